Background: an optimization exercise with open tools, aiming at small area, a short achievable clock period and few clock cycles. Do not read the settings as production practice.
RTL that was checked went through simulation tests only; none was proved equivalent to the original.
Runs are listed by start time; runs that overlapped did not see each other's results, and the first one shown may already differ from the original design.
Not every run is shown, and edits may drop behaviour that the tests do not exercise.
The RTL of runs 1 and 2 was laid out without a check of its function.
Power figures rest on the tool's default switching activity, not on a simulated workload.

## run.sh

```bash
#!/bin/bash
# synth_recipe.tcl (not shown) runs the flow's synth.tcl, then flattens the netlist and writes it again
# the make line also repeats each setting of config.mk as NAME=value (left out here)
make -C /OpenROAD-flow-scripts/flow DESIGN_CONFIG=/design/flow/config.mk WORK_HOME=/design/flow/orfs CLKGATE_MAP_FILE= SYNTH_SCRIPT=/design/flow/synth_recipe.tcl finish
```

## config.mk

```make
export PLATFORM = sky130hd
export DESIGN_NAME = simplecpu
export DESIGN_NICKNAME = simplecpu
export VERILOG_FILES = /design/flow/design.v
export SDC_FILE = /design/flow/constraint.sdc
export NUM_CORES = 4
export LEC_CHECK = 0
export CAP_MARGIN = 20
export CORE_MARGIN = 2
export CORE_UTILIZATION = 40
export SLEW_MARGIN = 20
```

## constraint.sdc

```tcl
create_clock -name core_clock -period 11.0 [get_ports {clk}]
set_input_delay 2.2000 -clock core_clock [delete_from_list [all_inputs] [get_ports {clk}]]
set_output_delay 2.2000 -clock core_clock [all_outputs]
set_load 0.01 [all_outputs]
```

## design.v

```verilog
module simplecpu (
    input  wire        clk,
    input  wire        rst,
    output wire        mem_req,
    output wire        mem_we,
    output wire [15:0] mem_addr,
    output wire [7:0]  mem_wdata,
    input  wire        mem_ready,
    input  wire [7:0]  mem_rdata,
    output wire        out_valid,
    output wire [7:0]  out_data,
    output wire        in_req,
    input  wire        in_ack,
    input  wire [7:0]  in_data,
    output wire        halted,
    output wire [1:0]  fault,
    input  wire [3:0]  dbg_sel,
    output reg  [15:0] dbg_data
);
    localparam [7:0] OP_NOP  = 8'h00, OP_LDI  = 8'h01, OP_LDM  = 8'h02,
                     OP_ST   = 8'h03, OP_MOV  = 8'h04, OP_PUSH = 8'h05,
                     OP_POP  = 8'h06, OP_ADD  = 8'h10, OP_ADDI = 8'h11,
                     OP_SUB  = 8'h12, OP_SUBI = 8'h13, OP_MUL  = 8'h14,
                     OP_DIV  = 8'h15, OP_INC  = 8'h16, OP_DEC  = 8'h17,
                     OP_AND  = 8'h20, OP_OR   = 8'h21, OP_XOR  = 8'h22,
                     OP_NOT  = 8'h23, OP_SHL  = 8'h24, OP_SHR  = 8'h25,
                     OP_CMP  = 8'h30, OP_CMPI = 8'h31, OP_JMP  = 8'h40,
                     OP_JZ   = 8'h41, OP_JNZ  = 8'h42, OP_JC   = 8'h43,
                     OP_JNC  = 8'h44, OP_CALL = 8'h45, OP_RET  = 8'h46,
                     OP_IN   = 8'h50, OP_OUT  = 8'h51, OP_HLT  = 8'hFF;
    localparam [3:0] S_FETCH = 4'd0,   
                     S_OPND  = 4'd1,   
                     S_EXEC  = 4'd2,
                     S_RD0   = 4'd3,   
                     S_RD1   = 4'd4,   
                     S_WR0   = 4'd5,   
                     S_WR1   = 4'd6,   
                     S_IO    = 4'd7,   
                     S_DIV   = 4'd8,
                     S_WB    = 4'd9,
                     S_HALT  = 4'd10;
    localparam [1:0] FAULT_NONE = 2'd0, FAULT_DIV0 = 2'd1, FAULT_UNKNOWN = 2'd2;
    reg [15:0] ra, rb, rc, rd, sp, pc_arch;
    reg [3:0]  flags;             
    reg [63:0] cycles;
    reg        timer_en;
    reg [15:0] timer_val;
    reg [1:0]  fault_q;
    reg [3:0]  state;
    reg [15:0] pc;                
    reg [7:0]  op, b1, b2, b3;
    reg [1:0]  nopnd;             
    reg [1:0]  opnd_idx;          
    reg [15:0] addr_q;            
    reg [15:0] wdata_q;           
    reg [7:0]  tmp_lo;            
    reg [15:0] div_q, div_d;
    reg [16:0] div_r;
    reg [4:0]  div_cnt;
    function [15:0] xread;
        input [7:0] idx;
        begin
            case (idx)
                8'd0: xread = ra;
                8'd1: xread = rb;
                8'd2: xread = rc;
                8'd3: xread = rd;
                8'd4: xread = sp;
                8'd5: xread = pc_arch;
                default: xread = 16'h0000;
            endcase
        end
    endfunction
    function [2:0] opnd_count;
        input [7:0] o;
        begin
            case (o)
                OP_NOP, OP_RET, OP_HLT: opnd_count = 3'd0;
                OP_MOV, OP_PUSH, OP_POP, OP_ADD, OP_SUB, OP_MUL, OP_DIV,
                OP_INC, OP_DEC, OP_AND, OP_OR, OP_XOR, OP_NOT, OP_CMP:
                    opnd_count = 3'd1;
                OP_SHL, OP_SHR, OP_JMP, OP_JZ, OP_JNZ, OP_JC, OP_JNC, OP_CALL:
                    opnd_count = 3'd2;
                OP_LDI, OP_LDM, OP_ST, OP_ADDI, OP_SUBI, OP_CMPI, OP_IN, OP_OUT:
                    opnd_count = 3'd3;
                default: opnd_count = 3'd7;
            endcase
        end
    endfunction
    wire        acc_state = (state == S_FETCH) || (state == S_OPND) ||
                            (state == S_RD0) || (state == S_RD1) ||
                            (state == S_WR0) || (state == S_WR1) ||
                            (state == S_IO);
    wire        acc_we    = (state == S_WR0) || (state == S_WR1) ||
                            (state == S_IO && op == OP_OUT);
    wire [15:0] acc_addr  = (state == S_FETCH || state == S_OPND) ? pc : addr_q;
    wire [7:0]  acc_wdata = (state == S_WR1) ? wdata_q[15:8] : wdata_q[7:0];
    wire        acc_port  = (acc_addr[15:2] == 14'h3FC0);    
    wire [1:0]  port_sel  = acc_addr[1:0];
    reg        acc_done;
    reg [7:0]  acc_rdata;
    always @(*) begin
        acc_done  = 1'b0;
        acc_rdata = 8'h00;
        if (acc_state) begin
            if (!acc_port) begin
                acc_done  = mem_ready;
                acc_rdata = mem_rdata;
            end else begin
                case (port_sel)
                    2'd0: acc_done = 1'b1;                          
                    2'd1: begin                                      
                        if (acc_we) acc_done = 1'b1;
                        else begin
                            acc_done  = in_ack;
                            acc_rdata = in_data;
                        end
                    end
                    2'd2: begin                                      
                        acc_done  = 1'b1;
                        acc_rdata = {7'd0, timer_en};
                    end
                    default: begin                                   
                        acc_done  = 1'b1;
                        acc_rdata = timer_val[7:0];
                    end
                endcase
            end
        end
    end
    assign mem_req   = acc_state && !acc_port;
    assign mem_we    = acc_we;
    assign mem_addr  = acc_addr;
    assign mem_wdata = acc_wdata;
    assign out_valid = acc_state && acc_port && acc_we && port_sel == 2'd0;
    assign out_data  = acc_wdata;
    assign in_req    = acc_state && acc_port && !acc_we && port_sel == 2'd1;
    wire [2:0]  fetch_cnt    = opnd_count(acc_rdata);
    wire [2:0]  fetch_cnt_m1 = fetch_cnt - 3'd1;
    wire [7:0]  p_rd   = {4'd0, b1[7:4]};
    wire [7:0]  p_rs   = {4'd0, b1[3:0]};
    wire [15:0] imm_rw = {b3, b2};           
    wire [15:0] imm_w  = {b2, b1};           
    reg  [7:0]  dst_idx;
    reg  [15:0] opa, opb;
    always @(*) begin
        case (op)
            OP_MOV, OP_ADD, OP_SUB, OP_MUL, OP_DIV, OP_AND, OP_OR, OP_XOR,
            OP_CMP: begin
                dst_idx = p_rd;
                opa     = xread(p_rd);
                opb     = xread(p_rs);
            end
            OP_ADDI, OP_SUBI, OP_CMPI: begin
                dst_idx = b1;
                opa     = xread(b1);
                opb     = imm_rw;
            end
            default: begin
                dst_idx = b1;
                opa     = xread(b1);
                opb     = 16'h0000;
            end
        endcase
    end
    wire [16:0] add_r = {1'b0, opa} + {1'b0, opb};
    wire [16:0] sub_r = {1'b0, opa} - {1'b0, opb};
    wire [31:0] mul_r = opa * opb;
    wire [15:0] inc_r = opa + 16'd1;
    wire [15:0] dec_r = opa - 16'd1;
    wire [7:0]  shamt = b2;
    wire [15:0] shl_r = (shamt >= 8'd16) ? 16'h0000 : (opa << shamt[3:0]);
    wire [15:0] shr_r = (shamt >= 8'd16) ? 16'h0000 : (opa >> shamt[3:0]);
    wire [4:0]  shl_bit = 5'd16 - shamt[4:0];
    wire [4:0]  shr_bit = shamt[4:0] - 5'd1;
    wire        shl_c = (shamt == 8'd0 || shamt > 8'd16) ? 1'b0 : opa[shl_bit[3:0]];
    wire        shr_c = (shamt == 8'd0 || shamt > 8'd16) ? 1'b0 : opa[shr_bit[3:0]];
    wire        add_o = (opa[15] == opb[15]) && (add_r[15] != opa[15]);
    wire        sub_o = (opa[15] != opb[15]) && (sub_r[15] != opa[15]);
    reg  [15:0] alu_v;
    reg         alu_c, alu_o;
    reg         alu_wr_flags, alu_wr_reg;
    always @(*) begin
        alu_v        = 16'h0000;
        alu_c        = 1'b0;
        alu_o        = 1'b0;
        alu_wr_flags = 1'b1;
        alu_wr_reg   = 1'b1;
        case (op)
            OP_ADD, OP_ADDI: begin alu_v = add_r[15:0]; alu_c = add_r[16]; alu_o = add_o; end
            OP_SUB, OP_SUBI: begin alu_v = sub_r[15:0]; alu_c = sub_r[16]; alu_o = sub_o; end
            OP_CMP, OP_CMPI: begin alu_v = sub_r[15:0]; alu_c = sub_r[16]; alu_o = sub_o;
                                   alu_wr_reg = 1'b0; end
            OP_MUL:  begin alu_v = mul_r[15:0]; alu_c = (mul_r[31:16] != 16'h0000); end
            OP_INC:  alu_v = inc_r;
            OP_DEC:  alu_v = dec_r;
            OP_AND:  alu_v = opa & opb;
            OP_OR:   alu_v = opa | opb;
            OP_XOR:  alu_v = opa ^ opb;
            OP_NOT:  alu_v = ~opa;
            OP_SHL:  begin alu_v = shl_r; alu_c = shl_c; end
            OP_SHR:  begin alu_v = shr_r; alu_c = shr_c; end
            OP_MOV:  begin alu_v = opb; alu_wr_flags = 1'b0; end
            OP_LDI:  begin alu_v = imm_rw; alu_wr_flags = 1'b0; end
            default: begin alu_wr_flags = 1'b0; alu_wr_reg = 1'b0; end
        endcase
    end
    reg take_branch;
    always @(*) begin
        case (op)
            OP_JMP:  take_branch = 1'b1;
            OP_JZ:   take_branch = flags[3];
            OP_JNZ:  take_branch = !flags[3];
            OP_JC:   take_branch = flags[2];
            OP_JNC:  take_branch = !flags[2];
            default: take_branch = 1'b0;
        endcase
    end
    wire [16:0] div_r_sh  = {div_r[15:0], div_q[15]};
    wire [16:0] div_r_sub = div_r_sh - {1'b0, div_d};
    wire        div_ge    = !div_r_sub[16];
    task xwrite;
        input [7:0]  idx;
        input [15:0] v;
        begin
            case (idx)
                8'd0: ra <= v;
                8'd1: rb <= v;
                8'd2: rc <= v;
                8'd3: rd <= v;
                8'd4: sp <= v;
                default: ;
            endcase
        end
    endtask
    always @(posedge clk) begin
        if (rst) begin
            ra        <= 16'h0000;
            rb        <= 16'h0000;
            rc        <= 16'h0000;
            rd        <= 16'h0000;
            sp        <= 16'hFEFF;
            pc_arch   <= 16'h0100;
            pc        <= 16'h0100;
            flags     <= 4'h0;
            cycles    <= 64'd0;
            timer_en  <= 1'b0;
            timer_val <= 16'h0000;
            fault_q   <= FAULT_NONE;
            state     <= S_FETCH;
        end else begin
            if (acc_state && acc_port && acc_we) begin
                if (port_sel == 2'd2) begin
                    if (acc_wdata != 8'h00) begin
                        timer_en  <= 1'b1;
                        timer_val <= 16'h0000;
                    end else begin
                        timer_en  <= 1'b0;
                    end
                end else if (port_sel == 2'd3) begin
                    timer_val <= {8'h00, acc_wdata};
                end
            end
            case (state)
                S_FETCH: if (acc_done) begin
                    op <= acc_rdata;
                    pc <= pc + 16'd1;
                    if (timer_en) timer_val <= timer_val + 16'd1;
                    if (fetch_cnt == 3'd7) begin
                        fault_q <= FAULT_UNKNOWN;
                        state   <= S_HALT;
                    end else if (fetch_cnt == 3'd0) begin
                        state <= S_EXEC;
                    end else begin
                        nopnd    <= fetch_cnt_m1[1:0];
                        opnd_idx <= 2'd1;
                        state    <= S_OPND;
                    end
                end
                S_OPND: if (acc_done) begin
                    case (opnd_idx)
                        2'd1: b1 <= acc_rdata;
                        2'd2: b2 <= acc_rdata;
                        default: b3 <= acc_rdata;
                    endcase
                    pc       <= pc + 16'd1;
                    opnd_idx <= opnd_idx + 2'd1;
                    nopnd    <= nopnd - 2'd1;
                    if (nopnd == 2'd0) state <= S_EXEC;
                end
                S_EXEC: begin
                    state <= S_WB;
                    case (op)
                        OP_HLT: state <= S_HALT;
                        OP_LDM: begin
                            addr_q <= imm_rw;
                            state  <= S_RD0;
                        end
                        OP_ST: begin
                            addr_q  <= imm_w;
                            wdata_q <= xread(b3);
                            state   <= S_WR0;
                        end
                        OP_PUSH: begin
                            wdata_q <= xread(b1);
                            sp      <= sp - 16'd2;
                            addr_q  <= sp - 16'd2;
                            state   <= S_WR0;
                        end
                        OP_CALL: begin
                            wdata_q <= pc;
                            sp      <= sp - 16'd2;
                            addr_q  <= sp - 16'd2;
                            pc      <= imm_w;
                            state   <= S_WR0;
                        end
                        OP_POP, OP_RET: begin
                            addr_q <= sp;
                            state  <= S_RD0;
                        end
                        OP_IN: begin
                            addr_q <= imm_rw;
                            state  <= S_IO;
                        end
                        OP_OUT: begin
                            addr_q  <= imm_w;
                            wdata_q <= xread(b3);
                            state   <= S_IO;
                        end
                        OP_DIV: begin
                            if (opb == 16'h0000) begin
                                fault_q <= FAULT_DIV0;
                                state   <= S_HALT;
                            end else begin
                                div_q   <= opa;
                                div_d   <= opb;
                                div_r   <= 17'd0;
                                div_cnt <= 5'd16;
                                state   <= S_DIV;
                            end
                        end
                        OP_JMP, OP_JZ, OP_JNZ, OP_JC, OP_JNC: begin
                            if (take_branch) pc <= imm_w;
                        end
                        default: begin
                            if (alu_wr_flags)
                                flags <= {alu_v == 16'h0000, alu_c, alu_v[15], alu_o};
                            if (alu_wr_reg)
                                xwrite(dst_idx, alu_v);
                        end
                    endcase
                end
                S_RD0: if (acc_done) begin
                    tmp_lo <= acc_rdata;
                    addr_q <= addr_q + 16'd1;
                    state  <= S_RD1;
                end
                S_RD1: if (acc_done) begin
                    state <= S_WB;
                    case (op)
                        OP_LDM: xwrite(b1, {acc_rdata, tmp_lo});
                        OP_POP: begin
                            sp <= sp + 16'd2;
                            xwrite(b1, {acc_rdata, tmp_lo});    
                        end
                        default: begin                           
                            sp <= sp + 16'd2;
                            pc <= {acc_rdata, tmp_lo};
                        end
                    endcase
                end
                S_WR0: if (acc_done) begin
                    addr_q <= addr_q + 16'd1;
                    state  <= S_WR1;
                end
                S_WR1: if (acc_done) state <= S_WB;
                S_IO: if (acc_done) begin
                    if (op == OP_IN) xwrite(b1, {8'h00, acc_rdata});
                    state <= S_WB;
                end
                S_DIV: begin
                    div_r   <= div_ge ? div_r_sub : div_r_sh;
                    div_q   <= {div_q[14:0], div_ge};
                    div_cnt <= div_cnt - 5'd1;
                    if (div_cnt == 5'd1) begin
                        flags <= {{div_q[14:0], div_ge} == 16'h0000, 1'b0, div_q[14], 1'b0};
                        xwrite(p_rd, {div_q[14:0], div_ge});
                        xwrite(p_rs, div_ge ? div_r_sub[15:0] : div_r_sh[15:0]);
                        state <= S_WB;
                    end
                end
                S_WB: begin
                    pc_arch <= pc;
                    cycles  <= cycles + 64'd1;
                    state   <= S_FETCH;
                end
                default: state <= S_HALT;    
            endcase
        end
    end
    assign halted = (state == S_HALT);
    assign fault  = fault_q;
    always @(*) begin
        case (dbg_sel)
            4'd0:  dbg_data = ra;
            4'd1:  dbg_data = rb;
            4'd2:  dbg_data = rc;
            4'd3:  dbg_data = rd;
            4'd4:  dbg_data = sp;
            4'd5:  dbg_data = pc_arch;
            4'd6:  dbg_data = {8'h00, flags, 4'h0};
            4'd7:  dbg_data = timer_val;
            4'd8:  dbg_data = {15'd0, timer_en};
            4'd9:  dbg_data = cycles[15:0];
            4'd10: dbg_data = cycles[31:16];
            4'd11: dbg_data = cycles[47:32];
            4'd12: dbg_data = cycles[63:48];
            default: dbg_data = 16'h0000;
        endcase
    end
endmodule
```

==> impl_metrics.yaml, run 1 <==
worst_setup_path:
  slowest_stage: "a22o_1"
  end_kind: "flop"
  required_ns: 11.42
  cp_num_buf_inv: 6
  crit_family: "adder cells"
  crit_path_frequent_cell: "fa_1"
  setup.worst_path.start_class: "flop"
  cpPeakStageDelay_ns: 0.77
  worst-setup-path-type: "reg -> reg"
  critPathArrivalTime_ns: 10.72
  cp_max_fo: 15
floorplanning:
  dieArea_mm2: 0.0941
  fp.dieW_um: 307
  io_pins: 79
  placementRows: 111
  core_mm2: 0.0912
  start_util_pct: 40.2
  die_y_um: 307
power_and_ir_drop:
  ir_drop_uv: 121
  p_leak_nw: 14.8
  power.density_mw_per_mm2: 139
routing:
  wl_um: 176000
  drt_first_pass_iters: 10
  first_iter_violations: 5542
  antenna_left: 0
  viasPerCell: 6.69
  route.detailed.drc: 0
  wire_per_inst_um: 30.8
  vias: 38297
cts:
  cts_resized: 0
  clkTransAtPathRegs_ns: 0.06
  htree_levels: 2
  numCtsBuffers: 41
  cts_setup_buffers: 0
  insertion_delay_ns: 0.61
  hold_buffers: 0
  cts.sinks: 332
  cts_root_buf: "clkbuf_16"
  cts_tree: "done"
  clk_path_buf_depth: 3
cells_and_area:
  multi_input_area_mm2: 0.0262
  drive_gt1_share_pct: 8.36
  stdcell_area_mm2: 0.0402
  syn2layout_area_growth_pct: 9.76
  fill_cells: 9153
  final_nets: 4919
  regArea_mm2: 0.00794
global_route:
  grt_use_met1_pct: 46.5
  grt_first_pass_wirelength_um: 253000
  track_usage_pct: 36.4
  met2_usage_pct: 53.7
  grt_pass1_vias: 35641
  grt.busiest_layer: "met2"
  grt_util_met3_pct: 9.94
  grt_max_degree: 102
  overflow: 0
  antenna_found_initial: 13
synth:
  synth_ff_type: "dfxtp_1"
  yosysWarnings: 1
  async_flop_share_pct: 0
  avgSynthCellArea_um2: 8.04
  syn_nets: 4976
  synth-seq-cells: 332
  synth_top_area_share_pct: 11.1
  ys_seq_area_share_pct: 21.7
  netlist_area_mm2: 0.0367
  synth_edf_count: 129
  synth_cells: 4561
  synth.distinct_cells: 99
  yosysTopAreaCell: "dfxtp_1"
  netlist_top_cells_area: "dfxtp_1 11%, fa_1 11%, edfxtp_1 11%, ha_1 6.6%, nor2_1 6.3%"
  yosysMostFrequentCell: "nor2_1"
  ys_top_cells_by_count: "619 x nor2_1, 457 x nand2_1, 330 x inv_1"
job:
  max_cap_violations: 0
timing:
  setup-violations-final: 0
  rsz0062_at_grt: "false"
  max-slew-margin-rel_pct: 19.0
  period_minus_slack_ns: 10.30
  worstMarginPinSlew_ns: 1.21
  period_share_pct: 93.7
  maxSlewViolCount: 0
  fmax_ghz: 0.0971
  fin_skew_ns: 0.0383
  setup_tns_ns: 0
  final-hold-violation-count: 0
placement:
  place.gp.congestion: 1.06
  placed_area_mm2: 0.0388
  io_buffers: 78
  hpwl_um: 133000
outcome:
  status: "complete, no violations"
min_path:
  hold_path.class: "reg -> reg"
[cells in the final DEF (no fill, tap or decap), drive strengths merged, types with 28 or more instances in the layout]
master / count
nor2: 619
nand2: 457
inv: 348
a21oi: 252
dfxtp: 203
fa: 198
ha: 193
o21ai: 188
buf: 150
edfxtp: 129
mux2i: 111
nand3: 98
nor3: 92
a221oi: 86
a22oi: 80
xor2: 77
clkdlybuf4s50: 77
xnor2: 69
o211ai: 63
a211oi: 62
clkbuf: 56
o22ai: 51
or3: 48
a311oi: 48
and3: 47
a22o: 44
mux4: 40
nand4: 37
nand2b: 34
a222oi: 34
mux2: 32
and2: 29
o221ai: 28
a21o: 28
[final cells by class]
class | instances | share of cell area, %
multi-input combinational | 3552 | 65.1
inverter | 348 | 3.25
tap | 1186 | 3.69
antenna | 8 | 0.0497
timing repair buffer | 229 | 4.81
sequential | 332 | 19.7
clock buffer | 54 | 2.83
clock inverter | 18 | 0.516
[cell families (layout without fill, tap and decap cells)]
| kind of cell | Yosys count | count (layout) | synth area share (%) |
|---|---|---|---|
| buffers and inverters | 677 | 649 | 7.21 |
| AND/OR/NAND/NOR | 1620 | 1620 | 20.2 |
| adder cells (fa/ha/maj) | 392 | 392 | 17.4 |
| other | 0 | 8 | 0 |
| XOR/XNOR | 146 | 146 | 3.49 |
| AO/OA/AOI/OAI | 1211 | 1211 | 23.3 |
| multiplexers | 183 | 183 | 6.66 |
| flip-flops | 332 | 332 | 21.7 |
[flip-flops by register name (all words and copies together), names as in the netlist, 16 cells and up]
signal and flops:
pc_arch 16, addr_q 16, div_q 16, cycles 64, rc 16, rb 16, wdata_q 16, div_r 16
timer_val 16, rd 16, sp 16, div_d 16, ra 16, pc 16
[worst paths after layout]
check,from,endpoint,slack [ns],depth (start not counted)
setup / recovery,op[2],rb[14],0.70,28
hold / removal,fault_q[1],fault_q[1],0.47,1
setup reg to reg,op[2],rb[14],0.70,28
hold reg to reg,fault_q[1],fault_q[1],0.47,1
[routing by layer]
metal | part of all wire, % | wire (um)
met5 | 0.078 | 138
met4 | 8.1 | 14300
met3 | 12 | 20400
met2 | 42 | 73900
met1 | 38 | 67500
[through the flow]
| step | util (%) | instances | power (W) | hold slack (ns) | setup WS, ns |
|---|---|---|---|---|---|
| detailed placement | 42.6 | 5643 | 0.00407 | 0.459 | 0.959 |
| global route | 44.1 | 5719 | 0.00575 | 0.481 | 0.221 |
| finish | 44.1 | 5727 | 0.00558 | 0.466 | 0.696 |
| CTS | 44.0 | 5715 | 0.00545 | 0.472 | 0.914 |
| floorplan | - | 4561 | 0.00310 | 0.432 | 2.33 |
| global placement | 42.5 | 5642 | 0.00406 | 0.453 | 0.991 |
[power by group]
| part | leakage [nW] | switching (W) | total (W) | internal [W] |
|---|---|---|---|---|
| Sequential | 2.85 | 0.000338 | 0.00179 | 0.00145 |
| Combinational | 11.3 | 0.00158 | 0.00239 | 0.000805 |
| Clock | 0.658 | 0.000593 | 0.00140 | 0.000806 |
| Total | 14.8 | 0.00251 | 0.00558 | 0.00306 |
==> run 2: changes to the inputs <==
==> design.v (replaced) <==
module simplecpu (
    input  wire        clk,
    input  wire        rst,
    output wire        mem_req,
    output wire        mem_we,
    output wire [15:0] mem_addr,
    output wire [7:0]  mem_wdata,
    input  wire        mem_ready,
    input  wire [7:0]  mem_rdata,
    output wire        out_valid,
    output wire [7:0]  out_data,
    output wire        in_req,
    input  wire        in_ack,
    input  wire [7:0]  in_data,
    output wire        halted,
    output wire [1:0]  fault,
    input  wire [3:0]  dbg_sel,
    output reg  [15:0] dbg_data
);
    localparam [7:0] OP_NOP  = 8'h00, OP_LDI  = 8'h01, OP_LDM  = 8'h02,
                     OP_ST   = 8'h03, OP_MOV  = 8'h04, OP_PUSH = 8'h05,
                     OP_POP  = 8'h06, OP_ADD  = 8'h10, OP_ADDI = 8'h11,
                     OP_SUB  = 8'h12, OP_SUBI = 8'h13, OP_MUL  = 8'h14,
                     OP_DIV  = 8'h15, OP_INC  = 8'h16, OP_DEC  = 8'h17,
                     OP_AND  = 8'h20, OP_OR   = 8'h21, OP_XOR  = 8'h22,
                     OP_NOT  = 8'h23, OP_SHL  = 8'h24, OP_SHR  = 8'h25,
                     OP_CMP  = 8'h30, OP_CMPI = 8'h31, OP_JMP  = 8'h40,
                     OP_JZ   = 8'h41, OP_JNZ  = 8'h42, OP_JC   = 8'h43,
                     OP_JNC  = 8'h44, OP_CALL = 8'h45, OP_RET  = 8'h46,
                     OP_IN   = 8'h50, OP_OUT  = 8'h51, OP_HLT  = 8'hFF;
    localparam [3:0] S_F    = 4'd0,    
                     S_O    = 4'd1,    
                     S_RD0  = 4'd2,
                     S_RD1  = 4'd3,
                     S_WR0  = 4'd4,
                     S_WR1  = 4'd5,
                     S_IO   = 4'd6,    
                     S_RETW = 4'd7,    
                     S_MD0  = 4'd8,    
                     S_MD   = 4'd9,    
                     S_HALT = 4'd10;
    reg [15:0] ra, rb, rc, rd, sp, pc;
    reg [3:0]  flags;             
    reg [63:0] icount;
    reg        timer_en;
    reg [15:0] timer_val;
    reg [1:0]  fault_q;
    reg [3:0]  state;
    reg [15:0] addr;              
    reg        pend;              
    reg [7:0]  op;
    reg [1:0]  opos, olast;
    reg [2:0]  ca, cb;            
    reg [15:0] imm;               
    reg [15:0] mq;
    reg [16:0] mr;
    reg [3:0]  mcnt;
    function [2:0] opnd_count;    
        input [7:0] o;
        begin
            case (o)
                OP_NOP, OP_RET, OP_HLT: opnd_count = 3'd0;
                OP_MOV, OP_PUSH, OP_POP, OP_ADD, OP_SUB, OP_MUL, OP_DIV,
                OP_INC, OP_DEC, OP_AND, OP_OR, OP_XOR, OP_NOT, OP_CMP:
                    opnd_count = 3'd1;
                OP_SHL, OP_SHR, OP_JMP, OP_JZ, OP_JNZ, OP_JC, OP_JNC, OP_CALL:
                    opnd_count = 3'd2;
                OP_LDI, OP_LDM, OP_ST, OP_ADDI, OP_SUBI, OP_CMPI, OP_IN, OP_OUT:
                    opnd_count = 3'd3;
                default: opnd_count = 3'd7;
            endcase
        end
    endfunction
    function [2:0] code8;
        input [7:0] x;
        code8 = (x < 8'd6) ? x[2:0] : 3'd7;
    endfunction
    function [2:0] code4;
        input [3:0] x;
        code4 = (x < 4'd6) ? x[2:0] : 3'd7;
    endfunction
    wire        acc_state = (state == S_F) || (state == S_O) ||
                            (state == S_RD0) || (state == S_RD1) ||
                            (state == S_WR0) || (state == S_WR1) ||
                            (state == S_IO);
    wire        acc_we    = (state == S_WR0) || (state == S_WR1) ||
                            (state == S_IO && op == OP_OUT);
    wire        acc_port  = (addr[15:2] == 14'h3FC0);
    wire [1:0]  port_sel  = addr[1:0];
    reg  [15:0] rA, rB;
    always @(*) begin
        case (ca)
            3'd0: rA = ra;
            3'd1: rA = rb;
            3'd2: rA = rc;
            3'd3: rA = rd;
            3'd4: rA = sp;
            3'd5: rA = pc;
            default: rA = 16'h0000;
        endcase
        case (cb)
            3'd0: rB = ra;
            3'd1: rB = rb;
            3'd2: rB = rc;
            3'd3: rB = rd;
            3'd4: rB = sp;
            3'd5: rB = pc;
            default: rB = 16'h0000;
        endcase
    end
    wire [15:0] npc = pc + ((op == OP_PUSH || op == OP_POP) ? 16'd2 :
                            (op == OP_CALL) ? 16'd3 : 16'd4);
    wire [15:0] wval = (op == OP_CALL) ? npc : rA;
    wire [7:0]  acc_wdata = (state == S_WR1) ? wval[15:8] : wval[7:0];
    reg        acc_done;
    reg [7:0]  acc_rdata;
    always @(*) begin
        acc_done  = 1'b0;
        acc_rdata = 8'h00;
        if (acc_state) begin
            if (!acc_port) begin
                acc_done  = mem_ready;
                acc_rdata = mem_rdata;
            end else begin
                case (port_sel)
                    2'd0: acc_done = 1'b1;
                    2'd1: begin
                        if (acc_we) acc_done = 1'b1;
                        else begin
                            acc_done  = in_ack;
                            acc_rdata = in_data;
                        end
                    end
                    2'd2: begin
                        acc_done  = 1'b1;
                        acc_rdata = {7'd0, timer_en};
                    end
                    default: begin
                        acc_done  = 1'b1;
                        acc_rdata = timer_val[7:0];
                    end
                endcase
            end
        end
    end
    assign mem_req   = acc_state && !acc_port;
    assign mem_we    = acc_we;
    assign mem_addr  = addr;
    assign mem_wdata = acc_wdata;
    assign out_valid = acc_state && acc_port && acc_we && port_sel == 2'd0;
    assign out_data  = acc_wdata;
    assign in_req    = acc_state && acc_port && !acc_we && port_sel == 2'd1;
    wire [15:0] addr_inc = addr + 16'd1;
    wire [15:0] sp_pm2   = sp + ((state == S_RD1) ? 16'd2 : 16'hFFFE);
    wire f_packed = (op == OP_MOV) || (op == OP_ADD) || (op == OP_SUB) ||
                    (op == OP_MUL) || (op == OP_DIV) || (op == OP_AND) ||
                    (op == OP_OR)  || (op == OP_XOR) || (op == OP_CMP);
    wire f_store  = (op == OP_ST) || (op == OP_OUT);
    wire f_jump   = (op[7:4] == 4'h4);            
    wire f_rfirst = !f_packed && !f_store && !f_jump;
    wire o_last   = (opos == olast);
    wire is_sub  = (op == OP_SUB) || (op == OP_SUBI) || (op == OP_CMP) ||
                   (op == OP_CMPI) || (op == OP_DEC);
    wire is_incdec = (op == OP_INC) || (op == OP_DEC);
    wire [15:0] opb  = f_packed ? rB : (is_incdec ? 16'd1 : imm);
    wire [16:0] addsub = {1'b0, rA} + {1'b0, is_sub ? ~opb : opb} + {16'd0, is_sub};
    wire        as_c = is_sub ? !addsub[16] : addsub[16];
    wire        as_o = is_sub ? ((rA[15] != opb[15]) && (addsub[15] != rA[15]))
                              : ((rA[15] == opb[15]) && (addsub[15] != rA[15]));
    wire [7:0]  shamt = imm[7:0];
    wire        sh_left = (op == OP_SHL);
    wire [15:0] rA_rev;
    genvar gi;
    generate for (gi = 0; gi < 16; gi = gi + 1) begin : g_rev
        assign rA_rev[gi] = rA[15 - gi];
    end endgenerate
    wire [16:0] sh_in  = {sh_left ? rA_rev : rA, 1'b0};
    wire        sh_big = (shamt[7:5] != 3'd0) || (shamt[4] && shamt[3:0] != 4'd0);
    wire [16:0] sh_out = sh_big ? 17'd0 : (sh_in >> shamt[4:0]);
    wire [15:0] sh_res;
    generate for (gi = 0; gi < 16; gi = gi + 1) begin : g_shr
        assign sh_res[gi] = sh_left ? sh_out[16 - gi] : sh_out[gi + 1];
    end endgenerate
    reg  [15:0] alu_v;
    reg         alu_c, alu_o, alu_wf, alu_wr;
    always @(*) begin
        alu_v  = addsub[15:0];
        alu_c  = 1'b0;
        alu_o  = 1'b0;
        alu_wf = 1'b1;
        alu_wr = 1'b1;
        case (op)
            OP_ADD, OP_ADDI, OP_SUB, OP_SUBI: begin alu_c = as_c; alu_o = as_o; end
            OP_CMP, OP_CMPI: begin alu_c = as_c; alu_o = as_o; alu_wr = 1'b0; end
            OP_INC, OP_DEC: ;
            OP_AND:  alu_v = rA & rB;
            OP_OR:   alu_v = rA | rB;
            OP_XOR:  alu_v = rA ^ rB;
            OP_NOT:  alu_v = ~rA;
            OP_SHL, OP_SHR: begin alu_v = sh_res; alu_c = sh_out[0]; end
            OP_MOV:  begin alu_v = rB;  alu_wf = 1'b0; end
            OP_LDI:  begin alu_v = imm; alu_wf = 1'b0; end
            default: begin alu_wf = 1'b0; alu_wr = 1'b0; end
        endcase
    end
    reg take;
    always @(*) begin
        case (op[2:0])
            3'd0: take = 1'b1;
            3'd1: take = flags[3];
            3'd2: take = !flags[3];
            3'd3: take = flags[2];
            3'd4: take = !flags[2];
            default: take = 1'b0;
        endcase
    end
    wire        md_div = op[0];                   
    wire [16:0] md_rsh = {mr[15:0], mq[15]};
    wire [16:0] md_x   = md_div ? md_rsh : {1'b0, mr[15:0]};
    wire [16:0] md_y   = md_div ? {1'b1, ~imm} : (mq[0] ? {1'b0, imm} : 17'd0);
    wire [16:0] md_s   = md_x + md_y + {16'd0, md_div};
    wire        md_ge  = !md_s[16];
    wire [16:0] mr_n   = md_div ? (md_ge ? md_s : md_rsh) : {1'b0, md_s[16:1]};
    wire [15:0] mq_n   = md_div ? {mq[14:0], md_ge} : {md_s[0], mq[15:1]};
    reg         we1, we2, spw;
    reg  [15:0] w1;
    always @(*) begin
        we1 = 1'b0;
        we2 = 1'b0;
        spw = 1'b0;
        w1  = alu_v;
        case (state)
            S_F: we1 = pend && alu_wr;
            S_RD1: if (acc_done) begin
                w1  = {acc_rdata, imm[7:0]};
                we1 = (op != OP_RET);
                spw = (op != OP_LDM);
            end
            S_WR1: spw = acc_done && (op != OP_ST);
            S_IO: if (acc_done) begin
                w1  = {8'h00, acc_rdata};
                we1 = (op == OP_IN);
            end
            S_MD: if (mcnt == 4'd0) begin
                w1  = mq_n;
                we1 = 1'b1;
                we2 = md_div;
            end
            default: ;
        endcase
    end
    always @(posedge clk) begin
        if (rst) begin
            ra <= 16'h0000; rb <= 16'h0000; rc <= 16'h0000; rd <= 16'h0000;
            sp <= 16'hFEFF;
        end else begin
            if      (we2 && cb == 3'd0) ra <= mr_n[15:0];
            else if (we1 && ca == 3'd0) ra <= w1;
            if      (we2 && cb == 3'd1) rb <= mr_n[15:0];
            else if (we1 && ca == 3'd1) rb <= w1;
            if      (we2 && cb == 3'd2) rc <= mr_n[15:0];
            else if (we1 && ca == 3'd2) rc <= w1;
            if      (we2 && cb == 3'd3) rd <= mr_n[15:0];
            else if (we1 && ca == 3'd3) rd <= w1;
            if      (we2 && cb == 3'd4) sp <= mr_n[15:0];
            else if (we1 && ca == 3'd4) sp <= w1;
            else if (spw)               sp <= sp_pm2;
        end
    end
    always @(posedge clk) begin
        if (rst) begin
            pc        <= 16'h0100;
            addr      <= 16'h0100;
            flags     <= 4'h0;
            icount    <= 64'd0;
            timer_en  <= 1'b0;
            timer_val <= 16'h0000;
            fault_q   <= 2'd0;
            state     <= S_F;
            pend      <= 1'b0;
        end else begin
            if (acc_state && acc_port && acc_we) begin
                if (port_sel == 2'd2) begin
                    if (acc_wdata != 8'h00) begin
                        timer_en  <= 1'b1;
                        timer_val <= 16'h0000;
                    end else begin
                        timer_en  <= 1'b0;
                    end
                end else if (port_sel == 2'd3) begin
                    timer_val <= {8'h00, acc_wdata};
                end
            end
            case (state)
                S_F: begin
                    pend <= 1'b0;
                    if (pend && alu_wf)
                        flags <= {alu_v == 16'h0000, alu_c, alu_v[15], alu_o};
                    if (acc_done) begin
                        op   <= acc_rdata;
                        pc   <= addr;
                        addr <= addr_inc;
                        if (timer_en) timer_val <= timer_val + 16'd1;
                        opos  <= 2'd0;
                        olast <= opnd_count(acc_rdata) - 3'd1;
                        case (opnd_count(acc_rdata))
                            3'd7: begin fault_q <= 2'd2; state <= S_HALT; end
                            3'd0: begin
                                if (acc_rdata == OP_HLT) state <= S_HALT;
                                else if (acc_rdata == OP_RET) state <= S_RETW;
                                else icount <= icount + 64'd1;       
                            end
                            default: state <= S_O;
                        endcase
                    end
                end
                S_O: if (acc_done) begin
                    opos <= opos + 2'd1;
                    addr <= addr_inc;
                    if ((opos == 2'd0 && (f_store || f_jump)) || (opos == 2'd1 && f_rfirst))
                        imm[7:0] <= acc_rdata;
                    if ((opos == 2'd1 && (f_store || f_jump)) || (opos == 2'd2 && f_rfirst))
                        imm[15:8] <= acc_rdata;
                    if (f_packed) begin
                        ca <= code4(acc_rdata[7:4]);
                        cb <= code4(acc_rdata[3:0]);
                    end else if ((opos == 2'd0 && f_rfirst) || (opos == 2'd2 && f_store))
                        ca <= code8(acc_rdata);
                    if (o_last) begin
                        case (op)
                            OP_LDM: begin addr <= {acc_rdata, imm[7:0]}; state <= S_RD0; end
                            OP_ST:  begin addr <= imm; state <= S_WR0; end
                            OP_IN:  begin addr <= {acc_rdata, imm[7:0]}; state <= S_IO; end
                            OP_OUT: begin addr <= imm; state <= S_IO; end
                            OP_PUSH, OP_CALL: begin addr <= sp_pm2; state <= S_WR0; end
                            OP_POP: begin addr <= sp; state <= S_RD0; end
                            OP_MUL, OP_DIV: state <= S_MD0;
                            OP_JMP, OP_JZ, OP_JNZ, OP_JC, OP_JNC: begin
                                if (take) addr <= {acc_rdata, imm[7:0]};
                                icount <= icount + 64'd1;
                                state  <= S_F;
                            end
                            default: begin
                                pend   <= 1'b1;
                                icount <= icount + 64'd1;
                                state  <= S_F;
                            end
                        endcase
                    end
                end
                S_RETW: begin addr <= sp; state <= S_RD0; end
                S_RD0: if (acc_done) begin
                    imm[7:0] <= acc_rdata;
                    addr     <= addr_inc;
                    state    <= S_RD1;
                end
                S_RD1: if (acc_done) begin
                    addr   <= (op == OP_RET) ? {acc_rdata, imm[7:0]} : npc;
                    icount <= icount + 64'd1;
                    state  <= S_F;
                end
                S_WR0: if (acc_done) begin
                    addr  <= addr_inc;
                    state <= S_WR1;
                end
                S_WR1: if (acc_done) begin
                    addr   <= (op == OP_CALL) ? imm : npc;
                    icount <= icount + 64'd1;
                    state  <= S_F;
                end
                S_IO: if (acc_done) begin
                    addr   <= npc;
                    icount <= icount + 64'd1;
                    state  <= S_F;
                end
                S_MD0: begin
                    mr   <= 17'd0;
                    mcnt <= 4'd15;
                    if (md_div) begin
                        if (rB == 16'h0000) begin
                            fault_q <= 2'd1;
                            state   <= S_HALT;
                        end else begin
                            mq    <= rA;
                            imm   <= rB;
                            state <= S_MD;
                        end
                    end else begin
                        mq    <= rB;
                        imm   <= rA;
                        state <= S_MD;
                    end
                end
                S_MD: begin
                    mr   <= mr_n;
                    mq   <= mq_n;
                    mcnt <= mcnt - 4'd1;
                    if (mcnt == 4'd0) begin
                        flags  <= {mq_n == 16'h0000, !md_div && (mr_n[15:0] != 16'h0000),
                                   mq_n[15], 1'b0};
                        icount <= icount + 64'd1;
                        state  <= S_F;
                    end
                end
                default: state <= S_HALT;
            endcase
        end
    end
    assign halted = (state == S_HALT);
    assign fault  = fault_q;
    always @(*) begin
        case (dbg_sel)
            4'd0:  dbg_data = ra;
            4'd1:  dbg_data = rb;
            4'd2:  dbg_data = rc;
            4'd3:  dbg_data = rd;
            4'd4:  dbg_data = sp;
            4'd5:  dbg_data = pc;
            4'd6:  dbg_data = {8'h00, flags, 4'h0};
            4'd7:  dbg_data = timer_val;
            4'd8:  dbg_data = {15'd0, timer_en};
            4'd9:  dbg_data = icount[15:0];
            4'd10: dbg_data = icount[31:16];
            4'd11: dbg_data = icount[47:32];
            4'd12: dbg_data = icount[63:48];
            default: dbg_data = 16'h0000;
        endcase
    end
endmodule
==> run 2 against run 1 <==
Effect of this change: clock power is 11% lower; first-iteration DRC count is 20% lower; non-clock buffer count is 69 lower; register-to-register slack better by 3.2 ns; critical endpoint is now mem_wdata[7]; largest power group unchanged; critical path depth is 17 lower; sequential power is 28% lower; maximum frequency is 24% higher; final area is 30% lower; combinational power is 12% lower; largest cell class unchanged; flip-flop and latch count is 58 lower; count of clock-buffer cells in the layout is 7 lower.
==> impl_metrics.yaml, run 2 <==
worst_setup_path:
  required_ns: 8.80
  cpPeakStageDelay_ns: 0.72
  cp_num_buf_inv: 2
  path_cells: "nor4_1 -> nand2_1 -> o21ai_0 -> inv_1 -> ha_1 -> a21oi_1 -> nor4_1 -> xnor2_1 -> mux2_2 -> o21ai_0 -> clkdlybuf4s50_1"
  crit_family: "compound AO/OA/AOI/OAI gates"
  setup.worst_path.start_class: "flop"
  rrSetupSlack_ns: 3.93
  cp_max_fo: 24
  end_kind: "output pin"
  worst-setup-path-type: "reg -> out"
  critPathArrivalTime_ns: 6.09
  slowest_stage: "o21ai_0"
timing:
  period_share_pct: 75.4
  fin_skew_ns: 0.0252
  fmax_ghz: 0.121
  maxSlewViolCount: 0
  final-hold-violation-count: 0
  max-slew-margin-rel_pct: 14.7
  period_minus_slack_ns: 8.29
  setup_tns_ns: 0
  setup-violations-final: 0
  rsz0062_at_grt: "false"
  worstMarginPinSlew_ns: 1.28
cells_and_area:
  final_nets: 3332
  max_flop_register: "icount"
  instances_no_fill: 4085
  stdcell_area_mm2: 0.0281
  syn2layout_area_growth_pct: 10.3
  drive_gt1_share_pct: 10.0
  final_common_cell: "nor2_1"
  utilization_pct: 44.6
  final_cell_mix: "339 x nor2_1, 269 x nand2_1, 208 x o21ai_0, 208 x a21oi_1, 204 x dfxtp_1"
  fill_cells: 6385
  largest_reg_flops: 64
synth:
  netlist_top_cells_area: "dfxtp_1 16%, edfxtp_1 8.2%, nor2_1 5.1%, ha_1 4.4%, o21ai_0 4.1%"
  synth_edf_count: 70
  synth_ff_type: "dfxtp_1"
  synth.distinct_cells: 100
  syn_nets: 3408
  yosysTopAreaCell: "dfxtp_1"
  synth_top_area_share_pct: 16.0
  yosysMostFrequentCell: "nor2_1"
  async_flop_share_pct: 0
  synth_cells: 3289
  yosysWarnings: 1
  ys_top_cells_by_count: "344 x nor2_1, 269 x nand2_1, 210 x o21ai_0"
  synth-seq-cells: 274
  netlist_area_mm2: 0.0255
  ys_seq_area_share_pct: 24.3
  avgSynthCellArea_um2: 7.75
power_and_ir_drop:
  power.density_mw_per_mm2: 165
  total_power_w: 0.00463
  p_leak_nw: 9.73
  ir_drop_uv: 123
cts:
  cts_root_buf: "clkbuf_16"
  hold_buffers: 0
  cts_setup_buffers: 0
  numCtsBuffers: 35
  cts.sinks: 274
  clkTransAtPathRegs_ns: 0.05
  insertion_delay_ns: 0.59
  cts_resized: 0
  cts_tree: "done"
  clk_path_buf_depth: 3
  htree_levels: 2
placement:
  hpwl_um: 97100
  dp_cells: 4021
  place.gp.congestion: 1.06
  placed_area_mm2: 0.0269
  io_buffers: 78
global_route:
  grt_pass1_vias: 26811
  antenna_found_initial: 3
  grt_max_degree: 115
  overflow: 0
  track_usage_pct: 38.0
  grt_first_pass_wirelength_um: 187000
floorplanning:
  io_pins: 79
  fp.dieW_um: 256
  dieArea_mm2: 0.0658
  core_mm2: 0.0631
  start_util_pct: 40.4
  placementRows: 92
  die_y_um: 256
routing:
  first_iter_violations: 4426
  viasPerCell: 7.13
  wl_um: 130000
  vias: 29107
  drt_first_pass_iters: 7
  antenna_left: 0
  wire_per_inst_um: 31.9
  route.detailed.drc: 0
outcome:
  status: "complete, no violations"
min_path:
  hold_path.class: "reg -> reg"
job:
  max_cap_violations: 0
==> run 2: cell count changes in the layout (fill, tap and decap cells not counted), moves of 65 or more <==
cell	delta
nor2_1	-278
inv_1	-213
fa_1	-193
nand2_1	-187
ha_1	-103
buf_4	-65
==> run 2: area by class of cell <==
cell class              instances  area [um2]  share of cell area, %
multi-input cells            2618       17800                   63.2
flip-flops and latches        274        6190                   22.0
repair buffers                160        1410                   5.02
well taps                     846        1060                   3.76
clock buffers                  47         991                   3.52
inverters                     124         465                   1.66
clock inverters                15         221                  0.788
diodes                          1        2.50                0.00890
==> run 2: path summary, 6_finish.rpt <==
path,start,depth (start not counted),end
worst max-delay path,op[5],11,mem_wdata[7]
worst min-delay path,fault_q[1],2,fault_q[1]
worst max register to register,op[0],20,flags[2]
worst min register to register,fault_q[1],2,fault_q[1]
==> run 2: kinds of logic after synthesis <==
family	after synthesis	synth area share [%]
mux	184	9.59
flops	274	24.3
fa+ha+maj	95	4.81
compound gates	1072	29.4
simple gates	1188	23.0
xor+xnor	79	2.71
buf+inv	397	6.26
==> run 2: power breakdown <==
group / internal (W) / switching (W) / leakage (nW)
registers: 0.00112 / 0.000161 / 2.28
clock network: 0.000733 / 0.000509 / 0.588
logic: 0.000656 / 0.00145 / 6.86
total: 0.00251 / 0.00212 / 9.73
==> run 2: tightest hold or removal path, cell delays in order, from the launching register on <==
cell      delay, ns
dfxtp_1        0.31
inv_1          0.05
a211oi_1       0.05
==> run 2: per-stage QoR <==
stage	hold WS, ns	worst slack (ns)
2_1_floorplan	0.432	4.36
3_3_place_gp	0.447	3.39
3_5_place_dp	0.467	3.59
4_1_cts	0.478	3.00
5_1_grt	0.497	2.56
6_report	0.470	2.71
==> run 2: metal layers <==
layer / share of wire [%] / GRT usage, %
met1: 38 / 47.8
met2: 43 / 58.7
met3: 11 / 8.89
met4: 7.5 / 23.9
met5: 0.011 / 0
==> run 3: changes to the inputs <==
--- a/design.v
+++ b/design.v
@@ -38,7 +38,8 @@
                      S_RETW = 4'd7,    
                      S_MD0  = 4'd8,    
                      S_MD   = 4'd9,    
-                     S_HALT = 4'd10;
+                     S_HALT = 4'd10,
+                     S_MD1  = 4'd11;   
     reg [15:0] ra, rb, rc, rd, sp, pc;
     reg [3:0]  flags;             
     reg [63:0] icount;
@@ -53,7 +54,8 @@
     reg [2:0]  ca, cb;            
     reg [15:0] imm;               
     reg [15:0] mq;
-    reg [16:0] mr;
+    reg [15:0] mr;
+    reg        msticky;
     reg [3:0]  mcnt;
     function [2:0] opnd_count;    
         input [7:0] o;
@@ -108,9 +110,7 @@
             default: rB = 16'h0000;
         endcase
     end
-    wire [15:0] npc = pc + ((op == OP_PUSH || op == OP_POP) ? 16'd2 :
-                            (op == OP_CALL) ? 16'd3 : 16'd4);
-    wire [15:0] wval = (op == OP_CALL) ? npc : rA;
+    wire [15:0] wval = (op == OP_CALL) ? mr : rA;
     wire [7:0]  acc_wdata = (state == S_WR1) ? wval[15:8] : wval[7:0];
     reg        acc_done;
     reg [7:0]  acc_rdata;
@@ -159,6 +159,29 @@
     wire f_jump   = (op[7:4] == 4'h4);            
     wire f_rfirst = !f_packed && !f_store && !f_jump;
     wire o_last   = (opos == olast);
+    function [3:0] lzc16;
+        input [15:0] x;
+        integer k;
+        begin
+            lzc16 = 4'd0;
+            for (k = 0; k < 16; k = k + 1)
+                if (x[k]) lzc16 = 4'd15 - k[3:0];
+        end
+    endfunction
+    wire        md_div  = op[0];                  
+    wire        zA      = (rA == 16'h0000);
+    wire        zB      = (rB == 16'h0000);
+    wire [3:0]  la      = lzc16(rA);
+    wire [3:0]  lb      = lzc16(rB);
+    wire        selA    = !md_div && (la > lb);
+    wire [3:0]  lm      = selA ? la : lb;
+    wire [16:0] md_x   = md_div ? {1'b0, mr} : {1'b0, mr[14:0], 1'b0};
+    wire [16:0] md_y   = md_div ? {1'b1, ~imm} : (mq[15] ? {1'b0, imm} : 17'd0);
+    wire [16:0] md_s   = md_x + md_y + {16'd0, md_div};
+    wire        md_ge  = !md_s[16];
+    wire [15:0] mr_n   = (md_div && !md_ge) ? mr : md_s[15:0];
+    wire [15:0] mq_n   = md_div ? {mq[14:0], md_ge} : {mq[14:0], 1'b0};
+    wire        mst_n  = msticky | mr[15] | md_s[16];
     wire is_sub  = (op == OP_SUB) || (op == OP_SUBI) || (op == OP_CMP) ||
                    (op == OP_CMPI) || (op == OP_DEC);
     wire is_incdec = (op == OP_INC) || (op == OP_DEC);
@@ -167,16 +190,19 @@
     wire        as_c = is_sub ? !addsub[16] : addsub[16];
     wire        as_o = is_sub ? ((rA[15] != opb[15]) && (addsub[15] != rA[15]))
                               : ((rA[15] == opb[15]) && (addsub[15] != rA[15]));
-    wire [7:0]  shamt = imm[7:0];
-    wire        sh_left = (op == OP_SHL);
+    wire        md1     = (state == S_MD1);
+    wire [7:0]  shamt   = imm[7:0];
+    wire        sh_left = md1 || (op == OP_SHL);
+    wire [15:0] sh_src  = md1 ? mq : rA;
+    wire [4:0]  sh_k    = md1 ? {1'b0, mcnt} : shamt[4:0];
     wire [15:0] rA_rev;
     genvar gi;
     generate for (gi = 0; gi < 16; gi = gi + 1) begin : g_rev
-        assign rA_rev[gi] = rA[15 - gi];
+        assign rA_rev[gi] = sh_src[15 - gi];
     end endgenerate
-    wire [16:0] sh_in  = {sh_left ? rA_rev : rA, 1'b0};
-    wire        sh_big = (shamt[7:5] != 3'd0) || (shamt[4] && shamt[3:0] != 4'd0);
-    wire [16:0] sh_out = sh_big ? 17'd0 : (sh_in >> shamt[4:0]);
+    wire [16:0] sh_in  = {sh_left ? rA_rev : sh_src, 1'b0};
+    wire        sh_big = !md1 && ((shamt[7:5] != 3'd0) || (shamt[4] && shamt[3:0] != 4'd0));
+    wire [16:0] sh_out = sh_big ? 17'd0 : (sh_in >> sh_k);
     wire [15:0] sh_res;
     generate for (gi = 0; gi < 16; gi = gi + 1) begin : g_shr
         assign sh_res[gi] = sh_left ? sh_out[16 - gi] : sh_out[gi + 1];
@@ -200,6 +226,7 @@
             OP_SHL, OP_SHR: begin alu_v = sh_res; alu_c = sh_out[0]; end
             OP_MOV:  begin alu_v = rB;  alu_wf = 1'b0; end
             OP_LDI:  begin alu_v = imm; alu_wf = 1'b0; end
+            OP_MUL, OP_DIV: begin alu_v = mr; alu_wf = 1'b0; end
             default: begin alu_wf = 1'b0; alu_wr = 1'b0; end
         endcase
     end
@@ -214,19 +241,10 @@
             default: take = 1'b0;
         endcase
     end
-    wire        md_div = op[0];                   
-    wire [16:0] md_rsh = {mr[15:0], mq[15]};
-    wire [16:0] md_x   = md_div ? md_rsh : {1'b0, mr[15:0]};
-    wire [16:0] md_y   = md_div ? {1'b1, ~imm} : (mq[0] ? {1'b0, imm} : 17'd0);
-    wire [16:0] md_s   = md_x + md_y + {16'd0, md_div};
-    wire        md_ge  = !md_s[16];
-    wire [16:0] mr_n   = md_div ? (md_ge ? md_s : md_rsh) : {1'b0, md_s[16:1]};
-    wire [15:0] mq_n   = md_div ? {mq[14:0], md_ge} : {md_s[0], mq[15:1]};
-    reg         we1, we2, spw;
+    reg         we1, spw;
     reg  [15:0] w1;
     always @(*) begin
         we1 = 1'b0;
-        we2 = 1'b0;
         spw = 1'b0;
         w1  = alu_v;
         case (state)
@@ -243,8 +261,7 @@
             end
             S_MD: if (mcnt == 4'd0) begin
                 w1  = mq_n;
-                we1 = 1'b1;
-                we2 = md_div;
+                we1 = md_div;
             end
             default: ;
         endcase
@@ -254,16 +271,11 @@
             ra <= 16'h0000; rb <= 16'h0000; rc <= 16'h0000; rd <= 16'h0000;
             sp <= 16'hFEFF;
         end else begin
-            if      (we2 && cb == 3'd0) ra <= mr_n[15:0];
-            else if (we1 && ca == 3'd0) ra <= w1;
-            if      (we2 && cb == 3'd1) rb <= mr_n[15:0];
-            else if (we1 && ca == 3'd1) rb <= w1;
-            if      (we2 && cb == 3'd2) rc <= mr_n[15:0];
-            else if (we1 && ca == 3'd2) rc <= w1;
-            if      (we2 && cb == 3'd3) rd <= mr_n[15:0];
-            else if (we1 && ca == 3'd3) rd <= w1;
-            if      (we2 && cb == 3'd4) sp <= mr_n[15:0];
-            else if (we1 && ca == 3'd4) sp <= w1;
+            if (we1 && ca == 3'd0) ra <= w1;
+            if (we1 && ca == 3'd1) rb <= w1;
+            if (we1 && ca == 3'd2) rc <= w1;
+            if (we1 && ca == 3'd3) rd <= w1;
+            if      (we1 && ca == 3'd4) sp <= w1;
             else if (spw)               sp <= sp_pm2;
         end
     end
@@ -327,6 +339,7 @@
                     end else if ((opos == 2'd0 && f_rfirst) || (opos == 2'd2 && f_store))
                         ca <= code8(acc_rdata);
                     if (o_last) begin
+                        mr <= addr_inc;
                         case (op)
                             OP_LDM: begin addr <= {acc_rdata, imm[7:0]}; state <= S_RD0; end
                             OP_ST:  begin addr <= imm; state <= S_WR0; end
@@ -355,7 +368,7 @@
                     state    <= S_RD1;
                 end
                 S_RD1: if (acc_done) begin
-                    addr   <= (op == OP_RET) ? {acc_rdata, imm[7:0]} : npc;
+                    addr   <= (op == OP_RET) ? {acc_rdata, imm[7:0]} : mr;
                     icount <= icount + 64'd1;
                     state  <= S_F;
                 end
@@ -364,40 +377,52 @@
                     state <= S_WR1;
                 end
                 S_WR1: if (acc_done) begin
-                    addr   <= (op == OP_CALL) ? imm : npc;
+                    addr   <= (op == OP_CALL) ? imm : mr;
                     icount <= icount + 64'd1;
                     state  <= S_F;
                 end
                 S_IO: if (acc_done) begin
-                    addr   <= npc;
+                    addr   <= mr;
                     icount <= icount + 64'd1;
                     state  <= S_F;
                 end
                 S_MD0: begin
-                    mr   <= 17'd0;
-                    mcnt <= 4'd15;
+                    mr      <= md_div ? rA : 16'h0000;
+                    mq      <= selA ? rA : rB;        
+                    imm     <= selA ? rB : rA;        
+                    msticky <= 1'b0;
+                    mcnt    <= lm;
+                    if (md_div && zB) begin
+                        fault_q <= 2'd1;
+                        state   <= S_HALT;
+                    end else if (!md_div && (zA || zB)) begin
+                        flags  <= 4'b1000;            
+                        pend   <= 1'b1;
+                        icount <= icount + 64'd1;
+                        state  <= S_F;
+                    end else
+                        state <= S_MD1;
+                end
+                S_MD1: begin
+                    mcnt  <= md_div ? mcnt : 4'd15 - mcnt;
                     if (md_div) begin
-                        if (rB == 16'h0000) begin
-                            fault_q <= 2'd1;
-                            state   <= S_HALT;
-                        end else begin
-                            mq    <= rA;
-                            imm   <= rB;
-                            state <= S_MD;
-                        end
-                    end else begin
-                        mq    <= rB;
-                        imm   <= rA;
-                        state <= S_MD;
-                    end
+                        mq  <= 16'h0000;
+                        imm <= sh_res;
+                    end else
+                        mq  <= sh_res;
+                    state <= S_MD;
                 end
                 S_MD: begin
-                    mr   <= mr_n;
-                    mq   <= mq_n;
-                    mcnt <= mcnt - 4'd1;
+                    mr      <= mr_n;
+                    mq      <= mq_n;
+                    msticky <= mst_n;
+                    if (md_div) imm <= {1'b0, imm[15:1]};
+                    mcnt    <= mcnt - 4'd1;
                     if (mcnt == 4'd0) begin
-                        flags  <= {mq_n == 16'h0000, !md_div && (mr_n[15:0] != 16'h0000),
-                                   mq_n[15], 1'b0};
+                        flags  <= md_div ? {mq_n == 16'h0000, 1'b0, mq_n[15], 1'b0}
+                                         : {mr_n == 16'h0000, mst_n, mr_n[15], 1'b0};
+                        ca     <= md_div ? cb : ca;   
+                        pend   <= 1'b1;
                         icount <= icount + 64'd1;
                         state  <= S_F;
                     end
--- a/config.mk
+++ b/config.mk
@@ -8,4 +8,5 @@
 export CAP_MARGIN = 20
 export CORE_MARGIN = 2
 export CORE_UTILIZATION = 40
+export SETUP_SLACK_MARGIN = 5
 export SLEW_MARGIN = 20
==> run 3 against run 2 <==
Effect of this change: global-route usage grew 3.6 points; synthesized cell count rose by 3.6%; final cell count grew 5.0%; via count up 5.1%; largest cell class unchanged; largest power group unchanged.
==> impl_metrics.yaml, run 3 <==
synth:
  synth_edf_count: 71
  synth.distinct_cells: 102
  synth_top_area_share_pct: 15.9
  synth_ff_type: "dfxtp_1"
  syn_nets: 3527
  synth_cells: 3408
  ys_seq_area_share_pct: 24.2
  netlist_top_cells_area: "dfxtp_1 16%, edfxtp_1 8.3%, a21oi_1 5.1%, nand2_1 5.0%, nor2_1 4.8%"
  netlist_area_mm2: 0.0257
  avgSynthCellArea_um2: 7.54
  synth-seq-cells: 275
  yosysTopAreaCell: "dfxtp_1"
  ys_top_cells_by_count: "342 x nand2_1, 327 x nor2_1, 260 x a21oi_1"
  yosysWarnings: 1
  async_flop_share_pct: 0
  yosysMostFrequentCell: "nand2_1"
timing:
  fin_skew_ns: 0.0291
  worstMarginPinSlew_ns: 1.20
  fmax_ghz: 0.166
  setup_tns_ns: 0
  max-slew-margin-rel_pct: 19.3
  timing.final.ws_setup_ns: 4.99
  hold_slack_ns: 0.479
  period_minus_slack_ns: 6.01
  maxSlewViolCount: 0
  period_share_pct: 54.7
  setup-violations-final: 0
  final-hold-violation-count: 0
  rsz0062_at_grt: "true"
cts:
  hold_buffers: 0
  numCtsBuffers: 36
  cts.sinks: 275
  cts_tree: "done"
  htree_levels: 2
  cts_root_buf: "clkbuf_16"
  insertion_delay_ns: 0.59
  clk_path_buf_depth: 3
  clkTransAtPathRegs_ns: 0.06
routing:
  drt_first_pass_iters: 10
  vias: 30597
  route.detailed.drc: 0
  wire_per_inst_um: 33.5
  first_iter_violations: 5423
  antenna_left: 0
  viasPerCell: 7.13
  wl_um: 144000
cells_and_area:
  max_flop_register: "icount"
  drive_gt1_share_pct: 13.3
  instances_no_fill: 4291
  final_common_cell: "nand2_1"
  final_nets: 3531
  final_cell_mix: "339 x nand2_1, 321 x nor2_1, 257 x a21oi_1"
  syn2layout_area_growth_pct: 14.9
  largest_reg_flops: 64
placement:
  dp_cells: 4168
  io_buffers: 78
  place.gp.congestion: 1.09
  dpl_worst_slack_ns: 3.61
  hpwl_um: 107000
worst_setup_path:
  cpPeakStageDelay_ns: 0.85
  setup.worst_path.start_class: "flop"
  path_cells: "buf_4 -> nand4bb_1 -> and2_1 -> o31ai_2 -> clkdlybuf4s50_1"
  cp_num_buf_inv: 2
  slowest_stage: "nand4bb_1"
  rrSetupSlack_ns: 5.09
  critPathArrivalTime_ns: 3.81
  required_ns: 8.80
  worst-setup-path-type: "reg -> out"
  crit_family: "simple AND/OR/NAND/NOR gates"
  end_kind: "output pin"
  cp_max_fo: 36
global_route:
  grt_max_degree: 69
  grt_first_pass_wirelength_um: 203000
  track_usage_pct: 41.6
  antenna_found_initial: 9
  grt_pass1_vias: 27139
  overflow: 0
floorplanning:
  io_pins: 79
  dieArea_mm2: 0.0663
  fp.dieW_um: 257
  core_mm2: 0.0633
  placementRows: 92
  start_util_pct: 40.6
  die_y_um: 257
power_and_ir_drop:
  p_leak_nw: 10.7
  power.density_mw_per_mm2: 173
  ir_drop_uv: 87.6
min_path:
  hold_path.class: "reg -> reg"
job:
  max_cap_violations: 0
outcome:
  status: "complete, no violations"
## run 3: cell types whose count changed after synthesis, moves of 21 or more
| cell | delta |
|---|---|
| nand2_1 | +73 |
| a21oi_1 | +52 |
| mux4_2 | -36 |
| o32ai_1 | -35 |
| a211oi_1 | +28 |
| a221oi_1 | +26 |
| o211ai_1 | +26 |
| or4_1 | -26 |
| inv_1 | -23 |
| nand4_1 | -21 |
| o21ai_0 | +21 |
| o221ai_1 | +21 |
## run 3: final cells by class
cell class,count,area [um2]
fillers,6388,33800
clock inverters,18,218
well taps,846,1060
diodes,6,15.0
clock buffers,47,982
inverters,102,412
flip-flops and latches,275,6220
multi-input cells,2752,18500
repair buffers,245,2130
## run 3: where the power goes
group	internal, W	total, W	switching (W)
combinational	0.000792	0.00249	0.00170
clock	0.000729	0.00125	0.000525
sequential	0.00116	0.00138	0.000222
total	0.00268	0.00512	0.00244
## run 3: worst paths after layout
check	from	end	cells past startpoint
max reg2reg	ca[2]	imm[3]	17
max	state[3]	mem_wdata[6]	5
min reg2reg	fault_q[0]	fault_q[0]	2
min	fault_q[0]	fault_q[0]	2
## run 3: worst reg2reg max path, stage by stage (launching register included)
cell and delay [ns]:
edfxtp_1 0.48, buf_4 0.21, or2_2 0.38, o22ai_1 0.25, or2_2 0.38, inv_1 0.47, a21oi_1 0.28, o211ai_1 0.11
a31o_2 0.27, a21oi_1 0.51, ha_1 0.24, nand3_1 0.10, o22ai_1 0.19, o221a_4 0.42, buf_6 0.37, a21oi_1 0.18
a221oi_1 0.37, o21ai_0 0.36
## run 3: logic make-up after synthesis
kind of cell	Yosys count	share of synthesized area (%)
adders and majority gates	95	4.74
DFF	275	24.2
xor gates and xnor gates	106	3.61
AOI/OAI and AO/OA	1169	31.5
and+or+nand+nor	1232	23.5
muxes	148	6.41
buffers and inverters	383	6.03
## run 3: per-stage QoR
stage	util, %	instance area, um2	power, W
6_report	46.6	29500	0.00512
5_1_grt	46.6	29500	0.00526
4_1_cts	45.8	29000	0.00491
3_5_place_dp	43.2	27400	0.00364
3_3_place_gp	43.2	27400	0.00366
2_1_floorplan	-	25700	0.00269
## run 3: metal layers
metal  GRT usage [%]  vias up  wire [um]
met5               0        -        103
met4            29.5        8      12700
met3            12.0      616      20000
met2            57.0     2545      56000
met1            55.5    14435      54900
li1                -    12993          -
## run 3: what timing repair did
action,4_1_cts,5_1_grt
gates cloned,2,2
setup buffers,23,24
pin swaps,13,13
resized for setup,95,64
setup endpoints to repair,77,79
Testbench counts for the RTL of run 3, summed over its fixed seeds: cycles 452,487.
==> run 4: changes to the inputs <==
--- a/design.v
+++ b/design.v
@@ -49,6 +49,7 @@
     reg [3:0]  state;
     reg [15:0] addr;              
     reg        pend;              
+    reg        retire;            
     reg [7:0]  op;
     reg [1:0]  opos, olast;
     reg [2:0]  ca, cb;            
@@ -151,7 +152,8 @@
     assign out_data  = acc_wdata;
     assign in_req    = acc_state && acc_port && !acc_we && port_sel == 2'd1;
     wire [15:0] addr_inc = addr + 16'd1;
-    wire [15:0] sp_pm2   = sp + ((state == S_RD1) ? 16'd2 : 16'hFFFE);
+    wire        sp_dec   = (state == S_WR1) || (state == S_O && op != OP_POP);
+    wire [15:0] sp_adj   = sp + ((state == S_RD1) ? 16'd2 : sp_dec ? 16'hFFFE : 16'd0);
     wire f_packed = (op == OP_MOV) || (op == OP_ADD) || (op == OP_SUB) ||
                     (op == OP_MUL) || (op == OP_DIV) || (op == OP_AND) ||
                     (op == OP_OR)  || (op == OP_XOR) || (op == OP_CMP);
@@ -225,7 +227,7 @@
             OP_NOT:  alu_v = ~rA;
             OP_SHL, OP_SHR: begin alu_v = sh_res; alu_c = sh_out[0]; end
             OP_MOV:  begin alu_v = rB;  alu_wf = 1'b0; end
-            OP_LDI:  begin alu_v = imm; alu_wf = 1'b0; end
+            OP_LDI, OP_LDM, OP_POP, OP_IN: begin alu_v = imm; alu_wf = 1'b0; end
             OP_MUL, OP_DIV: begin alu_v = mr; alu_wf = 1'b0; end
             default: begin alu_wf = 1'b0; alu_wr = 1'b0; end
         endcase
@@ -249,16 +251,8 @@
         w1  = alu_v;
         case (state)
             S_F: we1 = pend && alu_wr;
-            S_RD1: if (acc_done) begin
-                w1  = {acc_rdata, imm[7:0]};
-                we1 = (op != OP_RET);
-                spw = (op != OP_LDM);
-            end
+            S_RD1: spw = acc_done && (op != OP_LDM);
             S_WR1: spw = acc_done && (op != OP_ST);
-            S_IO: if (acc_done) begin
-                w1  = {8'h00, acc_rdata};
-                we1 = (op == OP_IN);
-            end
             S_MD: if (mcnt == 4'd0) begin
                 w1  = mq_n;
                 we1 = md_div;
@@ -276,7 +270,7 @@
             if (we1 && ca == 3'd2) rc <= w1;
             if (we1 && ca == 3'd3) rd <= w1;
             if      (we1 && ca == 3'd4) sp <= w1;
-            else if (spw)               sp <= sp_pm2;
+            else if (spw)               sp <= sp_adj;
         end
     end
     always @(posedge clk) begin
@@ -290,7 +284,10 @@
             fault_q   <= 2'd0;
             state     <= S_F;
             pend      <= 1'b0;
+            retire    <= 1'b0;
         end else begin
+            retire <= 1'b0;
+            if (retire) icount <= icount + 64'd1;
             if (acc_state && acc_port && acc_we) begin
                 if (port_sel == 2'd2) begin
                     if (acc_wdata != 8'h00) begin
@@ -319,8 +316,14 @@
                             3'd7: begin fault_q <= 2'd2; state <= S_HALT; end
                             3'd0: begin
                                 if (acc_rdata == OP_HLT) state <= S_HALT;
-                                else if (acc_rdata == OP_RET) state <= S_RETW;
-                                else icount <= icount + 64'd1;       
+                                else if (acc_rdata == OP_RET) begin
+                                    if (pend && alu_wr && ca == 3'd4) state <= S_RETW;
+                                    else begin
+                                        addr  <= sp_adj;
+                                        state <= S_RD0;
+                                    end
+                                end
+                                else retire <= 1'b1;       
                             end
                             default: state <= S_O;
                         endcase
@@ -345,31 +348,33 @@
                             OP_ST:  begin addr <= imm; state <= S_WR0; end
                             OP_IN:  begin addr <= {acc_rdata, imm[7:0]}; state <= S_IO; end
                             OP_OUT: begin addr <= imm; state <= S_IO; end
-                            OP_PUSH, OP_CALL: begin addr <= sp_pm2; state <= S_WR0; end
-                            OP_POP: begin addr <= sp; state <= S_RD0; end
+                            OP_PUSH, OP_CALL: begin addr <= sp_adj; state <= S_WR0; end
+                            OP_POP: begin addr <= sp_adj; state <= S_RD0; end
                             OP_MUL, OP_DIV: state <= S_MD0;
                             OP_JMP, OP_JZ, OP_JNZ, OP_JC, OP_JNC: begin
                                 if (take) addr <= {acc_rdata, imm[7:0]};
-                                icount <= icount + 64'd1;
+                                retire <= 1'b1;
                                 state  <= S_F;
                             end
                             default: begin
                                 pend   <= 1'b1;
-                                icount <= icount + 64'd1;
+                                retire <= 1'b1;
                                 state  <= S_F;
                             end
                         endcase
                     end
                 end
-                S_RETW: begin addr <= sp; state <= S_RD0; end
+                S_RETW: begin addr <= sp_adj; state <= S_RD0; end
                 S_RD0: if (acc_done) begin
                     imm[7:0] <= acc_rdata;
                     addr     <= addr_inc;
                     state    <= S_RD1;
                 end
                 S_RD1: if (acc_done) begin
+                    imm[15:8] <= acc_rdata;
+                    pend   <= (op != OP_RET);
                     addr   <= (op == OP_RET) ? {acc_rdata, imm[7:0]} : mr;
-                    icount <= icount + 64'd1;
+                    retire <= 1'b1;
                     state  <= S_F;
                 end
                 S_WR0: if (acc_done) begin
@@ -378,12 +383,14 @@
                 end
                 S_WR1: if (acc_done) begin
                     addr   <= (op == OP_CALL) ? imm : mr;
-                    icount <= icount + 64'd1;
+                    retire <= 1'b1;
                     state  <= S_F;
                 end
                 S_IO: if (acc_done) begin
+                    imm    <= {8'h00, acc_rdata};
+                    pend   <= (op == OP_IN);
                     addr   <= mr;
-                    icount <= icount + 64'd1;
+                    retire <= 1'b1;
                     state  <= S_F;
                 end
                 S_MD0: begin
@@ -398,7 +405,7 @@
                     end else if (!md_div && (zA || zB)) begin
                         flags  <= 4'b1000;            
                         pend   <= 1'b1;
-                        icount <= icount + 64'd1;
+                        retire <= 1'b1;
                         state  <= S_F;
                     end else
                         state <= S_MD1;
@@ -423,7 +430,7 @@
                                          : {mr_n == 16'h0000, mst_n, mr_n[15], 1'b0};
                         ca     <= md_div ? cb : ca;   
                         pend   <= 1'b1;
-                        icount <= icount + 64'd1;
+                        retire <= 1'b1;
                         state  <= S_F;
                     end
                 end
--- a/config.mk
+++ b/config.mk
@@ -5,8 +5,8 @@
 export SDC_FILE = /design/flow/constraint.sdc
 export NUM_CORES = 4
 export LEC_CHECK = 0
-export CAP_MARGIN = 20
+export CAP_MARGIN = 10
 export CORE_MARGIN = 2
-export CORE_UTILIZATION = 40
+export CORE_UTILIZATION = 55
 export SETUP_SLACK_MARGIN = 5
-export SLEW_MARGIN = 20
+export SLEW_MARGIN = 10
==> run 4 against run 3 <==
Effect of this change: clock power shrank 12%; clock skew is 0.0042 ns higher; flip-flop and latch count is 1 higher; highest routed layer unchanged; first-iteration DRC count is 27% higher; via count down 0.60%; worst hold slack better by 0.0015 ns; worst setup slack got worse by 0.33 ns; maximum frequency down 5.2%; synthesized cell count fell by 4.3%.
==> impl_metrics.yaml, run 4 <==
outcome:
  status: "complete, no violations"
routing:
  wire_per_inst_um: 33.2
  viasPerCell: 7.70
  vias: 30413
  wl_um: 131000
  first_iter_violations: 6912
  drt_first_pass_iters: 12
  antenna_left: 0
  route.detailed.drc: 0
timing:
  timing.final.ws_setup_ns: 4.65
  final-hold-violation-count: 0
  maxSlewViolCount: 0
  worstMarginPinSlew_ns: 1.28
  max-slew-margin-rel_pct: 14.0
  fin_skew_ns: 0.0333
  period_share_pct: 57.7
  fmax_ghz: 0.158
  rsz0062_at_grt: "true"
  setup_tns_ns: 0
  setup-violations-final: 0
  period_minus_slack_ns: 6.35
global_route:
  antenna_found_initial: 7
  grt_max_degree: 89
  track_usage_pct: 53.4
  grt_first_pass_wirelength_um: 185000
  overflow: 0
  grt_pass1_vias: 27253
cells_and_area:
  final_nets: 3450
  regArea_mm2: 0.00624
  final_cell_mix: "368 x nor2_1, 360 x nand2_1, 262 x a21oi_1"
  final_common_cell: "nor2_1"
  syn2layout_area_growth_pct: 15.0
  largest_reg_flops: 64
  max_flop_register: "icount"
  fill_cells: 3717
  multi_input_area_mm2: 0.0174
  drive_gt1_share_pct: 12.8
cts:
  cts_tree: "done"
  cts_root_buf: "clkbuf_16"
  clk_path_buf_depth: 3
  numCtsBuffers: 31
  clkTransAtPathRegs_ns: 0.09
  htree_levels: 1
  insertion_delay_ns: 0.63
  cts.sinks: 276
placement:
  io_buffers: 78
  place.gp.congestion: 1.11
  dpl_worst_slack_ns: 3.66
  hpwl_um: 94700
power_and_ir_drop:
  total_power_w: 0.00556
  power.density_mw_per_mm2: 196
  ir_drop_uv: 200
  p_leak_nw: 10.5
synth:
  synth_edf_count: 71
  async_flop_share_pct: 0
  synth.distinct_cells: 108
  synth_ff_type: "dfxtp_1"
  netlist_top_cells_area: "dfxtp_1 17%, edfxtp_1 8.7%, nor2_1 5.7%, nand2_1 5.5%, a21oi_1 5.3%"
  netlist_area_mm2: 0.0246
  synth_top_area_share_pct: 16.7
  synth-seq-cells: 276
  yosysWarnings: 1
  ys_seq_area_share_pct: 25.3
  syn_nets: 3380
  yosysTopAreaCell: "dfxtp_1"
  yosysMostFrequentCell: "nor2_1"
  ys_top_cells_by_count: "374 x nor2_1, 361 x nand2_1, 263 x a21oi_1"
  synth_cells: 3260
  avgSynthCellArea_um2: 7.55
worst_setup_path:
  r2r_cells: 32
  end_kind: "flop"
  required_ns: 11.56
  crit_path_frequent_cell: "buf_4"
  rrSetupSlack_ns: 4.65
  r2r-end: "flags[3]"
  worst-setup-path-type: "reg -> reg"
  critPathArrivalTime_ns: 6.91
  crit_start: "mr[0]"
  r2r_start: "mr[0]"
  slowest_stage: "edfxtp_1"
  cpPeakStageDelay_ns: 0.62
  setup.worst_path.start_class: "flop"
  cp_max_fo: 4
floorplanning:
  fp.dieW_um: 216
  die_y_um: 216
  dieArea_mm2: 0.0465
  io_pins: 79
  placementRows: 77
  core_mm2: 0.0442
  start_util_pct: 55.7
min_path:
  holdCritStartpoint: "fault_q[1]"
  hold_depth: 2
  min_to: "fault_q[1]"
  hold_path.class: "reg -> reg"
job:
  max_cap_violations: 0
-- run 4: cell count changes after synthesis, sizes merged, moves of 15 or more --
cell	previous run	this run
clkbuf	220	179
nor3	82	98
xor2	51	69
nand4	44	27
mux2i	70	86
o31ai	39	19
a221oi	70	97
o21ai	237	199
and3	56	41
o221ai	57	24
mux2	72	50
a22oi	58	76
nor2	327	376
nand2	342	362
-- run 4: routing by layer --
metal,track usage [%],part of all wire (%)
met1,66.9,34
met2,72.1,37
met3,24.7,19
met4,36.6,9.7
met5,0,0.12
-- run 4: worst max-delay path by stage --
stage                   end  depth (start not counted)  slack, ns
2_1_floorplan  dbg_data[14]                          6       5.04
3_3_place_gp    dbg_data[3]                          7       3.65
3_5_place_dp    dbg_data[2]                          7       3.66
4_1_cts        mem_wdata[4]                          8       4.86
5_1_grt            flags[3]                         34       4.65
6_report           flags[3]                         32       4.65
-- run 4: cells by family (layout without fill, tap and decap cells) --
kind of cell,Yosys count,in the layout,synth area share (%)
flops,276,276,25.3
xor+xnor,115,115,4.09
simple gates,1225,1225,23.4
compound gates,1077,1077,30.3
buf+inv,331,426,5.68
other cells,0,4,0
fa+ha+maj,96,96,5.00
mux,140,140,6.21
-- run 4: area by class of cell --
cell class	count	area share (%)
Timing Repair Buffer	273	8.69
Clock inverter	17	0.557
Antenna cell	4	0.0353
Multi-Input combinational cell	2653	61.5
Inverter	95	1.44
Sequential cell	276	22.0
Tap cell	592	2.62
Clock buffer	41	3.16
-- run 4: where the power goes --
part	leakage [nW]	switching [W]	internal, W
registers	2.31	0.000251	0.00117
clock network	0.525	0.000495	0.000604
logic	7.69	0.00203	0.00101
-- run 4: worst max-delay path, delay by kind of cell, from the launching register on --
| family | cells | cell delay [ns] |
|---|---|---|
| AND/OR/NAND/NOR | 4 | 1.14 |
| buffers and inverters | 18 | 2.54 |
| adder cells (fa/ha/maj) | 1 | 0.22 |
| AO/OA/AOI/OAI | 9 | 1.77 |
| flip-flops | 1 | 0.62 |
-- run 4: stage by stage --
step                area (um2)  std cells  util [%]  hold slack, ns
floorplan                24600       3260         -           0.432
global placement         25900       3786      58.5           0.444
detailed placement       25900       3786      58.5           0.466
CTS                      27700       3900      62.6           0.477
global route             28300       3947      64.0           0.494
finish                   28300       3951      64.0           0.480
-- run 4: repair_timing --
action,in CTS,in global routing
pin swaps,12,22
setup endpoints to repair,62,70
gates resized for setup,102,53
gates cloned,4,2
setup buffers,52,45
hold buffers,0,0
Testbench counts for the RTL of run 4, summed over its fixed seeds: cycles 451,283.
==> run 5: changes to the inputs <==
==> flow/run.sh (new file) <==
#!/bin/bash
# Layout flow: the standard ORFS flow (standard.sh), except that synthesis
# maps the logic with ABC's area-oriented mapper (strash; dch; map -a; topo)
# instead of ORFS's delay-oriented script. Everything else in synthesis (the
# yosys passes, register mapping, naming) is ORFS's and the standard flow's own script, so
# the registers are exactly those of the standard synthesis.
set -euo pipefail
W=$(pwd)

# ORFS's scripts, with only the ABC area script replaced
rm -rf "$W/scripts_area"
mkdir -p "$W/scripts_area"
cp -r "$FLOW_HOME/scripts/." "$W/scripts_area/"
printf 'strash\ndch\nmap -a\ntopo\n' > "$W/scripts_area/abc_area.script"

# synthesis (the standard flow's synthesis script, ORFS synth.tcl, area mapping)
make -C "$FLOW_HOME" DESIGN_CONFIG="$W/config.mk" WORK_HOME="$W/orfs" \
    CLKGATE_MAP_FILE= SYNTH_SCRIPT="$W/synth_recipe.tcl" \
    SCRIPTS_DIR="$W/scripts_area" ABC_AREA=1 synth > "$W/synth_make.log" 2>&1

# the rest of the layout: the standard flow from floorplan to finish,
# which also writes out/final.def
bash "$W/standard.sh" finish > "$W/layout_make.log" 2>&1
==> standard.sh (new file) <==
#!/bin/bash
# synth_recipe.tcl (not shown) runs the flow's synth.tcl, then flattens the netlist and writes it again
# the make line also repeats each setting of config.mk as NAME=value (left out here)
make -C /OpenROAD-flow-scripts/flow DESIGN_CONFIG=/design/flow/config.mk WORK_HOME=/design/flow/orfs CLKGATE_MAP_FILE= SYNTH_SCRIPT=/design/flow/synth_recipe.tcl "${@:-finish}"
--- a/config.mk
+++ b/config.mk
@@ -7,6 +7,6 @@
 export LEC_CHECK = 0
 export CAP_MARGIN = 10
 export CORE_MARGIN = 2
-export CORE_UTILIZATION = 55
+export CORE_UTILIZATION = 48
 export SETUP_SLACK_MARGIN = 5
 export SLEW_MARGIN = 10
removed: run.sh
==> run 5 against run 4 <==
Effect of this change: via count is 0.70% higher; worst hold slack worse by 0.012 ns; sequential power hardly changed; clock power is 8% higher; combinational power is 6% lower; critical path depth is 19 lower; synthesized cell count is 4.7% higher; non-clock buffer count is 68 lower; final cell count is 8.5% higher; first-iteration DRC count is 23% lower; global-route usage is 3.9 points lower; largest cell class unchanged; highest routed layer unchanged.
==> impl_metrics.yaml, run 5 <==
global_route:
  grt_first_pass_wirelength_um: 182000
  track_usage_pct: 49.5
  antenna_found_initial: 4
  grt_pass1_vias: 27962
  grt_max_degree: 97
  overflow: 0
cts:
  clkTransAtPathRegs_ns: 0.06
  numCtsBuffers: 36
  insertion_delay_ns: 0.59
  cts_tree: "done"
  clk_path_buf_depth: 3
  hold_buffers: 0
  cts.sinks: 276
  htree_levels: 2
  cts_root_buf: "clkbuf_16"
cells_and_area:
  largest_reg_flops: 64
  drive_gt1_share_pct: 9.63
  syn2layout_area_growth_pct: 19.6
  final_common_cell: "clkinv_1"
  final_nets: 3769
  regArea_mm2: 0.00624
  multi_input_area_mm2: 0.0150
  final_cell_mix: "544 x clkinv_1, 403 x nor2_1, 392 x o21ai_0"
  max_flop_register: "icount"
  instances_no_fill: 4287
  fill_cells: 4400
worst_setup_path:
  end_kind: "output pin"
  r2r-end: "flags[2]"
  r2r_start: "ca[1]"
  setup.worst_path.start_class: "flop"
  critPathArrivalTime_ns: 3.91
  worst-setup-path-type: "reg -> out"
  r2r_cells: 18
  cp_max_fo: 11
  rrSetupSlack_ns: 4.91
  required_ns: 8.80
min_path:
  hold_path.class: "reg -> reg"
  min_to: "icount[63]"
  holdCritStartpoint: "icount[63]"
  hold_depth: 2
synth:
  synth_cells: 3413
  netlist_area_mm2: 0.0228
  ys_top_cells_by_count: "585 x clkinv_1, 431 x nor2_1, 416 x o21ai_0"
  ys_seq_area_share_pct: 27.4
  async_flop_share_pct: 0
  avgSynthCellArea_um2: 6.67
  synth-seq-cells: 276
  syn_nets: 3533
  synth_edf_count: 71
  netlist_top_cells_area: "dfxtp_1 18%, clkinv_1 9.6%, edfxtp_1 9.4%, o21ai_0 9.1%, a21oi_1 8.3%"
  yosysTopAreaCell: "dfxtp_1"
  synth.distinct_cells: 45
  synth_top_area_share_pct: 18.0
  yosysWarnings: 1
  synth_ff_type: "dfxtp_1"
  yosysMostFrequentCell: "clkinv_1"
routing:
  first_iter_violations: 5316
  wl_um: 127000
  viasPerCell: 7.14
  drt_first_pass_iters: 27
  wire_per_inst_um: 29.7
  vias: 30625
  antenna_left: 0
  route.detailed.drc: 0
timing:
  max-slew-margin-rel_pct: 18.4
  fin_skew_ns: 0.0231
  fmax_ghz: 0.164
  rsz0062_at_grt: "true"
  period_share_pct: 55.5
  final-hold-violation-count: 0
  setup_tns_ns: 0
  worstMarginPinSlew_ns: 1.22
  period_minus_slack_ns: 6.11
  setup-violations-final: 0
  maxSlewViolCount: 0
placement:
  hpwl_um: 95900
  dp_cells: 4156
  io_buffers: 78
  place.gp.congestion: 1.14
floorplanning:
  core_mm2: 0.0467
  die_y_um: 222
  fp.dieW_um: 222
  placementRows: 79
  start_util_pct: 48.8
  dieArea_mm2: 0.0492
  io_pins: 79
outcome:
  status: "complete, no violations"
power_and_ir_drop:
  p_leak_nw: 9.01
  ir_drop_uv: 134
  power.density_mw_per_mm2: 201
job:
  max_cap_violations: 0
run 5: cell types whose count changed after synthesis, sizes merged, moves of 44 or more:
cell,change
nor2,+55
clkinv,+582
inv,-91
clkbuf,-179
o21ai,+217
a211oi,-44
buf,-49
mux2,-50
mux2i,-85
o221ai,+54
a21oi,+113
o22ai,+67
run 5: per-layer routing:
metal / share of wire (%) / wire length, um / vias up / GRT usage [%]
li1: - / - / 12885 / -
met1: 35 / 44600 / 14055 / 59.8
met2: 38 / 48500 / 2823 / 69.3
met3: 17 / 21800 / 858 / 22.6
met4: 9.8 / 12500 / 4 / 35.0
met5: 0.027 / 34 / - / 0
run 5: where the power goes:
group | total (W) | switching (W) | internal, W
logic | 0.00285 | 0.00204 | 0.000806
registers | 0.00146 | 0.000243 | 0.00121
clock network | 0.00119 | 0.000514 | 0.000671
run 5: through the flow:
stage / power, W / worst slack [ns] / utilization (%) / area (um2) / hold WS, ns
floorplan: 0.00290 / 4.64 / - / 22900 / 0.431
global placement: 0.00397 / 3.40 / 53.5 / 24900 / 0.449
detailed placement: 0.00402 / 3.26 / 53.5 / 24900 / 0.460
CTS: 0.00521 / 4.96 / 57.4 / 26800 / 0.466
global route: 0.00561 / 4.82 / 58.4 / 27200 / 0.483
finish: 0.00549 / 4.89 / 58.4 / 27200 / 0.469
run 5: worst max-delay path by stage:
stage	start	end	slack [ns]
after global placement	dbg_sel[3]	dbg_data[0]	3.40
after CTS	dbg_sel[1]	dbg_data[0]	4.96
after floorplan	op[0]	flags[3]	4.64
after detailed placement	dbg_sel[1]	dbg_data[0]	3.26
final	op[2]	out_data[2]	4.89
after global routing	op[0]	flags[3]	4.82
run 5: cells by family after synthesis:
logic type,synth area share [%]
AOI/OAI and AO/OA,34.9
and+or+nand+nor,20.1
buffers and inverters,9.90
DFF,27.4
adders and majority gates,5.41
xor gates and xnor gates,2.27
muxes,0.0440
run 5: worst max-delay path, stage by stage (launching register included):
cell,delay (ns)
edfxtp_1,0.35
clkinv_1,0.10
nor2_1,0.15
clkinv_1,0.11
nor2_1,0.11
clkinv_1,0.16
nor2_1,0.23
clkinv_2,0.18
nor2_4,0.26
buf_4,0.25
o21ai_0,0.11
a221oi_2,0.57
clkinv_2,0.22
clkdlybuf4s50_1,0.52
run 5: what timing repair did:
action / in CTS / in global routing
pin swaps: 24 / 20
gates cloned: 1 / 0
setup endpoints to repair: 124 / 115
resized for setup: 169 / 80
setup buffers: 38 / 20
run 5: final cells by class:
type / instances / area share [%]
diodes: 4 / 0.0367
clock inverters: 9 / 0.285
repair buffers: 205 / 6.67
well taps: 607 / 2.79
flip-flops and latches: 276 / 22.9
inverters: 585 / 8.42
clock buffers: 56 / 3.91
multi-input cells: 2545 / 55.0
==> run 6: changes to the inputs <==
==> run.sh (new file) <==
#!/bin/bash
# synth_recipe.tcl (not shown) runs the flow's synth.tcl, then flattens the netlist and writes it again
# the make line also repeats each setting of config.mk as NAME=value (left out here)
make -C /OpenROAD-flow-scripts/flow DESIGN_CONFIG=/design/flow/config.mk WORK_HOME=/design/flow/orfs CLKGATE_MAP_FILE= SYNTH_SCRIPT=/design/flow/synth_recipe.tcl finish
--- a/config.mk
+++ b/config.mk
@@ -7,6 +7,6 @@
 export LEC_CHECK = 0
 export CAP_MARGIN = 10
 export CORE_MARGIN = 2
-export CORE_UTILIZATION = 48
+export CORE_UTILIZATION = 40
 export SETUP_SLACK_MARGIN = 5
 export SLEW_MARGIN = 10
removed: flow/run.sh
removed: standard.sh
==> run 6 against run 5 <==
Effect of this change: still clean on timing, DRC and antenna; global-route usage is 7.9 points lower; first-iteration DRC count decreased by 7.0%; register-to-register slack hardly changed; largest power group unchanged.
==> impl_metrics.yaml, run 6 <==
timing:
  fin_skew_ns: 0.0209
  period_share_pct: 55.3
  setup-violations-final: 0
  final-hold-violation-count: 0
  period_minus_slack_ns: 6.09
  worstMarginPinSlew_ns: 1.39
  maxSlewViolCount: 0
  fmax_ghz: 0.164
  rsz0062_at_grt: "true"
  max-slew-margin-rel_pct: 7.32
  setup_tns_ns: 0
worst_setup_path:
  required_ns: 11.30
  cpPeakStageDelay_ns: 0.61
  setup.worst_path.start_class: "flop"
  slowest_stage: "a222oi_1"
  crit_start: "ca[1]"
  r2r_start: "ca[1]"
  cp_max_fo: 58
  r2r-end: "imm[4]"
  path_cells: "buf_4 -> buf_4 -> buf_6 -> mux2_1 -> a222oi_1 -> buf_4 -> inv_1 -> nor4_1 -> nand2b_1 -> a21boi_0 -> ha_1 -> and3_1 -> a221oi_1 -> a211oi_4 -> buf_8 -> o21ai_0 -> a222oi_1 -> a21oi_1"
  critPathArrivalTime_ns: 6.38
  r2r_cells: 18
  rrSetupSlack_ns: 4.91
  end_kind: "flop"
  crit_path_frequent_cell: "buf_4"
  worst-setup-path-type: "reg -> reg"
cts:
  htree_levels: 2
  cts_root_buf: "clkbuf_16"
  numCtsBuffers: 36
  cts_tree: "done"
  clkTransAtPathRegs_ns: 0.06
  insertion_delay_ns: 0.58
  hold_buffers: 0
  clk_path_buf_depth: 3
  cts.sinks: 276
synth:
  synth_mux_area_share_pct: 6.21
  synth_ff_type: "dfxtp_1"
  synth_edf_count: 71
  netlist_area_mm2: 0.0246
  synthAdderAreaFrac_pct: 5.00
  ys_top_cells_by_count: "374 x nor2_1, 361 x nand2_1, 263 x a21oi_1"
  yosys.area_share.simple_pct: 23.4
  yosysWarnings: 1
  yosys.area_share.xor_xnor_pct: 4.09
  ys_seq_area_share_pct: 25.3
  async_flop_share_pct: 0
  synth_cells: 3260
  syn_nets: 3380
  yosysTopAreaCell: "dfxtp_1"
  synth.distinct_cells: 108
  synth_comb_area_leader: "compound AO/OA/AOI/OAI gates"
  avgSynthCellArea_um2: 7.55
  synth_top_area_share_pct: 16.7
  yosysMostFrequentCell: "nor2_1"
  netlist_top_cells_area: "dfxtp_1 17%, edfxtp_1 8.7%, nor2_1 5.7%, nand2_1 5.5%, a21oi_1 5.3%"
  synth_compound_area_share_pct: 30.3
  synth-seq-cells: 276
min_path:
  hold_depth: 2
  min_to: "fault_q[1]"
  holdCritStartpoint: "fault_q[1]"
  hold_path.class: "reg -> reg"
cells_and_area:
  fill_cells: 6072
  final_nets: 3413
  final_cell_mix: "370 x nor2_1, 358 x nand2_1, 262 x a21oi_1"
  final_common_cell: "nor2_1"
  max_flop_register: "icount"
  largest_reg_flops: 64
  drive_gt1_share_pct: 11.4
  stdcell_area_mm2: 0.0284
  syn2layout_area_growth_pct: 15.2
placement:
  placed_area_mm2: 0.0261
  hpwl_um: 102000
  io_buffers: 78
  place.gp.congestion: 1.07
floorplanning:
  placementRows: 90
  start_util_pct: 40.6
  core_mm2: 0.0606
  dieArea_mm2: 0.0636
  fp.dieW_um: 252
  io_pins: 79
  die_y_um: 252
global_route:
  grt_pass1_vias: 26283
  grt_max_degree: 98
  grt_first_pass_wirelength_um: 192000
  overflow: 0
  antenna_found_initial: 7
  track_usage_pct: 41.6
routing:
  first_iter_violations: 4946
  drt_first_pass_iters: 6
  wire_per_inst_um: 33.7
  vias: 29340
  route.detailed.drc: 0
  viasPerCell: 7.15
  antenna_left: 0
  wl_um: 138000
power_and_ir_drop:
  p_leak_nw: 10.4
  power.density_mw_per_mm2: 200
  ir_drop_uv: 161
outcome:
  status: "complete, no violations"
job:
  max_cap_violations: 0
[run 6: worst max path at each step]
stage	slack [ns]	end	cells after the start
after global routing	4.83	flags[3]	28
after detailed placement	3.53	dbg_data[14]	7
after global placement	3.53	dbg_data[8]	7
after CTS	4.93	dbg_data[13]	9
after floorplan	5.04	dbg_data[14]	6
final	4.91	imm[4]	18
[run 6: stage by stage]
step,hold slack [ns],std cells,setup WS [ns],utilization (%),total power (W)
final,0.496,4106,4.91,46.8,0.00568
after global routing,0.509,4103,4.83,46.8,0.00583
after CTS,0.490,4083,4.93,46.3,0.00548
after detailed placement,0.477,3973,3.53,43.1,0.00413
after global placement,0.449,3973,3.53,43.1,0.00410
after floorplan,0.432,3260,5.04,-,0.00303
[run 6: cells by family (layout without fill, tap and decap cells)]
kind of cell | count (synthesis) | in the layout
other | 0 | 3
and+or+nand+nor | 1225 | 1225
DFF | 276 | 276
xor gates and xnor gates | 115 | 115
AOI/OAI and AO/OA | 1077 | 1077
muxes | 140 | 140
buffers and inverters | 331 | 392
adders and majority gates | 96 | 96
[run 6: worst max-delay path: cells and delay by family (launching register included)]
kind	cells	cell delay (ns)
buffers and inverters	6	1.62
AND/OR/NAND/NOR	3	0.92
multiplexers	1	0.35
AO/OA/AOI/OAI	7	2.05
adder cells (fa/ha/maj)	1	0.35
flip-flops	1	0.46
[run 6: area by class of cell]
type	count	area [um2]	share of cell area, %
clock buffers	49	1080	3.83
inverters	95	377	1.33
flip-flops and latches	276	6240	22.0
multi-input cells	2653	17300	61.1
clock inverters	17	210	0.741
diodes	3	7.51	0.0265
repair buffers	231	2120	7.49
well taps	782	978	3.45
[run 6: per-layer routing]
metal  share of wire, %  track usage (%)  vias to the layer above  wire length [um]
li1                   -                -                    12352                 -
met1                 40             57.3                    14155             54900
met2                 40             58.1                     2345             55200
met3                 14             11.6                      480             18900
met4                6.6             23.5                        8              9150
met5              0.034                0                        -                47
[run 6: what timing repair did]
action,4_1_cts,5_1_grt
setup buffers,40,19
resized for setup,100,36
pin swaps,13,14
cloned,4,1
endpoints found under the setup margin,98,64
[run 6: power breakdown]
group / leakage [nW] / internal (W) / switching, W
registers: 2.31 / 0.00117 / 0.000250
logic: 7.46 / 0.000962 / 0.00200
clock network: 0.643 / 0.000774 / 0.000527
total: 10.4 / 0.00291 / 0.00277
==> run 7: changes to the inputs <==
==> flow/run.sh (new file) <==
#!/bin/bash
# Layout flow: the standard ORFS flow (standard.sh), except that synthesis
# maps the logic with ABC's area-oriented mapper (strash; &get -n; &dch; &nf -a; &put; topo)
# instead of ORFS's delay-oriented script. Everything else in synthesis (the
# yosys passes, register mapping, naming) is ORFS's and the standard flow's own script, so
# the registers are exactly those of the standard synthesis.
set -euo pipefail
W=$(pwd)

# ORFS's scripts, with only the ABC area script replaced
rm -rf "$W/scripts_area"
mkdir -p "$W/scripts_area"
cp -r "$FLOW_HOME/scripts/." "$W/scripts_area/"
printf 'strash\n&get -n\n&dch\n&nf -a\n&put\ntopo\n' > "$W/scripts_area/abc_area.script"

# synthesis (the standard flow's synthesis script, ORFS synth.tcl, area mapping)
make -C "$FLOW_HOME" DESIGN_CONFIG="$W/config.mk" WORK_HOME="$W/orfs" \
    CLKGATE_MAP_FILE= SYNTH_SCRIPT="$W/synth_recipe.tcl" \
    SCRIPTS_DIR="$W/scripts_area" ABC_AREA=1 synth > "$W/synth_make.log" 2>&1

# the rest of the layout: the standard flow from floorplan to finish,
# which also writes out/final.def
bash "$W/standard.sh" finish > "$W/layout_make.log" 2>&1
==> standard.sh (new file) <==
#!/bin/bash
# synth_recipe.tcl (not shown) runs the flow's synth.tcl, then flattens the netlist and writes it again
# the make line also repeats each setting of config.mk as NAME=value (left out here)
make -C /OpenROAD-flow-scripts/flow DESIGN_CONFIG=/design/flow/config.mk WORK_HOME=/design/flow/orfs CLKGATE_MAP_FILE= SYNTH_SCRIPT=/design/flow/synth_recipe.tcl "${@:-finish}"
--- a/config.mk
+++ b/config.mk
@@ -7,6 +7,6 @@
 export LEC_CHECK = 0
 export CAP_MARGIN = 10
 export CORE_MARGIN = 2
-export CORE_UTILIZATION = 40
+export CORE_UTILIZATION = 45
 export SETUP_SLACK_MARGIN = 5
 export SLEW_MARGIN = 10
removed: run.sh
==> run 7 against run 6 <==
Effect of this change: clock skew decreased by 0.00087 ns; count of clock-buffer cells in the layout is 4 lower; largest cell class unchanged; worst hold slack worse by 0.0014 ns; sequential power about the same; sequential share of layout area grew 1.3 points; final cell count fell by 7.1%; critical path depth fell by 9; still clean on timing, DRC and antenna; global-route usage up 6.3 points.
==> impl_metrics.yaml, run 7 <==
outcome:
  status: "complete, no violations"
synth:
  yosysTopAreaCell: "dfxtp_1"
  synth_ff_type: "dfxtp_1"
  synth_cells: 2859
  synth-seq-cells: 276
  yosysMostFrequentCell: "nor2_1"
  synth_comb_area_leader: "compound AO/OA/AOI/OAI gates"
  synthAdderAreaFrac_pct: 5.50
  async_flop_share_pct: 0
  netlist_area_mm2: 0.0224
  yosys.area_share.simple_pct: 24.1
  synth_top_area_share_pct: 18.3
  avgSynthCellArea_um2: 7.83
  synth_compound_area_share_pct: 33.3
  yosys.area_share.xor_xnor_pct: 4.54
  syn_nets: 2979
  synth.distinct_cells: 67
  synth_edf_count: 71
  yosysWarnings: 1
  ys_seq_area_share_pct: 27.9
  synth_mux_area_share_pct: 3.22
  ys_top_cells_by_count: "357 x nor2_1, 309 x nand2_1, 275 x a21oi_1"
  netlist_top_cells_area: "dfxtp_1 18%, edfxtp_1 9.5%, a21oi_1 6.1%, nor2_1 6.0%, nand2_1 5.2%"
timing:
  period_minus_slack_ns: 6.04
  final-hold-violation-count: 0
  fin_skew_ns: 0.0200
  fmax_ghz: 0.166
  timing.final.ws_setup_ns: 4.96
  max-slew-margin-rel_pct: 15.2
  worstMarginPinSlew_ns: 1.27
  setup_tns_ns: 0
  period_share_pct: 54.9
  maxSlewViolCount: 0
  rsz0062_at_grt: "true"
  setup-violations-final: 0
floorplanning:
  fp.dieW_um: 227
  dieArea_mm2: 0.0515
  start_util_pct: 45.6
  io_pins: 79
  core_mm2: 0.0491
  placementRows: 81
  die_y_um: 227
worst_setup_path:
  critPathArrivalTime_ns: 3.84
  required_ns: 8.80
  cp_max_fo: 10
  end_kind: "output pin"
  setup.worst_path.start_class: "flop"
  worst-setup-path-type: "reg -> out"
routing:
  route.detailed.drc: 0
  wl_um: 128000
  antenna_left: 0
  viasPerCell: 7.49
  wire_per_inst_um: 33.6
  vias: 28561
  first_iter_violations: 5563
  drt_first_pass_iters: 12
global_route:
  overflow: 0
  grt_pass1_vias: 25703
  track_usage_pct: 47.9
  grt_max_degree: 86
  antenna_found_initial: 6
  grt_first_pass_wirelength_um: 180000
cells_and_area:
  fill_cells: 4747
  drive_gt1_share_pct: 9.74
  largest_reg_flops: 64
  max_flop_register: "icount"
  final_cell_mix: "346 x nor2_1, 303 x nand2_1, 273 x a21oi_1"
  syn2layout_area_growth_pct: 19.7
  stdcell_area_mm2: 0.0268
  final_nets: 3235
  final_common_cell: "nor2_1"
cts:
  clk_path_buf_depth: 3
  cts.sinks: 276
  cts_root_buf: "clkbuf_16"
  cts_tree: "done"
  clkTransAtPathRegs_ns: 0.06
  numCtsBuffers: 36
  htree_levels: 2
  hold_buffers: 0
  insertion_delay_ns: 0.58
job:
  max_cap_violations: 0
placement:
  place.gp.congestion: 1.10
  hpwl_um: 95000
  dpl_worst_slack_ns: 3.62
  placed_area_mm2: 0.0247
  io_buffers: 78
power_and_ir_drop:
  power.density_mw_per_mm2: 199
  p_leak_nw: 9.14
  ir_drop_uv: 184
min_path:
  hold_path.class: "reg -> reg"
[run 7: final cells by class]
type,instances,area [um2],area share (%)
Timing Repair Buffer,223,1920,7.18
Antenna cell,9,22.5,0.0840
Inverter,72,290,1.08
Multi-Input combinational cell,2506,16300,60.7
Tap cell,664,831,3.10
Clock buffer,45,965,3.60
Sequential cell,276,6240,23.3
Clock inverter,19,255,0.953
[run 7: per-layer routing]
| metal | share of wire [%] | vias up | GRT usage, % |
|---|---|---|---|
| met1 | 35 | 13434 | 57.7 |
| met5 | 0.080 | - | 0.759 |
| li1 | - | 11959 | - |
| met2 | 40 | 2463 | 68.8 |
| met3 | 15 | 697 | 18.1 |
| met4 | 9.8 | 8 | 36.8 |
[run 7: cell families (layout without fill, tap and decap cells)]
group | after synthesis | count (layout)
buffers and inverters | 80 | 359
DFF | 276 | 276
AOI/OAI and AO/OA | 1093 | 1093
other | 0 | 9
muxes | 69 | 69
adders and majority gates | 96 | 96
xor gates and xnor gates | 116 | 116
and+or+nand+nor | 1129 | 1132
[run 7: power breakdown]
group | internal (W) | switching, W | leakage (nW)
Combinational | 0.000819 | 0.00178 | 6.22
Sequential | 0.00119 | 0.000266 | 2.31
Clock | 0.000746 | 0.000523 | 0.605
Total | 0.00276 | 0.00257 | 9.14
[run 7: worst paths after layout]
kind,start,end,slack (ns),depth (start not counted)
worst min-delay path,fault_q[1],fault_q[1],0.49,2
worst max register to register,op[0],flags[3],5.00,20
worst min register to register,fault_q[1],fault_q[1],0.49,2
worst max-delay path,op[7],out_data[3],4.96,9
[run 7: worst max-delay path: stages, from the launching register on]
cell and delay, ns:
edfxtp_1 0.50, or4b_1 0.65, nor4_1 0.27, buf_4 0.26, nor2_4 0.09, buf_4 0.21
a221oi_1 0.42, buf_4 0.26, clkinv_1 0.10, clkdlybuf4s50_1 0.49
[run 7: through the flow]
stage	instances	hold slack, ns	utilization [%]	total power [W]
global placement	3684	0.478	50.4	0.00381
CTS	3793	0.506	54.2	0.00511
detailed placement	3684	0.491	50.4	0.00384
global route	3805	0.540	54.6	0.00545
finish	3814	0.494	54.6	0.00532
floorplan	2859	0.439	-	0.00276
[run 7: repair_timing]
| action | in CTS | in global routing |
|---|---|---|
| pin swaps | 13 | 10 |
| resized for setup | 111 | 43 |
| setup endpoints to repair | 86 | 52 |
| cloned | 3 | 1 |
| setup buffers | 42 | 11 |
==> run 8: changes to the inputs <==
--- a/config.mk
+++ b/config.mk
@@ -7,6 +7,6 @@
 export LEC_CHECK = 0
 export CAP_MARGIN = 10
 export CORE_MARGIN = 2
-export CORE_UTILIZATION = 45
+export CORE_UTILIZATION = 40
 export SETUP_SLACK_MARGIN = 5
 export SLEW_MARGIN = 10
==> run 8 against run 7 <==
Effect of this change: flip-flop and latch count unchanged; worst setup slack got worse by 0.092 ns; total power decreased by 2.4%; critical endpoint is now rc[15]; largest cell class unchanged.
==> impl_metrics.yaml, run 8 <==
cells_and_area:
  largest_reg_flops: 64
  final_cell_mix: "345 x nor2_1, 305 x nand2_1, 272 x a21oi_1"
  syn2layout_area_growth_pct: 20.2
  drive_gt1_share_pct: 9.35
  final_nets: 3228
  max_flop_register: "icount"
  fill_cells: 5479
  utilization_pct: 48.8
  final_common_cell: "nor2_1"
timing:
  period_minus_slack_ns: 6.13
  fin_skew_ns: 0.0202
  rsz0062_at_grt: "true"
  maxSlewViolCount: 0
  setup_tns_ns: 0
  max-slew-margin-rel_pct: 15.4
  setup-violations-final: 0
  worstMarginPinSlew_ns: 1.26
  fmax_ghz: 0.163
  final-hold-violation-count: 0
  period_share_pct: 55.7
synth:
  avgSynthCellArea_um2: 7.83
  synth_mux_area_share_pct: 3.22
  ys_top_cells_by_count: "357 x nor2_1, 309 x nand2_1, 275 x a21oi_1"
  async_flop_share_pct: 0
  synth_edf_count: 71
  synthAdderAreaFrac_pct: 5.50
  synth.distinct_cells: 67
  synth-seq-cells: 276
  yosys.area_share.simple_pct: 24.1
  synth_comb_area_leader: "compound AO/OA/AOI/OAI gates"
  netlist_top_cells_area: "dfxtp_1 18%, edfxtp_1 9.5%, a21oi_1 6.1%, nor2_1 6.0%, nand2_1 5.2%"
  synth_ff_type: "dfxtp_1"
  synth_cells: 2859
  yosys.area_share.xor_xnor_pct: 4.54
  synth_compound_area_share_pct: 33.3
  synth_top_area_share_pct: 18.3
  yosysWarnings: 1
  yosysTopAreaCell: "dfxtp_1"
  ys_seq_area_share_pct: 27.9
  syn_nets: 2979
  netlist_area_mm2: 0.0224
  yosysMostFrequentCell: "nor2_1"
floorplanning:
  placementRows: 86
  die_y_um: 241
  start_util_pct: 40.6
  fp.dieW_um: 241
  core_mm2: 0.0552
  io_pins: 79
  dieArea_mm2: 0.0579
placement:
  hpwl_um: 97700
  place.gp.congestion: 1.06
  io_buffers: 78
routing:
  vias: 28067
  wl_um: 131000
  drt_first_pass_iters: 14
  first_iter_violations: 4761
  viasPerCell: 7.22
  antenna_left: 0
  route.detailed.drc: 0
  wire_per_inst_um: 33.6
cts:
  insertion_delay_ns: 0.58
  clkTransAtPathRegs_ns: 0.06
  cts_tree: "done"
  clk_path_buf_depth: 3
  numCtsBuffers: 36
  cts.sinks: 276
  cts_root_buf: "clkbuf_16"
  htree_levels: 2
global_route:
  grt_max_degree: 80
  overflow: 0
  grt_pass1_vias: 25415
  grt_first_pass_wirelength_um: 185000
  track_usage_pct: 44.0
  antenna_found_initial: 5
outcome:
  status: "complete, no violations"
worst_setup_path:
  cp_max_fo: 34
  crit_family: "compound AO/OA/AOI/OAI gates"
  path_cells: "and4b_2 -> buf_4 -> nor3_1 -> buf_4 -> and4_1 -> a2111oi_0 -> a211oi_1 -> a211oi_1 -> a21oi_1 -> o21ai_0 -> o21ai_0 -> a22oi_1 -> mux2i_2 -> a211oi_1"
  setup.worst_path.start_class: "flop"
  cp_num_buf_inv: 2
  worst-setup-path-type: "reg -> reg"
  cpPeakStageDelay_ns: 1.02
  critPathArrivalTime_ns: 6.61
  slowest_stage: "o21ai_0"
  end_kind: "flop"
  required_ns: 11.48
  crit_path_frequent_cell: "a211oi_1"
power_and_ir_drop:
  power.density_mw_per_mm2: 193
  p_leak_nw: 9.12
  ir_drop_uv: 125
min_path:
  hold_path.class: "reg -> reg"
job:
  max_cap_violations: 0
==> run 8: cell types whose count changed in the layout (fill, tap and decap cells not counted), moves of 3 or more <==
| cell | delta |
|---|---|
| nor3_2 | -3 |
| bufinv_16 | -4 |
| nor2_4 | -3 |
| clkinv_2 | -3 |
| clkbuf_2 | -6 |
| buf_12 | +8 |
| clkdlybuf4s15_1 | +4 |
| buf_4 | -9 |
| diode_2 | -4 |
==> run 8: cell type report <==
type                       count  area, um2  area share (%)
antenna                        5       12.5          0.0465
clock buffer                  49       1030            3.83
clock inverter                15        129           0.479
inverter                      72        288            1.07
multi-input combinational   2504      16200            60.4
sequential                   276       6240            23.2
tap                          748        936            3.48
timing repair buffer         218       2030            7.55
==> run 8: cells by family after synthesis <==
group / Yosys count
AOI/OAI and AO/OA: 1093
DFF: 276
buffers and inverters: 80
adders and majority gates: 96
and+or+nand+nor: 1129
xor gates and xnor gates: 116
muxes: 69
==> run 8: worst min-delay path, stage by stage, from the launching register on <==
cell	delay (ns)
dfxtp_1	0.31
nor2_1	0.10
a211oi_1	0.05
==> run 8: repair_timing <==
item | 4_1_cts | 5_1_grt
endpoints found under the setup margin | 125 | 86
resized for setup | 114 | 37
setup buffers | 33 | 16
hold buffers | 0 | 0
cloned | 2 | 0
pin swaps | 20 | 18
==> run 8: path summary, 6_finish.rpt <==
| kind | start | endpoint | slack, ns | depth (start not counted) |
|---|---|---|---|---|
| max reg2reg | state[1] | rc[15] | 4.87 | 14 |
| min | fault_q[0] | fault_q[0] | 0.51 | 2 |
| max | state[1] | rc[15] | 4.87 | 14 |
| min reg2reg | fault_q[0] | fault_q[0] | 0.51 | 2 |
==> run 8: per-stage QoR <==
stage / std cells / worst slack, ns / total power (W) / area (um2) / hold WS [ns]
floorplan: 2859 / 4.02 / 0.00276 / 22400 / 0.439
global placement: 3767 / 3.66 / 0.00380 / 24800 / 0.489
detailed placement: 3767 / 3.58 / 0.00382 / 24800 / 0.502
CTS: 3866 / 4.89 / 0.00504 / 26700 / 0.509
global route: 3885 / 4.81 / 0.00537 / 26900 / 0.531
finish: 3887 / 4.87 / 0.00520 / 26900 / 0.507
==> run 8: routing by layer <==
| metal | vias to the layer above | routed length [um] | track usage (%) |
|---|---|---|---|
| met5 | - | 66 | 0.926 |
| met4 | 2 | 11300 | 31.0 |
| met3 | 568 | 16900 | 13.1 |
| met2 | 2253 | 53900 | 64.4 |
| met1 | 13275 | 48500 | 55.2 |
| li1 | 11969 | - | - |
==> run 8: power breakdown <==
group	total, W	internal, W	switching, W
registers	0.00145	0.00119	0.000255
clock network	0.00119	0.000687	0.000508
logic	0.00255	0.000823	0.00173
==> run 9: changes to the inputs <==
--- a/flow/run.sh
+++ b/flow/run.sh
@@ -1,6 +1,6 @@
 #!/bin/bash
 # Layout flow: the standard ORFS flow (standard.sh), except that synthesis
-# maps the logic with ABC's area-oriented mapper (strash; &get -n; &dch; &nf -a; &put; topo)
+# maps the logic with ABC's area-oriented mapper (strash; dc2; &get -n; &dch; &nf -a; &put; topo)
 # instead of ORFS's delay-oriented script. Everything else in synthesis (the
 # yosys passes, register mapping, naming) is ORFS's and the standard flow's own script, so
 # the registers are exactly those of the standard synthesis.
@@ -11,7 +11,7 @@
 rm -rf "$W/scripts_area"
 mkdir -p "$W/scripts_area"
 cp -r "$FLOW_HOME/scripts/." "$W/scripts_area/"
-printf 'strash\n&get -n\n&dch\n&nf -a\n&put\ntopo\n' > "$W/scripts_area/abc_area.script"
+printf 'strash\ndc2\n&get -n\n&dch\n&nf -a\n&put\ntopo\n' > "$W/scripts_area/abc_area.script"
 
 # synthesis (the standard flow's synthesis script, ORFS synth.tcl, area mapping)
 make -C "$FLOW_HOME" DESIGN_CONFIG="$W/config.mk" WORK_HOME="$W/orfs" \
--- a/config.mk
+++ b/config.mk
@@ -7,6 +7,6 @@
 export LEC_CHECK = 0
 export CAP_MARGIN = 10
 export CORE_MARGIN = 2
-export CORE_UTILIZATION = 40
+export CORE_UTILIZATION = 45
 export SETUP_SLACK_MARGIN = 5
 export SLEW_MARGIN = 10
==> run 9 against run 8 <==
Effect of this change: flip-flop and latch count unchanged; count of clock-buffer cells in the layout down 3; routed wire length down 7.8%; die area fell by 14%; final area is 1.5% lower; critical path type unchanged; largest cell class unchanged.
==> impl_metrics.yaml, run 9 <==
cells_and_area:
  largest_reg_flops: 64
  final_nets: 3237
  drive_gt1_share_pct: 11.6
  final_common_cell: "nor2_1"
  stdcell_area_mm2: 0.0265
  syn2layout_area_growth_pct: 22.3
  max_flop_register: "icount"
  final_cell_mix: "359 x nor2_1, 318 x a21oi_1, 277 x nand2_1"
synth:
  ys_top_cells_by_count: "368 x nor2_1, 339 x a21oi_1, 284 x nand2_1"
  async_flop_share_pct: 0
  yosysTopAreaCell: "dfxtp_1"
  synth-seq-cells: 276
  avgSynthCellArea_um2: 7.68
  synth_ff_type: "dfxtp_1"
  synth.distinct_cells: 64
  ys_seq_area_share_pct: 28.8
  netlist_top_cells_area: "dfxtp_1 19%, edfxtp_1 9.8%, a21oi_1 7.8%, nor2_1 6.4%, ha_1 5.3%"
  synth_edf_count: 71
  yosysMostFrequentCell: "nor2_1"
  synth_top_area_share_pct: 18.9
  synth_cells: 2821
  syn_nets: 2941
  netlist_area_mm2: 0.0217
  yosysWarnings: 1
global_route:
  grt_first_pass_wirelength_um: 174000
  antenna_found_initial: 5
  grt_pass1_vias: 25716
  overflow: 0
  track_usage_pct: 46.6
  grt_max_degree: 197
routing:
  wl_um: 121000
  route.detailed.drc: 0
  vias: 27745
  first_iter_violations: 5593
  antenna_left: 0
  wire_per_inst_um: 32.1
  drt_first_pass_iters: 13
  viasPerCell: 7.38
min_path:
  min_to: "icount[58]"
  holdCritStartpoint: "icount[58]"
  hold_path.class: "reg -> reg"
  hold_depth: 1
worst_setup_path:
  r2r_cells: 40
  critPathArrivalTime_ns: 6.86
  setup.worst_path.start_class: "flop"
  slowest_stage: "edfxtp_1"
  rrSetupSlack_ns: 4.61
  r2r-end: "flags[3]"
  cp_max_fo: 11
  crit_start: "op[0]"
  worst-setup-path-type: "reg -> reg"
  r2r_start: "op[0]"
  cpPeakStageDelay_ns: 0.44
  end_kind: "flop"
  crit_path_frequent_cell: "buf_4"
  required_ns: 11.48
timing:
  final-hold-violation-count: 0
  fin_skew_ns: 0.0160
  setup_tns_ns: 0
  maxSlewViolCount: 0
  rsz0062_at_grt: "true"
  fmax_ghz: 0.157
  max-slew-margin-rel_pct: 16.8
  setup-violations-final: 0
  period_minus_slack_ns: 6.39
  worstMarginPinSlew_ns: 1.24
  period_share_pct: 58.1
cts:
  insertion_delay_ns: 0.57
  hold_buffers: 0
  cts_root_buf: "clkbuf_16"
  clk_path_buf_depth: 3
  clkTransAtPathRegs_ns: 0.07
  htree_levels: 2
  cts.sinks: 276
  cts_tree: "done"
  numCtsBuffers: 35
power_and_ir_drop:
  ir_drop_uv: 204
  p_leak_nw: 9.25
  power.density_mw_per_mm2: 210
floorplanning:
  placementRows: 80
  core_mm2: 0.0476
  start_util_pct: 45.5
  fp.dieW_um: 223
  dieArea_mm2: 0.0499
  io_pins: 79
  die_y_um: 223
placement:
  placed_area_mm2: 0.0240
  place.gp.congestion: 1.06
  io_buffers: 78
  hpwl_um: 87500
outcome:
  status: "complete, no violations"
job:
  max_cap_violations: 0
==> run 9: cell count changes after synthesis, moves of 22 or more <==
cell	before	now
a21oi_1	275	339
a222oi_1	69	107
a22oi_1	99	62
xor2_1	42	14
clkinv_1	72	98
nand2_1	309	284
o21bai_1	8	33
mux2i_1	45	23
==> run 9: metal layers <==
layer	routed length [um]	GRT usage [%]
met1	43100	57.8
met2	48800	67.6
met4	12100	37.3
met5	25	0
met3	16500	13.2
==> run 9: what timing repair did <==
action | 4_1_cts | 5_1_grt
gates cloned | 4 | 0
setup buffers | 73 | 26
pin swaps | 24 | 19
resized for setup | 125 | 67
endpoints found under the setup margin | 62 | 72
==> run 9: how the worst max path moves through the flow <==
stage	slack, ns	to
detailed placement	3.64	flags[3]
global route	4.34	flags[3]
global placement	3.72	dbg_data[1]
CTS	4.81	flags[3]
finish	4.61	flags[3]
floorplan	3.33	flags[3]
==> run 9: worst max-delay path: cells and delay by family, from the launching register on <==
family | cells | cell delay (ns)
and+or+nand+nor | 7 | 1.51
muxes | 1 | 0.34
adders and majority gates | 1 | 0.34
AOI/OAI and AO/OA | 5 | 0.86
buffers and inverters | 26 | 2.81
DFF | 1 | 0.44
==> run 9: area by class of cell <==
type                    instances  area [um2]
repair buffers                266        2400
inverters                      98         399
clock inverters                15         126
well taps                     615         769
clock buffers                  46         973
flip-flops and latches        276        6240
diodes                          3        7.51
multi-input cells            2440       15600
fillers                      4519       21100
==> run 9: logic make-up after synthesis <==
family          Yosys count  synth area share, %
simple gates           1140                 25.0
compound gates         1094                 33.9
flops                   276                 28.8
buf+inv                 106                 1.97
fa+ha+maj                96                 5.68
xor+xnor                 67                 2.71
mux                      42                 2.05
==> run 9: stage by stage <==
stage | utilization (%) | worst slack [ns] | std cells | hold slack [ns] | total power, W
3_5_place_dp | 50.3 | 3.64 | 3592 | 0.500 | 0.00383
6_report | 55.6 | 4.61 | 3759 | 0.533 | 0.00555
4_1_cts | 54.7 | 4.81 | 3730 | 0.522 | 0.00523
2_1_floorplan | - | 3.33 | 2821 | 0.425 | 0.00283
3_3_place_gp | 50.3 | 3.72 | 3592 | 0.467 | 0.00380
5_1_grt | 55.6 | 4.34 | 3756 | 0.550 | 0.00572
==> run 9: power breakdown <==
part	switching [W]	leakage, nW	internal, W
clock network	0.000511	0.546	0.000652
logic	0.00181	6.39	0.00107
registers	0.000307	2.31	0.00121
total	0.00263	9.25	0.00293
==> run 10: changes to the inputs <==
--- a/flow/run.sh
+++ b/flow/run.sh
@@ -1,6 +1,6 @@
 #!/bin/bash
 # Layout flow: the standard ORFS flow (standard.sh), except that synthesis
-# maps the logic with ABC's area-oriented mapper (strash; dc2; &get -n; &dch; &nf -a; &put; topo)
+# maps the logic with ABC's area-oriented mapper (strash; dc2; dc2; &get -n; &dch; &nf -a; &put; topo)
 # instead of ORFS's delay-oriented script. Everything else in synthesis (the
 # yosys passes, register mapping, naming) is ORFS's and the standard flow's own script, so
 # the registers are exactly those of the standard synthesis.
@@ -11,7 +11,7 @@
 rm -rf "$W/scripts_area"
 mkdir -p "$W/scripts_area"
 cp -r "$FLOW_HOME/scripts/." "$W/scripts_area/"
-printf 'strash\ndc2\n&get -n\n&dch\n&nf -a\n&put\ntopo\n' > "$W/scripts_area/abc_area.script"
+printf 'strash\ndc2\ndc2\n&get -n\n&dch\n&nf -a\n&put\ntopo\n' > "$W/scripts_area/abc_area.script"
 
 # synthesis (the standard flow's synthesis script, ORFS synth.tcl, area mapping)
 make -C "$FLOW_HOME" DESIGN_CONFIG="$W/config.mk" WORK_HOME="$W/orfs" \
==> run 10 against run 9 <==
Effect of this change: routed wire length decreased by 2.5%; count of clock-buffer cells in the layout rose by 2; first-iteration DRC count fell by 9.7%.
==> impl_metrics.yaml, run 10 <==
cells_and_area:
  utilization_pct: 55.1
  final_common_cell: "nor2_1"
  final_nets: 3206
  max_flop_register: "icount"
  largest_reg_flops: 64
  final_cell_mix: "395 x nor2_1, 302 x nand2_1, 282 x a21oi_1"
  drive_gt1_share_pct: 11.0
  instances_no_fill: 3729
  syn2layout_area_growth_pct: 21.3
power_and_ir_drop:
  total_power_w: 0.00532
  p_leak_nw: 9.14
  p_clk_share_pct: 23.1
  switchingPower_w: 0.00251
  ir_drop_uv: 178
  power_frac_seq_pct: 29.0
  p_int_w: 0.00281
  combPwrFrac_pct: 47.9
  power.density_mw_per_mm2: 203
  switching_share_pct: 47.2
worst_setup_path:
  slowest_stage: "o41a_1"
  r2r_cells: 33
  critPathArrivalTime_ns: 6.52
  required_ns: 11.51
  worst-setup-path-type: "reg -> reg"
  setup.worst_path.start_class: "flop"
  crit_start: "op[0]"
  end_kind: "flop"
  cp_max_fo: 16
  r2r_start: "op[0]"
  cpPeakStageDelay_ns: 0.46
synth:
  avgSynthCellArea_um2: 7.61
  netlist_top_cells_area: "dfxtp_1 19%, edfxtp_1 9.9%, nor2_1 7.0%, a21oi_1 6.9%, nand2_1 5.4%"
  syn_nets: 2956
  synth_top_area_share_pct: 19.0
  async_flop_share_pct: 0
  ys_top_cells_by_count: "405 x nor2_1, 312 x nand2_1, 298 x a21oi_1"
  synth_edf_count: 71
  yosysMostFrequentCell: "nor2_1"
  synth_ff_type: "dfxtp_1"
  ys_seq_area_share_pct: 28.9
  yosysWarnings: 1
  synth-seq-cells: 276
  synth_cells: 2836
  yosysTopAreaCell: "dfxtp_1"
  netlist_area_mm2: 0.0216
  synth.distinct_cells: 65
cts:
  clkTransAtPathRegs_ns: 0.07
  cts_root_buf: "clkbuf_16"
  clk_path_buf_depth: 3
  cts_tree: "done"
  htree_levels: 2
  insertion_delay_ns: 0.58
  numCtsBuffers: 36
  cts.sinks: 276
timing:
  rsz0062_at_grt: "true"
  setup_tns_ns: 0
  period_minus_slack_ns: 6.01
  max-slew-margin-rel_pct: 18.1
  worstMarginPinSlew_ns: 1.22
  final-hold-violation-count: 0
  maxSlewViolCount: 0
  fin_skew_ns: 0.0309
  fmax_ghz: 0.166
  period_share_pct: 54.7
  setup-violations-final: 0
  timing.final.ws_setup_ns: 4.99
global_route:
  antenna_found_initial: 4
  grt_first_pass_wirelength_um: 168000
  track_usage_pct: 45.5
  grt_max_degree: 98
  grt_pass1_vias: 24355
  overflow: 0
floorplanning:
  fp.dieW_um: 223
  core_mm2: 0.0475
  dieArea_mm2: 0.0497
  placementRows: 80
  start_util_pct: 45.4
  io_pins: 79
  die_y_um: 223
min_path:
  hold_path.class: "reg -> reg"
  hold_depth: 2
  holdCritStartpoint: "fault_q[1]"
routing:
  vias: 27076
  first_iter_violations: 5049
  wl_um: 118000
  antenna_left: 0
  wire_per_inst_um: 31.5
  route.detailed.drc: 0
  viasPerCell: 7.26
  drt_first_pass_iters: 12
placement:
  place.gp.congestion: 1.05
  dpl_worst_slack_ns: 3.50
  io_buffers: 78
  dp_cells: 3593
  hpwl_um: 86200
job:
  max_cap_violations: 0
outcome:
  status: "complete, no violations"
[run 10: cell count changes after synthesis, moves of 17 or more]
cell     previous run  this run
a21oi_1           339       298
a31oi_1            20        47
nand2_1           284       312
nand4_1            64        42
nor2_1            368       405
nor4_1             44        27
[run 10: path summary, 6_finish.rpt]
| kind | slack (ns) | end |
|---|---|---|
| setup / recovery | 4.99 | flags[3] |
| hold / removal | 0.50 | fault_q[1] |
| setup reg to reg | 4.99 | flags[3] |
| hold reg to reg | 0.50 | fault_q[1] |
[run 10: routing by layer]
| layer | track usage, % | vias to the layer above | wire, um |
|---|---|---|---|
| met4 | 31.1 | 6 | 10600 |
| met5 | 0.587 | - | 64 |
| met2 | 69.3 | 2035 | 49500 |
| met3 | 12.7 | 574 | 15000 |
| met1 | 55.7 | 12829 | 42400 |
| li1 | - | 11632 | - |
[run 10: repair_timing]
| action | CTS | global route |
|---|---|---|
| setup endpoints to repair | 76 | 81 |
| hold buffers | 0 | 0 |
| pin swaps | 24 | 25 |
| setup buffers | 20 | 45 |
| gates resized for setup | 121 | 84 |
| cloned | 2 | 3 |
[run 10: power by group through the flow]
stage / Sequential [W] / Clock (W) / Combinational, W
2_1_floorplan: 0.00136 / 0 / 0.00147
3_3_place_gp: 0.00153 / 0 / 0.00225
3_5_place_dp: 0.00152 / 0 / 0.00229
4_1_cts: 0.00151 / 0.00123 / 0.00235
5_1_grt: 0.00153 / 0.00127 / 0.00270
6_report: 0.00154 / 0.00123 / 0.00255
[run 10: final cells by class]
cell class                      count  area (um2)
Inverter                          107         434
Antenna cell                        1        2.50
Tap cell                          615         769
Multi-Input combinational cell   2446       15500
Clock inverter                     17         208
Sequential cell                   276        6240
Clock buffer                       48         986
Timing Repair Buffer              219        2030
Fill cell                        4593       21400
[run 10: critical path, delay by kind of cell, from the launching register on]
kind / cells / cell delay [ns]
AOI/OAI and AO/OA: 15 / 2.59
and+or+nand+nor: 11 / 1.43
buffers and inverters: 4 / 0.62
adders and majority gates: 2 / 0.53
DFF: 1 / 0.43
muxes: 1 / 0.33
[run 10: cell families after synthesis]
family | count (synthesis) | share of synthesized area, %
compound gates | 1070 | 33.2
xor+xnor | 67 | 2.72
fa+ha+maj | 96 | 5.71
buf+inv | 115 | 2.14
flops | 276 | 28.9
mux | 47 | 2.27
simple gates | 1165 | 25.0
[run 10: metrics by stage]
stage | hold slack, ns | area, um2
2_1_floorplan | 0.444 | 21700
3_3_place_gp | 0.477 | 23800
3_5_place_dp | 0.485 | 23800
4_1_cts | 0.503 | 25500
5_1_grt | 0.543 | 26200
6_report | 0.501 | 26200

## separate check: timing with driven ports
The results above use ideal ports. As a check the final layouts listed here were re-extracted and re-timed, cells and wires unchanged.
Step 1, drivers: a clkbuf_16 drives clk and a buf_2 each remaining input, both assumed.
Step 2 adds t to the input delays and takes it off the output delays; t is the mean of the earliest and latest rising clock arrival at the registers after step 1. Input paths then give back, and output paths get back, about the clock's delay inside the block.
Slacks: ideal ports / drivers / drivers and shift; pairs: ideal ports / drivers.
run	t (ns)	setup slack, ns	worst data-port slew with drivers (ns)
run 1	0.652	0.696 / 0.696 / 0.696	0.04
run 2	0.643	2.710 / 2.648 / 3.291	0.05
run 3	0.644	4.985 / 4.918 / 4.543	0.05
run 4	0.671	4.652 / 4.652 / 4.652	0.05
run 5	0.631	4.893 / 4.837 / 4.755	0.05
run 6	0.633	4.915 / 4.905 / 4.915	0.05
run 7	0.629	4.963 / 4.904 / 4.863	0.04
run 8	0.635	4.871 / 4.871 / 4.819	0.12
run 9	0.631	4.614 / 4.614 / 4.614	0.06
run 10	0.627	4.987 / 4.964 / 4.636	0.07
After both steps every run listed still meets setup and hold. The setup slack of run 3, which loses most, moves by -0.067 ns with the drivers and by -0.442 ns with both steps.
